Context: an optimization exercise on an open-source flow, tuned for small area. The choices shown serve that exercise and are no tape-out recipe.
RTL that was checked went through simulation tests only; none was proved equivalent to the original.
The runs stand in the order in which they began. Some may have run side by side, so a run need not build on the results above it, and the first need not be the original design.
Some runs may be left out. An edit can pass the tests and still lose a function that they never use.
Function not checked in runs 4 to 6: the RTL went through the layout flow alone.
No activity file was given, so power comes from the tool's default toggle rates.

[design/flow/design.v]
module fc_tx (
    input  wire        clk,
    input  wire        rst,
    input  wire        cmd_valid,
    output wire        cmd_ready,
    input  wire [7:0]  cmd_id,
    input  wire [15:0] cmd_len,      
    input  wire        ack_valid,
    output wire        ack_ready,
    input  wire [7:0]  ack_seq,
    input  wire [7:0]  ack_type,
    input  wire        ack_short,    
    input  wire        pl_valid,
    output wire        pl_ready,
    input  wire [7:0]  pl_data,
    output wire        tx_valid,
    input  wire        tx_ready,
    output reg  [7:0]  tx_data,
    output reg  [3:0]  tx_err
);
    localparam [7:0] CTL_SOF = 8'h02;
    localparam [7:0] CTL_ACK = 8'h06;
    localparam [7:0] MT_CMD  = 8'hA0;
    localparam [7:0] LEN_ESC = 8'h82;
    localparam [15:0] CK_SEED = 16'h5725;
    localparam [3:0] T_IDLE  = 4'd0,
                     T_SOF   = 4'd1,
                     T_SEQ   = 4'd2,
                     T_TYPE  = 4'd3,
                     T_LEN0  = 4'd4,
                     T_LENHI = 4'd5,
                     T_LENLO = 4'd6,
                     T_ID    = 4'd7,
                     T_PAY   = 4'd8,
                     T_CKLO  = 4'd9,
                     T_CKHI  = 4'd10;
    reg [3:0]  state;
    reg        is_ack;
    reg [7:0]  seq_ctr;
    reg [7:0]  f_seq;
    reg [7:0]  f_type;
    reg [7:0]  f_id;
    reg [15:0] f_len;       
    reg [15:0] remain;      
    reg [15:0] acc;
    reg        par;
    wire idle = (state == T_IDLE);
    assign ack_ready = idle;
    assign cmd_ready = idle && !ack_valid;
    wire ack_fire = ack_valid && ack_ready;
    wire cmd_fire = cmd_valid && cmd_ready;
    wire ext_len = (f_len > 16'd255);
    assign tx_valid = !idle && (state != T_PAY || pl_valid);
    assign pl_ready = (state == T_PAY) && tx_ready;
    wire   tx_fire  = tx_valid && tx_ready;
    always @(*) begin
        case (state)
            T_SOF:   tx_data = is_ack ? CTL_ACK : CTL_SOF;
            T_SEQ:   tx_data = f_seq;
            T_TYPE:  tx_data = f_type;
            T_LEN0:  tx_data = ext_len ? LEN_ESC : f_len[7:0];
            T_LENHI: tx_data = f_len[15:8];
            T_LENLO: tx_data = f_len[7:0];
            T_ID:    tx_data = f_id;
            T_PAY:   tx_data = pl_data;
            T_CKLO:  tx_data = acc[7:0];
            T_CKHI:  tx_data = acc[15:8];
            default: tx_data = 8'h00;
        endcase
    end
    wire body_byte = (state == T_SEQ) || (state == T_TYPE) || (state == T_LEN0) ||
                     (state == T_LENHI) || (state == T_LENLO) || (state == T_ID) ||
                     (state == T_PAY);
    always @(posedge clk) begin
        if (rst) begin
            state   <= T_IDLE;
            seq_ctr <= 8'd0;
            tx_err  <= 4'd0;
        end else begin
            tx_err <= 4'd0;
            if (idle) begin
                if (ack_fire) begin
                    if (ack_short) begin
                        tx_err <= 4'd7;           
                    end else begin
                        is_ack <= 1'b1;
                        f_seq  <= ack_seq;
                        f_type <= ack_type;
                        acc    <= CK_SEED;
                        par    <= 1'b0;
                        state  <= T_SOF;
                    end
                end else if (cmd_fire) begin
                    if (cmd_len == 16'hFFFF) begin
                        tx_err <= 4'd8;           
                    end else begin
                        is_ack  <= 1'b0;
                        f_seq   <= seq_ctr;
                        seq_ctr <= seq_ctr + 8'd1;
                        f_type  <= MT_CMD;
                        f_id    <= cmd_id;
                        f_len   <= cmd_len + 16'd1;
                        remain  <= cmd_len;
                        acc     <= CK_SEED;
                        par     <= 1'b0;
                        state   <= T_SOF;
                    end
                end
            end else if (tx_fire) begin
                if (body_byte) begin
                    if (!par) acc[15:8] <= acc[15:8] ^ tx_data;
                    else      acc[7:0]  <= acc[7:0]  ^ tx_data;
                    par <= ~par;
                end
                case (state)
                    T_SOF:   state <= T_SEQ;
                    T_SEQ:   state <= T_TYPE;
                    T_TYPE:  state <= is_ack ? T_CKLO : T_LEN0;
                    T_LEN0:  state <= ext_len ? T_LENHI : T_ID;
                    T_LENHI: state <= T_LENLO;
                    T_LENLO: state <= T_ID;
                    T_ID:    state <= (remain == 16'd0) ? T_CKLO : T_PAY;
                    T_PAY: begin
                        remain <= remain - 16'd1;
                        if (remain == 16'd1) state <= T_CKLO;
                    end
                    T_CKLO:  state <= T_CKHI;
                    T_CKHI:  state <= T_IDLE;
                    default: state <= T_IDLE;
                endcase
            end
        end
    end
endmodule
module fc_rx #(
    parameter BUF   = 16,    
    parameter DEPTH = 8      
) (
    input  wire        clk,
    input  wire        rst,
    input  wire        open_req,
    input  wire        close_req,
    input  wire        in_valid,
    output wire        in_ready,
    input  wire [7:0]  in_data,
    output wire        q_valid,
    input  wire        q_pop,
    output wire        q_sentinel,
    output wire [7:0]  q_ctl,
    output wire [7:0]  q_seq,
    output wire [7:0]  q_mtype,
    output wire [15:0] q_len,
    output wire [15:0] q_cksum,
    input  wire [$clog2(BUF)-1:0] q_idx,
    output wire [7:0]  q_byte,
    output reg  [2:0]  ev_code,
    output wire        rx_closed,
    output reg         fault
);
    localparam [7:0] CTL_SOF = 8'h02;
    localparam [7:0] CTL_EOT = 8'h04;
    localparam [7:0] CTL_ACK = 8'h06;
    localparam [7:0] LEN_ESC = 8'h82;
    localparam [15:0] CK_SEED = 16'h5725;
    localparam [2:0] EV_NONE = 3'd0, EV_EMIT = 3'd1, EV_SENTINEL = 3'd2,
                     EV_BAD_MTYPE = 3'd3, EV_BAD_CKSUM = 3'd4,
                     EV_ZERO_LEN = 3'd5, EV_OVERFLOW = 3'd6;
    localparam [3:0] S_CLOSED = 4'd0,
                     S_SEEK   = 4'd1,
                     S_HSEQ   = 4'd2,
                     S_HTYPE  = 4'd3,
                     S_LEN0   = 4'd4,
                     S_LENHI  = 4'd5,
                     S_LENLO  = 4'd6,
                     S_BODY   = 4'd7,
                     S_CKLO   = 4'd8,
                     S_CKHI   = 4'd9,
                     S_FAULT  = 4'd10;
    localparam PW = $clog2(DEPTH);
    localparam IW = $clog2(BUF);
    reg [3:0]  state;
    reg        open_flag;
    reg [7:0]  r_ctl, r_seq, r_mtype, r_cklo;
    reg [15:0] r_len, r_cnt, r_acc;
    reg        r_par;
    reg [BUF*8-1:0] buf_q;      
    reg [BUF*8-1:0] qd [0:DEPTH-1];
    reg        qs    [0:DEPTH-1];
    reg [7:0]  qc    [0:DEPTH-1];
    reg [7:0]  qsq   [0:DEPTH-1];
    reg [7:0]  qm    [0:DEPTH-1];
    reg [15:0] ql    [0:DEPTH-1];
    reg [15:0] qk    [0:DEPTH-1];
    reg [PW-1:0] head, tail;
    reg [PW:0]   count;
    assign q_valid    = (count != 0);
    assign q_sentinel = qs[head];
    assign q_ctl      = qc[head];
    assign q_seq      = qsq[head];
    assign q_mtype    = qm[head];
    assign q_len      = ql[head];
    assign q_cksum    = qk[head];
    wire [BUF*8-1:0] q_head_data = qd[head];
    assign q_byte     = q_head_data[q_idx*8 +: 8];
    wire pop_fire = q_pop && q_valid;
    wire q_space  = (count < DEPTH) || pop_fire;
    assign in_ready  = (state == S_SEEK && open_flag) ||
                       (state != S_SEEK && state != S_CLOSED && state != S_FAULT);
    assign rx_closed = (state == S_CLOSED);
    wire in_fire = in_valid && in_ready;
    wire ctl_ok   = (in_data == CTL_SOF) || (in_data == CTL_EOT) || (in_data == CTL_ACK);
    wire mtype_ok = (in_data == 8'hA0) || (in_data == 8'hA1) || (in_data == 8'hBB);
    wire [15:0] acc_next = r_par ? {r_acc[15:8], r_acc[7:0] ^ in_data}
                                 : {r_acc[15:8] ^ in_data, r_acc[7:0]};
    wire ck_match = ({in_data, r_cklo} == r_acc);
    reg push_frame, push_sent;
    always @(*) begin
        push_frame = 1'b0;
        push_sent  = 1'b0;
        if (state == S_CKHI && in_fire && ck_match &&
            !(r_ctl == CTL_SOF && r_len == 16'd0) && q_space)
            push_frame = 1'b1;
        if (state == S_SEEK && !open_flag && q_space)
            push_sent = 1'b1;
    end
    always @(posedge clk) begin
        if (rst) begin
            state     <= S_CLOSED;
            open_flag <= 1'b0;
            fault     <= 1'b0;
            ev_code   <= EV_NONE;
        end else begin
            ev_code <= EV_NONE;
            if (close_req)
                open_flag <= 1'b0;
            case (state)
                S_CLOSED: begin
                    if (open_req) begin
                        state <= S_SEEK;
                        if (!close_req) open_flag <= 1'b1;
                    end
                end
                S_SEEK: begin
                    if (!open_flag) begin
                        if (q_space) begin
                            ev_code <= EV_SENTINEL;
                            state   <= S_CLOSED;
                        end else begin
                            ev_code <= EV_OVERFLOW;
                            fault   <= 1'b1;
                            state   <= S_FAULT;
                        end
                    end else if (in_fire && ctl_ok) begin
                        r_ctl <= in_data;
                        r_acc <= CK_SEED;
                        r_par <= 1'b0;
                        r_len <= 16'd0;
                        r_cnt <= 16'd0;
                        state <= S_HSEQ;
                    end
                end
                S_HSEQ: if (in_fire) begin
                    r_seq <= in_data;
                    r_acc <= acc_next;
                    r_par <= ~r_par;
                    state <= S_HTYPE;
                end
                S_HTYPE: if (in_fire) begin
                    r_mtype <= in_data;
                    r_acc   <= acc_next;
                    r_par   <= ~r_par;
                    if (!mtype_ok) begin
                        ev_code <= EV_BAD_MTYPE;
                        state   <= S_SEEK;
                    end else if (r_ctl == CTL_SOF)
                        state <= S_LEN0;
                    else
                        state <= S_CKLO;
                end
                S_LEN0: if (in_fire) begin
                    r_acc <= acc_next;
                    r_par <= ~r_par;
                    if (in_data == LEN_ESC)
                        state <= S_LENHI;
                    else begin
                        r_len <= {8'h00, in_data};
                        state <= (in_data == 8'h00) ? S_CKLO : S_BODY;
                    end
                end
                S_LENHI: if (in_fire) begin
                    r_acc <= acc_next;
                    r_par <= ~r_par;
                    r_len <= {in_data, 8'h00};
                    state <= S_LENLO;
                end
                S_LENLO: if (in_fire) begin
                    r_acc <= acc_next;
                    r_par <= ~r_par;
                    r_len <= {r_len[15:8], in_data};
                    state <= ({r_len[15:8], in_data} == 16'd0) ? S_CKLO : S_BODY;
                end
                S_BODY: if (in_fire) begin
                    r_acc <= acc_next;
                    r_par <= ~r_par;
                    r_cnt <= r_cnt + 16'd1;
                    if (r_cnt + 16'd1 == r_len)
                        state <= S_CKLO;
                end
                S_CKLO: if (in_fire) begin
                    r_cklo <= in_data;
                    state  <= S_CKHI;
                end
                S_CKHI: if (in_fire) begin
                    if (!ck_match) begin
                        ev_code <= EV_BAD_CKSUM;
                        state   <= S_SEEK;
                    end else if (r_ctl == CTL_SOF && r_len == 16'd0) begin
                        ev_code <= EV_ZERO_LEN;
                        state   <= S_SEEK;
                    end else if (!q_space) begin
                        ev_code <= EV_OVERFLOW;
                        fault   <= 1'b1;
                        state   <= S_FAULT;
                    end else begin
                        ev_code <= EV_EMIT;
                        state   <= S_SEEK;
                    end
                end
                S_FAULT: ;
                default: state <= S_CLOSED;
            endcase
        end
    end
    always @(posedge clk) begin
        if (state == S_BODY && in_fire && r_cnt < BUF)
            buf_q[r_cnt[IW-1:0]*8 +: 8] <= in_data;
    end
    always @(posedge clk) begin
        if (rst) begin
            head  <= {PW{1'b0}};
            tail  <= {PW{1'b0}};
            count <= {(PW+1){1'b0}};
        end else begin
            if (push_frame || push_sent)
                tail <= tail + 1'b1;
            if (pop_fire)
                head <= head + 1'b1;
            if ((push_frame || push_sent) && !pop_fire)
                count <= count + 1'b1;
            else if (pop_fire && !(push_frame || push_sent))
                count <= count - 1'b1;
        end
    end
    always @(posedge clk) begin
        if (push_sent) begin
            qs[tail] <= 1'b1;
        end else if (push_frame) begin
            qs[tail]  <= 1'b0;
            qc[tail]  <= r_ctl;
            qsq[tail] <= r_seq;
            qm[tail]  <= r_mtype;
            ql[tail]  <= r_len;
            qk[tail]  <= r_acc;
            qd[tail]  <= buf_q;
        end
    end
endmodule
module frame_codec (
    input  wire        clk,
    input  wire        rst,
    input  wire        cmd_valid,
    output wire        cmd_ready,
    input  wire [7:0]  cmd_id,
    input  wire [15:0] cmd_len,
    input  wire        ack_valid,
    output wire        ack_ready,
    input  wire [7:0]  ack_seq,
    input  wire [7:0]  ack_type,
    input  wire        ack_short,
    input  wire        pl_valid,
    output wire        pl_ready,
    input  wire [7:0]  pl_data,
    output wire        tx_valid,
    input  wire        tx_ready,
    output wire [7:0]  tx_data,
    output wire [3:0]  tx_err,
    input  wire        open_req,
    input  wire        close_req,
    input  wire        in_valid,
    output wire        in_ready,
    input  wire [7:0]  in_data,
    output wire        q_valid,
    input  wire        q_pop,
    output wire        q_sentinel,
    output wire [7:0]  q_ctl,
    output wire [7:0]  q_seq,
    output wire [7:0]  q_mtype,
    output wire [15:0] q_len,
    output wire [15:0] q_cksum,
    input  wire [3:0]  q_idx,
    output wire [7:0]  q_byte,
    output wire [2:0]  ev_code,
    output wire        rx_closed,
    output wire        fault
);
    fc_tx u_tx (
        .clk(clk), .rst(rst),
        .cmd_valid(cmd_valid), .cmd_ready(cmd_ready), .cmd_id(cmd_id), .cmd_len(cmd_len),
        .ack_valid(ack_valid), .ack_ready(ack_ready), .ack_seq(ack_seq),
        .ack_type(ack_type), .ack_short(ack_short),
        .pl_valid(pl_valid), .pl_ready(pl_ready), .pl_data(pl_data),
        .tx_valid(tx_valid), .tx_ready(tx_ready), .tx_data(tx_data),
        .tx_err(tx_err)
    );
    fc_rx #(.BUF(16), .DEPTH(8)) u_rx (
        .clk(clk), .rst(rst),
        .open_req(open_req), .close_req(close_req),
        .in_valid(in_valid), .in_ready(in_ready), .in_data(in_data),
        .q_valid(q_valid), .q_pop(q_pop), .q_sentinel(q_sentinel),
        .q_ctl(q_ctl), .q_seq(q_seq), .q_mtype(q_mtype), .q_len(q_len),
        .q_cksum(q_cksum), .q_idx(q_idx), .q_byte(q_byte),
        .ev_code(ev_code), .rx_closed(rx_closed), .fault(fault)
    );
endmodule
[design/flow/run.sh]
#!/bin/bash
# synth_recipe.tcl (not shown) runs the flow's synth.tcl, then flattens the netlist and writes it again
# the make line also repeats each setting of config.mk as NAME=value (left out here)
make -C /OpenROAD-flow-scripts/flow DESIGN_CONFIG=/design/flow/config.mk WORK_HOME=/design/flow/orfs CLKGATE_MAP_FILE= SYNTH_SCRIPT=/design/flow/synth_recipe.tcl finish
[design/flow/config.mk]
export PLATFORM = sky130hd
export DESIGN_NAME = frame_codec
export DESIGN_NICKNAME = frame_codec
export VERILOG_FILES = /design/flow/design.v
export SDC_FILE = /design/flow/constraint.sdc
export NUM_CORES = 4
export LEC_CHECK = 0
export CAP_MARGIN = 20
export CORE_MARGIN = 2
export CORE_UTILIZATION = 40
export SLEW_MARGIN = 20
[design/flow/constraint.sdc]
create_clock -name core_clock -period 10.0 [get_ports {clk}]
set_input_delay 2.0000 -clock core_clock [delete_from_list [all_inputs] [get_ports {clk}]]
set_output_delay 2.0000 -clock core_clock [all_outputs]
set_load 0.01 [all_outputs]
==> impl_metrics.csv, run 1 <==
group,metric,value,unit
run_status,status,"finished clean",
synth,ys_warn_count,2,
layout,layout-drive-gt1-share,0.245,
global_routing,grt-ovfl-total,0,
timing,slew_headroom,0.239,
timing,skew,32.2,ps
setup_path,r2r_start,"u_rx.state[2]$_SDFFE_PP0P_",
global_routing,grt_pass1_wl,239,mm
timing,fin_setup_tns,0,ps
floorplanning,dieArea,181000,um^2
timing,hold_viol,0,
synth,synth_edf_count,1763,
layout,final_cell_mix,"edfxtp_1 (1763), mux4_2 (451), clkbuf_16 (185)",
global_routing,antenna_found_initial,5,
floorplanning,start_util,0.404,
layout,utilization,0.463,
routing,viasPerCell,5.57,
synth,synth-async-reset-ratio,0,
clock_tree,hold_buffers,0,
layout,final_nets,3766,
setup_path,worst_setup_path_start_kind,"primary input",
floorplanning,coreArea,176000,um^2
pwr,powerDensity,217,nW/um^2
layout,final_common_cell,"edfxtp_1",
setup_path,worstPathCellList,"buf_4, buf_4, mux4_2, mux4_2, mux2_2, clkdlybuf4s50_1",
setup_path,r2r_cells,9,
routing,route.detailed.wl_per_inst,26.0,um
clock_tree,clock_path_buffers,3,
routing,wl,161,mm
timing,fin_crit_sh,0.710,
routing,antenna_left,0,
synth,synthCells,3452,
synth,syn_avg_cell_area,20.6,um^2
clock_tree,postCtsSetupRepairBufs,0,
floorplanning,fp.dieW,426,um
setup_path,critical_path_class,"primary input to primary output",
synth,synth_ff_type,"edfxtp_1",
global_routing,grt_pass1_vias,35400,
timing,slew_violations,0,
clock_tree,clock_tree.root_cell,"clkbuf_16",
clock_tree,clk_pin_slew,60,ps
setup_path,cp_num_buf_inv,3,
flow_run,cap_violations,0,
setup_path,crit_slowest_cell,"buf_4",
setup_path,r2r-end,"u_rx.qd[1][25]$_DFFE_PP_",
floorplanning,die_height,426,um
global_routing,track_usage,0.178,
setup_path,crit_family,"buffers and inverters",
layout,syn2layout_area_growth,14.6,%
setup_path,arrival,5100,ps
clock_tree,clkSinkCount,1799,
routing,drtIter0Drc,3012,
clock_tree,cts_tree,"done",
routing,first_pass_iters,6,
synth,synth_cell_types,64,
timing,rsz0062_at_grt,"no",
synth,ys_seq_area_frac,0.753,
setup_path,path_max_fanout,35,
setup_path,endpoint_kind,"primary output",
timing,setup-violations-final,0,
floorplanning,fp-row-count,154,
placement,hpwl,87.8,mm
pwr,peakVddDrop,172,uV
clock_tree,ctsResizeCount,0,
setup_path,max_stage_delay,610,ps
setup_path,reg2reg_slack,5350,ps
global_routing,grt_max_degree,135,
routing,num_vias,34400,
synth,syn_area,71200,um^2
routing,drc,0,
clock_tree,htree_levels,4,
pwr,total_leakage_power,24.9,nW
setup_path,crit_required,8000,ps
floorplanning,ios,159,
clock_tree,clk_latency,820,ps
clock_tree,cts_made_buffers,182,
setup_path,worstSetupEndpoint,"q_byte[2]",
timing,tightest_slew,1140,ps
setup_path,startpoint,"q_idx[1]",
timing,clock.fmax,141,MHz
synth,ys_seq_elements,1799,
setup_path,crit_cells,6,
placement,gp_congestion,0.801,
timing,post-route-min-period,7100,ps
placement,io_buffers,158,
hold_path,hp-class,"flop to flop",
[cells by family after synthesis]
| family | Yosys count | share of synthesized area |
|---|---|---|
| and+or+nand+nor | 503 | 0.0339 |
| xor gates and xnor gates | 102 | 0.0128 |
| adders and majority gates | 13 | 0.00239 |
| DFF | 1799 | 0.753 |
| buffers and inverters | 207 | 0.0118 |
| AOI/OAI and AO/OA | 248 | 0.0227 |
| muxes | 580 | 0.163 |
[flip-flops by register name, summed over array words and instances, names as in the netlist, 8 cells and up, named ones only]
name,count
u_rx.qd,1024
u_rx.buf_q,128
u_rx.qk,128
u_rx.ql,128
u_rx.qc,64
u_rx.qm,64
u_rx.qsq,64
u_rx.r_acc,16
u_rx.r_cnt,16
u_rx.r_len,16
u_tx.acc,16
u_tx.f_len,16
u_tx.remain,16
u_rx.qs,8
u_rx.r_cklo,8
u_rx.r_ctl,8
u_rx.r_mtype,8
u_rx.r_seq,8
u_tx.f_id,8
u_tx.f_seq,8
u_tx.f_type,8
u_tx.seq_ctr,8
[where the power goes]
| part | switching, mW | internal (mW) |
|---|---|---|
| Sequential | 0.184 | 8.37 |
| Combinational | 1.26 | 1.31 |
| Clock | 2.84 | 3.75 |
| Total | 4.29 | 13.4 |
[tightest hold or removal path, delay by kind of cell (launching register included)]
family | cells | cell delay, ps
AO/OA/AOI/OAI | 1 | 50
buffers and inverters | 1 | 50
flip-flops | 1 | 320
[cells in the mapped netlist (all sizes together), types with 6 or more instances]
cell,n,area (um^2)
and3,30,188
o21ai,81,405
nor4,26,163
nor3,29,145
a31oi,6,37.5
dfxtp,36,721
a22o,50,438
mux2,124,1400
nand4,14,87.6
nand2b,11,68.8
or2,8,50.1
buf,64,307
or3,8,50.1
xnor2,66,578
xor2,35,307
nor2,130,488
nand2,154,578
mux4,451,10200
or4,10,75.1
edfxtp,1763,52900
nor2b,19,119
a21oi,50,250
a22oi,13,97.6
inv,25,93.8
ha,12,150
clkbuf,116,435
nand3,33,165
and2,11,68.8
[cell type report]
class / instances / area (um^2)
antenna: 2 / 5.00
multi-input combinational: 1446 / 16800
clock buffer: 223 / 4810
tap: 2340 / 2930
fill: 14700 / 94900
timing repair buffer: 226 / 2290
sequential: 1799 / 53700
clock inverter: 113 / 990
inverter: 27 / 101
[per-stage QoR]
stage               std cells  power [mW]  setup WS, ps  hold slack [ps]  instance area, um^2
floorplan                3452        10.4         -2190              454                71200
global placement         5837        11.3          2950              437                75800
detailed placement       5838        11.3          2910              464                75800
CTS                      6174        17.9          2880              474                81600
global route             6174        18.4          2860              512                81600
finish                   6176        17.7          2900              468                81600
[how the worst min path moves through the flow]
stage                              start                 endpoint  slack [ps]  depth (start not counted)
6_report         u_rx.fault$_SDFFE_PP0P_  u_rx.fault$_SDFFE_PP0P_         470                          2
3_3_place_gp     u_rx.fault$_SDFFE_PP0P_  u_rx.fault$_SDFFE_PP0P_         440                          2
3_5_place_dp     u_rx.fault$_SDFFE_PP0P_  u_rx.fault$_SDFFE_PP0P_         460                          2
5_1_grt        u_rx.head[1]$_SDFFE_PP0P_                     flop         510                          2
4_1_cts          u_rx.fault$_SDFFE_PP0P_  u_rx.fault$_SDFFE_PP0P_         470                          2
2_1_floorplan  u_rx.head[1]$_SDFFE_PP0P_                     flop         450                          2
[metal layers]
layer	GRT usage	routed length, um	vias to the layer above
li1	-	-	14800
met2	0.296	80300	1061
met4	0.0457	3340	0
met5	0	0	-
met1	0.245	67900	18400
met3	0.0290	9060	209
==> inputs of run 2 (changes only) <==
--- a/design/flow/design.v
+++ b/design/flow/design.v
@@ -16,7 +16,7 @@
     output wire        tx_valid,
     input  wire        tx_ready,
     output reg  [7:0]  tx_data,
-    output reg  [3:0]  tx_err
+    output wire [3:0]  tx_err
 );
     localparam [7:0] CTL_SOF = 8'h02;
     localparam [7:0] CTL_ACK = 8'h06;
@@ -36,32 +36,31 @@
                      T_CKHI  = 4'd10;
     reg [3:0]  state;
     reg        is_ack;
-    reg [7:0]  seq_ctr;
-    reg [7:0]  f_seq;
-    reg [7:0]  f_type;
-    reg [7:0]  f_id;
+    reg [7:0]  seq_ctr;     
+    reg [7:0]  f_a;         
     reg [15:0] f_len;       
-    reg [15:0] remain;      
     reg [15:0] acc;
     reg        par;
+    reg        err7, err8;
+    assign tx_err = {err8, err7, err7, err7};
     wire idle = (state == T_IDLE);
     assign ack_ready = idle;
     assign cmd_ready = idle && !ack_valid;
     wire ack_fire = ack_valid && ack_ready;
     wire cmd_fire = cmd_valid && cmd_ready;
-    wire ext_len = (f_len > 16'd255);
+    wire ext_len = |f_len[15:8];
     assign tx_valid = !idle && (state != T_PAY || pl_valid);
     assign pl_ready = (state == T_PAY) && tx_ready;
     wire   tx_fire  = tx_valid && tx_ready;
     always @(*) begin
         case (state)
             T_SOF:   tx_data = is_ack ? CTL_ACK : CTL_SOF;
-            T_SEQ:   tx_data = f_seq;
-            T_TYPE:  tx_data = f_type;
+            T_SEQ:   tx_data = is_ack ? f_a : seq_ctr;
+            T_TYPE:  tx_data = is_ack ? f_len[7:0] : MT_CMD;
             T_LEN0:  tx_data = ext_len ? LEN_ESC : f_len[7:0];
             T_LENHI: tx_data = f_len[15:8];
             T_LENLO: tx_data = f_len[7:0];
-            T_ID:    tx_data = f_id;
+            T_ID:    tx_data = f_a;
             T_PAY:   tx_data = pl_data;
             T_CKLO:  tx_data = acc[7:0];
             T_CKHI:  tx_data = acc[15:8];
@@ -75,32 +74,30 @@
         if (rst) begin
             state   <= T_IDLE;
             seq_ctr <= 8'd0;
-            tx_err  <= 4'd0;
+            err7    <= 1'b0;
+            err8    <= 1'b0;
         end else begin
-            tx_err <= 4'd0;
+            err7 <= 1'b0;
+            err8 <= 1'b0;
             if (idle) begin
                 if (ack_fire) begin
                     if (ack_short) begin
-                        tx_err <= 4'd7;           
+                        err7 <= 1'b1;             
                     end else begin
-                        is_ack <= 1'b1;
-                        f_seq  <= ack_seq;
-                        f_type <= ack_type;
-                        acc    <= CK_SEED;
-                        par    <= 1'b0;
-                        state  <= T_SOF;
+                        is_ack     <= 1'b1;
+                        f_a        <= ack_seq;
+                        f_len[7:0] <= ack_type;
+                        acc        <= CK_SEED;
+                        par        <= 1'b0;
+                        state      <= T_SOF;
                     end
                 end else if (cmd_fire) begin
                     if (cmd_len == 16'hFFFF) begin
-                        tx_err <= 4'd8;           
+                        err8 <= 1'b1;             
                     end else begin
                         is_ack  <= 1'b0;
-                        f_seq   <= seq_ctr;
-                        seq_ctr <= seq_ctr + 8'd1;
-                        f_type  <= MT_CMD;
-                        f_id    <= cmd_id;
+                        f_a     <= cmd_id;
                         f_len   <= cmd_len + 16'd1;
-                        remain  <= cmd_len;
                         acc     <= CK_SEED;
                         par     <= 1'b0;
                         state   <= T_SOF;
@@ -114,15 +111,18 @@
                 end
                 case (state)
                     T_SOF:   state <= T_SEQ;
-                    T_SEQ:   state <= T_TYPE;
+                    T_SEQ: begin
+                        if (!is_ack) seq_ctr <= seq_ctr + 8'd1;
+                        state <= T_TYPE;
+                    end
                     T_TYPE:  state <= is_ack ? T_CKLO : T_LEN0;
                     T_LEN0:  state <= ext_len ? T_LENHI : T_ID;
                     T_LENHI: state <= T_LENLO;
                     T_LENLO: state <= T_ID;
-                    T_ID:    state <= (remain == 16'd0) ? T_CKLO : T_PAY;
+                    T_ID:    state <= (f_len == 16'd1) ? T_CKLO : T_PAY;
                     T_PAY: begin
-                        remain <= remain - 16'd1;
-                        if (remain == 16'd1) state <= T_CKLO;
+                        f_len <= f_len - 16'd1;
+                        if (f_len == 16'd2) state <= T_CKLO;
                     end
                     T_CKLO:  state <= T_CKHI;
                     T_CKHI:  state <= T_IDLE;
@@ -132,10 +132,7 @@
         end
     end
 endmodule
-module fc_rx #(
-    parameter BUF   = 16,    
-    parameter DEPTH = 8      
-) (
+module fc_rx (
     input  wire        clk,
     input  wire        rst,
     input  wire        open_req,
@@ -151,7 +148,7 @@
     output wire [7:0]  q_mtype,
     output wire [15:0] q_len,
     output wire [15:0] q_cksum,
-    input  wire [$clog2(BUF)-1:0] q_idx,
+    input  wire [3:0]  q_idx,
     output wire [7:0]  q_byte,
     output reg  [2:0]  ev_code,
     output wire        rx_closed,
@@ -176,53 +173,55 @@
                      S_CKLO   = 4'd8,
                      S_CKHI   = 4'd9,
                      S_FAULT  = 4'd10;
-    localparam PW = $clog2(DEPTH);
-    localparam IW = $clog2(BUF);
     reg [3:0]  state;
     reg        open_flag;
-    reg [7:0]  r_ctl, r_seq, r_mtype, r_cklo;
+    reg        r_sof, r_c6;
+    reg [7:0]  r_seq, r_cklo;
+    reg [1:0]  r_mt;
     reg [15:0] r_len, r_cnt, r_acc;
     reg        r_par;
-    reg [BUF*8-1:0] buf_q;      
-    reg [BUF*8-1:0] qd [0:DEPTH-1];
-    reg        qs    [0:DEPTH-1];
-    reg [7:0]  qc    [0:DEPTH-1];
-    reg [7:0]  qsq   [0:DEPTH-1];
-    reg [7:0]  qm    [0:DEPTH-1];
-    reg [15:0] ql    [0:DEPTH-1];
-    reg [15:0] qk    [0:DEPTH-1];
-    reg [PW-1:0] head, tail;
-    reg [PW:0]   count;
-    assign q_valid    = (count != 0);
-    assign q_sentinel = qs[head];
-    assign q_ctl      = qc[head];
+    reg [127:0] buf_q;      
+    reg [7:0]  qsq [0:7];
+    reg [1:0]  qm  [0:7];
+    reg        qc6 [0:7];
+    reg [15:0] ql  [0:7];
+    reg [15:0] qk  [0:7];
+    reg [2:0]  head, tail;
+    reg [3:0]  count;
+    reg [127:0] ring [0:7];
+    reg [2:0]   ph;         
+    reg         pend;       
+    reg [2:0]   pslot;
+    wire [1:0] hmt = qm[head];
+    assign q_valid    = (count != 4'd0);
+    assign q_sentinel = &hmt;
     assign q_seq      = qsq[head];
-    assign q_mtype    = qm[head];
     assign q_len      = ql[head];
     assign q_cksum    = qk[head];
-    wire [BUF*8-1:0] q_head_data = qd[head];
-    assign q_byte     = q_head_data[q_idx*8 +: 8];
+    assign q_mtype    = {1'b1, 1'b0, 1'b1, hmt[1], hmt[1], 1'b0, hmt[1], hmt[1] | hmt[0]};
+    wire   len_nz     = |q_len;
+    assign q_ctl      = {5'd0, ~len_nz, len_nz | qc6[head], 1'b0};
+    wire [2:0]   hpos   = head + ph;
+    wire [127:0] hdata  = ring[hpos];
+    wire         bypass = pend && (pslot == head);
+    assign q_byte = bypass ? buf_q[q_idx*8 +: 8] : hdata[q_idx*8 +: 8];
     wire pop_fire = q_pop && q_valid;
-    wire q_space  = (count < DEPTH) || pop_fire;
+    wire q_space  = !count[3] || pop_fire;
     assign in_ready  = (state == S_SEEK && open_flag) ||
                        (state != S_SEEK && state != S_CLOSED && state != S_FAULT);
     assign rx_closed = (state == S_CLOSED);
     wire in_fire = in_valid && in_ready;
     wire ctl_ok   = (in_data == CTL_SOF) || (in_data == CTL_EOT) || (in_data == CTL_ACK);
-    wire mtype_ok = (in_data == 8'hA0) || (in_data == 8'hA1) || (in_data == 8'hBB);
+    wire is_a1    = (in_data == 8'hA1);
+    wire is_bb    = (in_data == 8'hBB);
+    wire mtype_ok = (in_data == 8'hA0) || is_a1 || is_bb;
     wire [15:0] acc_next = r_par ? {r_acc[15:8], r_acc[7:0] ^ in_data}
                                  : {r_acc[15:8] ^ in_data, r_acc[7:0]};
     wire ck_match = ({in_data, r_cklo} == r_acc);
-    reg push_frame, push_sent;
-    always @(*) begin
-        push_frame = 1'b0;
-        push_sent  = 1'b0;
-        if (state == S_CKHI && in_fire && ck_match &&
-            !(r_ctl == CTL_SOF && r_len == 16'd0) && q_space)
-            push_frame = 1'b1;
-        if (state == S_SEEK && !open_flag && q_space)
-            push_sent = 1'b1;
-    end
+    wire push_frame = (state == S_CKHI) && in_fire && ck_match &&
+                      !(r_sof && r_len == 16'd0) && q_space;
+    wire push_sent  = (state == S_SEEK) && !open_flag && q_space;
+    wire push       = push_frame || push_sent;
     always @(posedge clk) begin
         if (rst) begin
             state     <= S_CLOSED;
@@ -251,7 +250,8 @@
                             state   <= S_FAULT;
                         end
                     end else if (in_fire && ctl_ok) begin
-                        r_ctl <= in_data;
+                        r_sof <= (in_data == CTL_SOF);
+                        r_c6  <= (in_data == CTL_ACK);
                         r_acc <= CK_SEED;
                         r_par <= 1'b0;
                         r_len <= 16'd0;
@@ -266,13 +266,13 @@
                     state <= S_HTYPE;
                 end
                 S_HTYPE: if (in_fire) begin
-                    r_mtype <= in_data;
-                    r_acc   <= acc_next;
-                    r_par   <= ~r_par;
+                    r_mt  <= {is_bb, is_a1};
+                    r_acc <= acc_next;
+                    r_par <= ~r_par;
                     if (!mtype_ok) begin
                         ev_code <= EV_BAD_MTYPE;
                         state   <= S_SEEK;
-                    end else if (r_ctl == CTL_SOF)
+                    end else if (r_sof)
                         state <= S_LEN0;
                     else
                         state <= S_CKLO;
@@ -314,7 +314,7 @@
                     if (!ck_match) begin
                         ev_code <= EV_BAD_CKSUM;
                         state   <= S_SEEK;
-                    end else if (r_ctl == CTL_SOF && r_len == 16'd0) begin
+                    end else if (r_sof && r_len == 16'd0) begin
                         ev_code <= EV_ZERO_LEN;
                         state   <= S_SEEK;
                     end else if (!q_space) begin
@@ -332,38 +332,57 @@
         end
     end
     always @(posedge clk) begin
-        if (state == S_BODY && in_fire && r_cnt < BUF)
-            buf_q[r_cnt[IW-1:0]*8 +: 8] <= in_data;
+        if (state == S_BODY && in_fire && r_cnt[15:4] == 12'd0)
+            buf_q[r_cnt[3:0]*8 +: 8] <= in_data;
     end
     always @(posedge clk) begin
         if (rst) begin
-            head  <= {PW{1'b0}};
-            tail  <= {PW{1'b0}};
-            count <= {(PW+1){1'b0}};
+            head  <= 3'd0;
+            tail  <= 3'd0;
+            count <= 4'd0;
         end else begin
-            if (push_frame || push_sent)
-                tail <= tail + 1'b1;
+            if (push)
+                tail <= tail + 3'd1;
             if (pop_fire)
-                head <= head + 1'b1;
-            if ((push_frame || push_sent) && !pop_fire)
-                count <= count + 1'b1;
-            else if (pop_fire && !(push_frame || push_sent))
-                count <= count - 1'b1;
+                head <= head + 3'd1;
+            if (push && !pop_fire)
+                count <= count + 4'd1;
+            else if (pop_fire && !push)
+                count <= count - 4'd1;
         end
     end
     always @(posedge clk) begin
-        if (push_sent) begin
-            qs[tail] <= 1'b1;
-        end else if (push_frame) begin
-            qs[tail]  <= 1'b0;
-            qc[tail]  <= r_ctl;
+        if (push) begin
+            qm[tail]  <= push_sent ? 2'd3 : r_mt;
             qsq[tail] <= r_seq;
-            qm[tail]  <= r_mtype;
+            qc6[tail] <= r_c6;
             ql[tail]  <= r_len;
             qk[tail]  <= r_acc;
-            qd[tail]  <= buf_q;
         end
     end
+    wire       want   = push_frame || pend;
+    wire [2:0] islot  = pend ? pslot : tail;
+    wire [2:0] ipos   = islot + ph + 3'd1;
+    wire       ins    = want && (ipos[1:0] == 2'd0);
+    wire       ins0   = ins && !ipos[2];
+    wire       ins4   = ins &&  ipos[2];
+    always @(posedge clk) begin
+        if (rst) begin
+            ph   <= 3'd0;
+            pend <= 1'b0;
+        end else begin
+            ph   <= ph + 3'd1;
+            pend <= want && !ins;
+        end
+        pslot <= islot;
+    end
+    integer p;
+    always @(posedge clk) begin
+        ring[0] <= ins0 ? buf_q : ring[7];
+        ring[4] <= ins4 ? buf_q : ring[3];
+        for (p = 1; p < 8; p = p + 1)
+            if (p != 4) ring[p] <= ring[p-1];
+    end
 endmodule
 module frame_codec (
     input  wire        clk,
@@ -412,7 +431,7 @@
         .tx_valid(tx_valid), .tx_ready(tx_ready), .tx_data(tx_data),
         .tx_err(tx_err)
     );
-    fc_rx #(.BUF(16), .DEPTH(8)) u_rx (
+    fc_rx u_rx (
         .clk(clk), .rst(rst),
         .open_req(open_req), .close_req(close_req),
         .in_valid(in_valid), .in_ready(in_ready), .in_data(in_data),
==> impl_metrics.csv, run 2 <==
group,metric,value,unit
clock_tree,cts_tree,"done",
routing,route.detailed.wl_per_inst,25.8,um
setup_path,crit_slowest_cell,"fa_4",
setup_path,path_max_fanout,41,
setup_path,arrival,6340,ps
synth,synthCells,4708,
global_routing,grt_pass1_wl,266,mm
global_routing,track_usage,0.225,
layout,fin_cells,6991,
flow_run,cap_violations,0,
setup_path,r2r-end,"u_rx.qc6[4]$_DFFE_PP_",
setup_path,crit_family,"buffers and inverters",
synth,ys_warn_count,3,
pwr,powerDensity,244,nW/um^2
setup_path,max_stage_delay,1120,ps
placement,hpwl,109,mm
floorplanning,dieArea,158000,um^2
global_routing,antenna_found_initial,3,
setup_path,crit_required,8000,ps
routing,m1WireLength,76.7,mm
global_routing,grt-ovfl-total,0,
clock_tree,cts_made_buffers,167,
timing,hold_viol,0,
timing,skew,55.3,ps
floorplanning,coreArea,154000,um^2
synth,synth_edf_count,583,
synth,yosys-top-cells-count,"dfxtp_1 (1067), edfxtp_1 (583), mux2_2 (367), nand2_1 (328), o21ai_0 (248)",
routing,viasPerCell,5.76,
clock_tree,clock_tree.root_cell,"clkbuf_16",
synth,synth_ff_type,"dfxtp_1",
timing,post-route-min-period,8340,ps
routing,wl_met2,82.3,mm
clock_tree,clock_path_buffers,3,
hold_path,min-delay-start,"u_rx.ring[2][18]$_DFF_P_",
synth,syn_avg_cell_area,13.1,um^2
layout,top_register,"u_rx.ring",
timing,fin_setup_tns,0,ps
synth,ys_seq_elements,1650,
synth,yosysTopAreaCell,"dfxtp_1",
clock_tree,postCtsSetupRepairBufs,0,
floorplanning,ios,159,
timing,slew_violations,0,
timing,holdWs,326,ps
routing,num_vias,40300,
clock_tree,hold_buffers,0,
synth,syn_area,61700,um^2
clock_tree,clkSinkCount,1650,
pwr,total_leakage_power,25.1,nW
floorplanning,fp-row-count,144,
setup_path,r2r_start,"u_rx.r_acc[11]$_SDFFCE_PP0P_",
floorplanning,start_util,0.402,
timing,setup-violations-final,0,
placement,place_inst,6675,
timing,fin_crit_sh,0.834,
layout,final_cell_mix,"dfxtp_1 (1064), edfxtp_1 (583), mux2_2 (367)",
hold_path,hold_depth,0,
layout,final_nets,4890,
timing,clock.fmax,120,MHz
layout,utilization,0.460,
global_routing,grt_max_degree,129,
floorplanning,fp.dieW,397,um
setup_path,endpoint_kind,"primary output",
setup_path,cp_num_buf_inv,3,
setup_path,critical_path_class,"flop to primary output",
hold_path,hp-class,"flop to flop",
pwr,peakVddDrop,184,uV
layout,final_common_cell,"dfxtp_1",
routing,antenna_left,0,
timing,slew_headroom,0.163,
layout,layout-drive-gt1-share,0.191,
routing,met3WireLength,14.7,mm
global_routing,grt_pass1_vias,39900,
synth,ys_seq_area_frac,0.629,
timing,rsz0062_at_grt,"no",
timing,tightest_slew,1250,ps
setup_path,r2r_cells,9,
clock_tree,clk_latency,800,ps
synth,yosysMostFrequentCell,"dfxtp_1",
hold_path,holdPathEnd,"u_rx.ring[3][18]$_DFF_P_",
clock_tree,htree_levels,4,
layout,largest_reg_flops,1024,
setup_path,reg2reg_slack,5630,ps
synth,synth_top_area_share,0.346,
routing,drtIter0Drc,3823,
synth,synth_cell_types,94,
clock_tree,clk_pin_slew,60,ps
synth,synth-async-reset-ratio,0,
setup_path,worst_setup_path_start_kind,"flop",
synth,synthTopCellsByArea,"dfxtp_1 (35%), edfxtp_1 (28%), mux2_2 (6.7%)",
layout,syn2layout_area_growth,14.6,%
routing,highest_layer,"met4",
setup_path,worstPathCellList,"ha_4, fa_4, buf_4, nor2_2, nand2_4, buf_4, nor2_1, a311oi_1, nor2_1, a221oi_1, o221ai_1, o31ai_1, clkdlybuf4s50_1",
run_status,status,"finished clean",
routing,drc,0,
placement,io_buffers,148,
routing,first_pass_iters,5,
clock_tree,ctsResizeCount,0,
floorplanning,die_height,397,um
routing,wl,180,mm
placement,gp_congestion,0.922,
## run 2: changes by cell type in the layout (fill, tap and decap cells not counted), sizes merged, moves of 53 or more
cell,change
edfxtp,-1180
dfxtp,+1031
mux2,+257
nand2,+177
mux4,-294
o21ai,+172
nand3,+73
mux2i,+116
a21oi,+122
a221oi,+53
nor2,+122
## run 2: cell type report
| class | count | area [um^2] |
|---|---|---|
| Antenna cell | 4 | 10.0 |
| Clock buffer | 243 | 4870 |
| Clock inverter | 69 | 761 |
| Fill cell | 13600 | 82900 |
| Inverter | 41 | 159 |
| Multi-Input combinational cell | 2700 | 21200 |
| Sequential cell | 1650 | 38900 |
| Tap cell | 2044 | 2560 |
| Timing Repair Buffer | 240 | 2280 |
## run 2: worst max path at each step
stage | startpoint | end | slack [ps] | cells past startpoint
5_1_grt | u_rx.head[0]$_SDFFE_PP0P_ | q_byte[1] | 1500 | 13
3_5_place_dp | q_idx[0] | q_byte[3] | 2540 | 9
2_1_floorplan | in_valid | u_rx.buf_q[0]$_DFFE_PP_ | 1650 | 3
6_report | u_rx.head[0]$_SDFFE_PP0P_ | q_byte[1] | 1660 | 13
3_3_place_gp | q_idx[0] | q_byte[7] | 2510 | 9
4_1_cts | u_rx.head[0]$_SDFFE_PP0P_ | q_byte[7] | 1780 | 12
## run 2: logic make-up (layout without fill, tap and decap cells)
family / after synthesis / count (layout) / synth area share
adders and majority gates: 19 / 19 / 0.00409
and+or+nand+nor: 1004 / 1004 / 0.0767
AOI/OAI and AO/OA: 897 / 897 / 0.0968
xor gates and xnor gates: 111 / 111 / 0.0171
muxes: 659 / 659 / 0.146
DFF: 1650 / 1650 / 0.629
other: 2 / 14 / 0.000122
buffers and inverters: 366 / 593 / 0.0294
## run 2: layer usage
layer	vias up	track usage
met3	351	0.0456
met2	1864	0.353
met5	-	0
li1	17800	-
met4	0	0.0899
met1	20300	0.305
## run 2: where the power goes
| part | internal [mW] | total [mW] | switching (mW) |
|---|---|---|---|
| logic | 1.30 | 3.50 | 2.19 |
| clock network | 3.63 | 6.34 | 2.71 |
| registers | 7.20 | 7.44 | 0.238 |
| total | 12.1 | 17.3 | 5.14 |
## run 2: stage by stage
| step | setup WS, ps | total power [mW] | instance area, um^2 |
|---|---|---|---|
| 4_1_cts | 1780 | 17.3 | 70700 |
| 3_3_place_gp | 2510 | 11.0 | 65100 |
| 6_report | 1660 | 17.3 | 70800 |
| 2_1_floorplan | 1650 | 9.63 | 61800 |
| 5_1_grt | 1500 | 17.9 | 70800 |
| 3_5_place_dp | 2540 | 11.0 | 65100 |
==> inputs of run 3 (changes only) <==
--- a/design/flow/config.mk
+++ b/design/flow/config.mk
@@ -5,6 +5,7 @@
 export SDC_FILE = /design/flow/constraint.sdc
 export NUM_CORES = 4
 export LEC_CHECK = 0
+export ABC_AREA = 1
 export CAP_MARGIN = 20
 export CORE_MARGIN = 2
 export CORE_UTILIZATION = 40
==> impl_metrics.csv, run 3 <==
group,metric,value,unit
run_status,status,"finished clean",
pwr,peakVddDrop,177,uV
layout,largest_reg_flops,1024,
floorplanning,fp-row-count,145,
timing,clock.fmax,127,MHz
placement,gp_congestion,0.908,
pwr,powerDensity,252,nW/um^2
flow_run,cap_violations,0,
synth,ys_seq_area_frac,0.614,
pwr,switching_share,0.331,
layout,syn2layout_area_growth,13.7,%
hold_path,hold_depth,0,
pwr,total_leakage_power,29.2,nW
setup_path,crit_required,8000,ps
timing,fin_setup_tns,0,ps
setup_path,reg2reg_slack,5220,ps
clock_tree,hold_buffers,0,
routing,drc,0,
routing,route.detailed.wl_per_inst,19.5,um
routing,antenna_left,0,
global_routing,grt-ovfl-total,0,
hold_path,holdPathEnd,"u_rx.ring[1][102]$_DFF_P_",
layout,layout-drive-gt1-share,0.0564,
layout,top_register,"u_rx.ring",
timing,slew_headroom,0.175,
synth,ys_warn_count,3,
pwr,power_switching,6.01,mW
layout,multi_input_area,20900,um^2
setup_path,arrival,5880,ps
floorplanning,die_height,402,um
global_routing,grt_max_degree,171,
timing,post-route-min-period,7880,ps
floorplanning,ios,159,
setup_path,r2r-end,"u_rx.buf_q[96]$_DFFE_PP_",
routing,viasPerCell,5.33,
hold_path,hp-class,"flop to flop",
placement,post-place-ws,2440,ps
clock_tree,clock_tree.root_cell,"clkbuf_16",
clock_tree,clkSinkCount,1650,
synth,yosysMostFrequentCell,"nand2_1",
clock_tree,htree_levels,4,
global_routing,use_met1,0.297,
clock_tree,cts_tree,"done",
synth,synth_top_area_share,0.337,
routing,num_vias,49200,
synth,synth_cell_types,55,
synth,syn_area,63300,um^2
pwr,power_frac_seq,0.414,
pwr,intPower,12.1,mW
timing,setup_slack,2120,ps
clock_tree,clk_pin_slew,60,ps
global_routing,antenna_found_initial,5,
global_routing,grt.busiest_layer,"met2",
timing,rsz0062_at_grt,"no",
clock_tree,postCtsSetupRepairBufs,0,
timing,fin_crit_sh,0.788,
synth,synth-async-reset-ratio,0,
clock_tree,cts_made_buffers,169,
layout,final_nets,7126,
clock_tree,ctsResizeCount,0,
synth,syn_avg_cell_area,8.99,um^2
clock_tree,clock_path_buffers,3,
synth,yosys-top-cells-count,"nand2_1 (1645), dfxtp_1 (1067), nand3_1 (874), nor2_1 (738), edfxtp_1 (583)",
synth,synth_ff_type,"dfxtp_1",
synth,yosysTopAreaCell,"dfxtp_1",
routing,wl,180,mm
floorplanning,dieArea,161000,um^2
routing,first_pass_iters,5,
synth,ys_seq_elements,1650,
floorplanning,start_util,0.404,
layout,n_fill_cell,14800,
pwr,clkPwrFrac,0.352,
setup_path,critical_path_class,"flop to primary output",
clock_tree,clk_latency,840,ps
timing,skew,67.3,ps
synth,synthTopCellsByArea,"dfxtp_1 (34%), edfxtp_1 (28%), nand2_1 (9.8%)",
placement,io_buffers,148,
layout,regArea,38900,um^2
timing,hold_viol,0,
setup_path,r2r_cells,10,
placement,hpwl,106,mm
floorplanning,fp.dieW,402,um
synth,synthCells,7044,
layout,final_common_cell,"nand2_1",
setup_path,r2r_start,"u_rx.r_cnt[0]$_SDFFCE_PN0P_",
setup_path,endpoint_kind,"primary output",
setup_path,path_max_fanout,67,
timing,slew_violations,0,
routing,drtIter0Drc,4640,
layout,final_cell_mix,"nand2_1 (1642), dfxtp_1 (1065), nand3_1 (874)",
pwr,p_comb_frac,0.234,
global_routing,use_met2,0.355,
setup_path,worst_setup_path_start_kind,"flop",
global_routing,track_usage,0.218,
global_routing,grt_pass1_wl,277,mm
floorplanning,coreArea,157000,um^2
global_routing,gr-usage-met3,0.0365,
synth,synth_edf_count,583,
global_routing,grt_pass1_vias,46700,
hold_path,min-delay-start,"u_rx.ring[0][102]$_DFF_P_",
timing,setup-violations-final,0,
timing,tightest_slew,1230,ps
## run 3: changes by cell type after synthesis, moves of 237 or more
cell / delta
nand3_1: +768
nand2_1: +1317
mux2_2: -367
nor2_1: +492
inv_1: +391
o21ai_1: +237
## run 3: power groups by stage
stage / Sequential (mW) / Clock, mW / Combinational (mW)
global route: 7.55 / 6.77 / 4.64
CTS: 7.52 / 6.49 / 4.23
finish: 7.52 / 6.39 / 4.24
global placement: 7.65 / 0 / 4.19
detailed placement: 7.66 / 0 / 4.22
floorplan: 7.55 / 0 / 2.67
## run 3: worst max-delay path by stage
stage / to / slack (ps) / from
global placement: q_byte[6] / 2440 / q_idx[0]
global route: q_byte[1] / 1960 / u_rx.ph[0]$_SDFF_PP0_
floorplan: u_rx.buf_q[0]$_DFFE_PP_ / 190 / in_valid
CTS: q_byte[6] / 2120 / u_rx.ph[0]$_SDFF_PP0_
detailed placement: q_byte[6] / 2440 / q_idx[0]
finish: q_byte[6] / 2120 / u_rx.ph[0]$_SDFF_PP0_
## run 3: critical path: stages, from the launching register on
cell             delay, ps
dfxtp_1                340
ha_1                   210
fa_1                   560
nor2_4                 380
buf_4                  440
inv_1                  190
nor2_4                 630
buf_12                 510
nand2_1                 90
nand2_1                 80
nor2_1                  50
nand2_1                 50
nand2_1                 70
nand3_1                 80
nand3_1                130
nand2_1                150
nand3_1                 90
nand2_1                340
clkdlybuf4s50_1        630
## run 3: area by class of cell
| class | count | area share |
|---|---|---|
| clock inverters | 65 | 0.0113 |
| multi-input cells | 4535 | 0.290 |
| repair buffers | 234 | 0.0310 |
| flip-flops and latches | 1650 | 0.540 |
| well taps | 2058 | 0.0358 |
| clock buffers | 249 | 0.0686 |
| inverters | 446 | 0.0234 |
| diodes | 1 | 0.0000348 |
## run 3: per-layer routing
metal | up-vias | share of wire
met5 | - | 0.000061
met4 | 2 | 0.024
met3 | 278 | 0.068
met2 | 1699 | 0.47
met1 | 23800 | 0.44
li1 | 23500 | -
## run 3: cell families after synthesis
family / synth area share
adder cells (fa/ha/maj): 0.00399
XOR/XNOR: 0.00868
AND/OR/NAND/NOR: 0.221
AO/OA/AOI/OAI: 0.0924
buffers and inverters: 0.0598
flip-flops: 0.614
other: 0.000119
## run 3: through the flow
step | cells | power, mW | cell area [um^2] | hold slack, ps | utilization
2_1_floorplan | 7052 | 10.2 | 63300 | 326 | -
6_report | 9238 | 18.1 | 72000 | 319 | 0.459
4_1_cts | 9237 | 18.2 | 72000 | 316 | 0.459
5_1_grt | 9237 | 19.0 | 72000 | 327 | 0.459
3_3_place_gp | 8923 | 11.8 | 66200 | 328 | 0.422
3_5_place_dp | 8923 | 11.9 | 66200 | 331 | 0.422
==> inputs of run 4 (changes only) <==
--- a/design/flow/design.v
+++ b/design/flow/design.v
@@ -175,36 +175,35 @@
                      S_FAULT  = 4'd10;
     reg [3:0]  state;
     reg        open_flag;
-    reg        r_sof, r_c6;
-    reg [7:0]  r_seq, r_cklo;
+    reg        r_sof, r_c6k, r_c6;
+    reg [7:0]  r_seq;
     reg [1:0]  r_mt;
     reg [15:0] r_len, r_cnt, r_acc;
-    reg        r_par;
+    reg        r_par, r_cklo_ok;
     reg [127:0] buf_q;      
-    reg [7:0]  qsq [0:7];
-    reg [1:0]  qm  [0:7];
-    reg        qc6 [0:7];
-    reg [15:0] ql  [0:7];
-    reg [15:0] qk  [0:7];
+    reg        qs [0:7];
     reg [2:0]  head, tail;
     reg [3:0]  count;
-    reg [127:0] ring [0:7];
-    reg [2:0]   ph;         
-    reg         pend;       
+    reg [42:0]  hring [0:7];    
+    reg [127:0] dring [0:7];
+    reg [2:0]   ph;
+    reg         hpend, dpend;   
     reg [2:0]   pslot;
-    wire [1:0] hmt = qm[head];
+    wire [2:0]   hpos  = head + ph;
+    wire         hbyp  = hpend && (pslot == head);
+    wire         dbyp  = dpend && (pslot == head);
+    wire [42:0]  hhd   = hbyp ? {r_c6, r_mt, r_seq, r_len, r_acc} : hring[hpos];
+    wire [127:0] dhd   = dring[hpos];
+    wire [1:0]   hmt   = hhd[41:40];
     assign q_valid    = (count != 4'd0);
-    assign q_sentinel = &hmt;
-    assign q_seq      = qsq[head];
-    assign q_len      = ql[head];
-    assign q_cksum    = qk[head];
+    assign q_sentinel = qs[head];
+    assign q_seq      = hhd[39:32];
+    assign q_len      = hhd[31:16];
+    assign q_cksum    = hhd[15:0];
     assign q_mtype    = {1'b1, 1'b0, 1'b1, hmt[1], hmt[1], 1'b0, hmt[1], hmt[1] | hmt[0]};
     wire   len_nz     = |q_len;
-    assign q_ctl      = {5'd0, ~len_nz, len_nz | qc6[head], 1'b0};
-    wire [2:0]   hpos   = head + ph;
-    wire [127:0] hdata  = ring[hpos];
-    wire         bypass = pend && (pslot == head);
-    assign q_byte = bypass ? buf_q[q_idx*8 +: 8] : hdata[q_idx*8 +: 8];
+    assign q_ctl      = {5'd0, ~len_nz, len_nz | hhd[42], 1'b0};
+    assign q_byte     = dbyp ? buf_q[q_idx*8 +: 8] : dhd[q_idx*8 +: 8];
     wire pop_fire = q_pop && q_valid;
     wire q_space  = !count[3] || pop_fire;
     assign in_ready  = (state == S_SEEK && open_flag) ||
@@ -217,7 +216,7 @@
     wire mtype_ok = (in_data == 8'hA0) || is_a1 || is_bb;
     wire [15:0] acc_next = r_par ? {r_acc[15:8], r_acc[7:0] ^ in_data}
                                  : {r_acc[15:8] ^ in_data, r_acc[7:0]};
-    wire ck_match = ({in_data, r_cklo} == r_acc);
+    wire ck_match = r_cklo_ok && (in_data == r_acc[15:8]);
     wire push_frame = (state == S_CKHI) && in_fire && ck_match &&
                       !(r_sof && r_len == 16'd0) && q_space;
     wire push_sent  = (state == S_SEEK) && !open_flag && q_space;
@@ -251,18 +250,17 @@
                         end
                     end else if (in_fire && ctl_ok) begin
                         r_sof <= (in_data == CTL_SOF);
-                        r_c6  <= (in_data == CTL_ACK);
-                        r_acc <= CK_SEED;
-                        r_par <= 1'b0;
-                        r_len <= 16'd0;
-                        r_cnt <= 16'd0;
+                        r_c6k <= (in_data == CTL_ACK);
                         state <= S_HSEQ;
                     end
                 end
                 S_HSEQ: if (in_fire) begin
                     r_seq <= in_data;
-                    r_acc <= acc_next;
-                    r_par <= ~r_par;
+                    r_c6  <= r_c6k;
+                    r_acc <= {CK_SEED[15:8] ^ in_data, CK_SEED[7:0]};
+                    r_par <= 1'b1;
+                    r_len <= 16'd0;
+                    r_cnt <= 16'd0;
                     state <= S_HTYPE;
                 end
                 S_HTYPE: if (in_fire) begin
@@ -307,8 +305,8 @@
                         state <= S_CKLO;
                 end
                 S_CKLO: if (in_fire) begin
-                    r_cklo <= in_data;
-                    state  <= S_CKHI;
+                    r_cklo_ok <= (in_data == r_acc[7:0]);
+                    state     <= S_CKHI;
                 end
                 S_CKHI: if (in_fire) begin
                     if (!ck_match) begin
@@ -352,36 +350,41 @@
         end
     end
     always @(posedge clk) begin
-        if (push) begin
-            qm[tail]  <= push_sent ? 2'd3 : r_mt;
-            qsq[tail] <= r_seq;
-            qc6[tail] <= r_c6;
-            ql[tail]  <= r_len;
-            qk[tail]  <= r_acc;
-        end
+        if (push)
+            qs[tail] <= push_sent;
     end
-    wire       want   = push_frame || pend;
-    wire [2:0] islot  = pend ? pslot : tail;
-    wire [2:0] ipos   = islot + ph + 3'd1;
-    wire       ins    = want && (ipos[1:0] == 2'd0);
-    wire       ins0   = ins && !ipos[2];
-    wire       ins4   = ins &&  ipos[2];
+    wire [2:0] islot = push_frame ? tail : pslot;
+    wire [2:0] ipos  = islot + ph + 3'd1;
+    wire       hwant = push_frame || hpend;
+    wire       dwant = push_frame || dpend;
+    wire       hins  = hwant && (ipos == 3'd0 || ipos == 3'd3 || ipos == 3'd6);
+    wire       dins  = dwant && (ipos[1:0] == 2'd0);
     always @(posedge clk) begin
         if (rst) begin
-            ph   <= 3'd0;
-            pend <= 1'b0;
+            ph    <= 3'd0;
+            hpend <= 1'b0;
+            dpend <= 1'b0;
         end else begin
-            ph   <= ph + 3'd1;
-            pend <= want && !ins;
+            ph    <= ph + 3'd1;
+            hpend <= hwant && !hins;
+            dpend <= dwant && !dins;
         end
-        pslot <= islot;
+        if (push_frame)
+            pslot <= tail;
     end
+    wire [42:0] hnew = {r_c6, r_mt, r_seq, r_len, r_acc};
     integer p;
     always @(posedge clk) begin
-        ring[0] <= ins0 ? buf_q : ring[7];
-        ring[4] <= ins4 ? buf_q : ring[3];
-        for (p = 1; p < 8; p = p + 1)
-            if (p != 4) ring[p] <= ring[p-1];
+        for (p = 0; p < 8; p = p + 1) begin
+            if ((p == 0 || p == 3 || p == 6) && hins && ipos == p)
+                hring[p] <= hnew;
+            else
+                hring[p] <= hring[(p + 7) % 8];
+            if ((p == 0 || p == 4) && dins && ipos == p)
+                dring[p] <= buf_q;
+            else
+                dring[p] <= dring[(p + 7) % 8];
+        end
     end
 endmodule
 module frame_codec (
--- a/design/flow/config.mk
+++ b/design/flow/config.mk
@@ -9,4 +9,6 @@
 export CAP_MARGIN = 20
 export CORE_MARGIN = 2
 export CORE_UTILIZATION = 40
+export CTS_BUF_LIST = sky130_fd_sc_hd__clkbuf_4 sky130_fd_sc_hd__clkbuf_8
+export CTS_CLUSTER_SIZE = 20
 export SLEW_MARGIN = 20
==> impl_metrics.csv, run 4 <==
group,metric,value,unit
floorplanning,start_util,0.402,
placement,io_buffers,148,
placement,gp_congestion,0.918,
timing,tightest_slew,1230,ps
synth,synth_ff_type,"dfxtp_1",
setup_path,worstPathCellList,"ha_1, fa_1, nand3_4, nand2_8, buf_4, nand2_1, inv_4, buf_4, nand2_1, o21ai_0, inv_1, nand2_1, o21bai_1, nand2_1, nor2_1, nand2_1, nor2_1, nand3_1, clkdlybuf4s50_1",
pwr,total_leakage_power,29.8,nW
timing,clock.fmax,117,MHz
routing,first_pass_iters,8,
timing,slew_violations,0,
global_routing,grt_pass1_wl,297,mm
setup_path,reg2reg_slack,5240,ps
clock_tree,hold_buffers,0,
pwr,peakVddDrop,300,uV
timing,setup-violations-final,0,
synth,yosys-top-cells-count,"nand2_1 (2327), dfxtp_1 (1412), o21ai_0 (579), inv_1 (568), nor2_1 (542)",
floorplanning,ios,159,
setup_path,worst_setup_path_start_kind,"flop",
floorplanning,dieArea,156000,um^2
layout,layout-drive-gt1-share,0.0835,
global_routing,grt-ovfl-total,0,
synth,syn_avg_cell_area,8.27,um^2
clock_tree,htree_levels,5,
global_routing,grt_pass1_vias,49000,
layout,largest_reg_flops,1024,
routing,antenna_left,0,
layout,utilization,0.460,
synth,synthCells,7390,
clock_tree,cts_made_buffers,287,
layout,final_nets,7602,
timing,hold_viol,0,
synth,yosysMostFrequentCell,"nand2_1",
floorplanning,fp-row-count,143,
setup_path,crit_slowest_cell,"inv_4",
clock_tree,clkSinkCount,1653,
layout,syn2layout_area_growth,14.4,%
clock_tree,clock_path_buffers,4,
setup_path,critical_path_class,"flop to primary output",
hold_path,hp-class,"flop to flop",
clock_tree,ctsResizeCount,0,
synth,synth-async-reset-ratio,0,
clock_tree,postCtsSetupRepairBufs,0,
routing,drc,0,
pwr,powerDensity,245,nW/um^2
synth,synthTopCellsByArea,"dfxtp_1 (46%), nand2_1 (14%), edfxtp_1 (12%)",
timing,slew_headroom,0.177,
timing,fin_crit_sh,0.857,
setup_path,max_stage_delay,780,ps
clock_tree,cts_tree,"done",
timing,fin_setup_tns,0,ps
global_routing,grt_max_degree,162,
setup_path,arrival,6570,ps
setup_path,critPathMostFrequentCell,"nand2_1",
synth,ys_seq_area_frac,0.581,
flow_run,cap_violations,0,
timing,setup_slack,1430,ps
floorplanning,coreArea,152000,um^2
layout,final_cell_mix,"nand2_1 (2327), dfxtp_1 (1412), o21ai_0 (579)",
floorplanning,fp.dieW,395,um
global_routing,track_usage,0.246,
clock_tree,clk_latency,1000,ps
timing,rsz0062_at_grt,"no",
routing,route.detailed.wl_per_inst,20.1,um
placement,hpwl,115,mm
setup_path,endpoint_kind,"primary output",
run_status,status,"finished clean",
global_routing,antenna_found_initial,6,
routing,viasPerCell,5.20,
synth,synth_cell_types,60,
timing,post-route-min-period,8570,ps
layout,top_register,"u_rx.dring",
synth,syn_area,61100,um^2
floorplanning,die_height,395,um
routing,drtIter0Drc,4978,
layout,final_common_cell,"nand2_1",
synth,yosysTopAreaCell,"dfxtp_1",
setup_path,crit_required,8000,ps
clock_tree,clock_tree.root_cell,"clkbuf_8",
synth,synth_edf_count,241,
routing,num_vias,50700,
setup_path,path_max_fanout,67,
routing,wl,196,mm
synth,ys_seq_elements,1653,
synth,ys_warn_count,4,
synth,synth_top_area_share,0.462,
timing,skew,70.4,ps
layout,n_fill_cell,14700,
clock_tree,clk_pin_slew,60,ps
placement,post-place-ws,2470,ps
[run 4: cell types whose count changed after synthesis, moves of 116 or more]
cell / before / now
nand3_1: 874 / 483
edfxtp_1: 583 / 241
nand4_1: 29 / 149
nor2_1: 738 / 542
inv_1: 431 / 568
nand2_1: 1645 / 2327
o21ai_0: 463 / 579
dfxtp_1: 1067 / 1412
o21ai_1: 242 / 108
[run 4: per-stage QoR]
step	total power, mW	hold WS, ps	area, um^2	std cells
finish	17.1	297	69900	9743
global route	17.9	305	69900	9741
CTS	17.2	307	69900	9739
detailed placement	10.9	330	64000	9252
global placement	10.9	327	64000	9252
floorplan	9.33	324	61200	7398
[run 4: worst max-delay path, delay by kind of cell (launching register included)]
| kind | cells | cell delay (ps) |
|---|---|---|
| flip-flops | 1 | 420 |
| buffers and inverters | 5 | 2380 |
| adder cells (fa/ha/maj) | 2 | 440 |
| AND/OR/NAND/NOR | 10 | 1980 |
| AO/OA/AOI/OAI | 2 | 270 |
[run 4: metal layers]
layer  track usage  vias to the layer above  share of wire
li1              -                    24200              -
met1         0.327                    23800           0.43
met2         0.393                     2165           0.45
met3        0.0454                      445          0.079
met4         0.101                        6          0.038
met5             0                        -        0.00021
[run 4: area by class of cell]
| class | count | area, um^2 | area share |
|---|---|---|---|
| clock buffer | 447 | 5500 | 0.0787 |
| inverter | 590 | 2240 | 0.0320 |
| sequential | 1653 | 35500 | 0.508 |
| tap | 2030 | 2540 | 0.0363 |
| clock inverter | 40 | 352 | 0.00503 |
| multi-input combinational | 4752 | 21600 | 0.309 |
| timing repair buffer | 228 | 2170 | 0.0310 |
| antenna | 3 | 7.51 | 0.000107 |
[run 4: report_power, final]
group          total, mW  internal [mW]  switching (mW)  leakage [nW]
Sequential          6.99           6.89          0.0968          13.6
Combinational       3.79           1.07            2.72          13.0
Clock               6.35           3.63            2.72          3.14
Total               17.1           11.6            5.53          29.8
[run 4: path summary, 6_finish.rpt]
check,to,from,depth (start not counted)
min reg2reg,u_rx.hring[2][20]$_DFF_P_,u_rx.hring[1][20]$_DFF_P_,0
max reg2reg,u_rx.dring[0][40]$_DFF_P_,u_rx.r_acc[11]$_DFFE_PP_,20
max,q_ctl[1],u_rx.head[0]$_SDFFE_PP0P_,19
min,u_rx.hring[2][20]$_DFF_P_,u_rx.hring[1][20]$_DFF_P_,0
[run 4: logic make-up (layout without fill, tap and decap cells)]
kind of cell / count (synthesis) / in the layout / share of synthesized area
AO/OA/AOI/OAI: 1053 / 1053 / 0.0945
XOR/XNOR: 52 / 52 / 0.00790
adder cells (fa/ha/maj): 19 / 19 / 0.00426
buffers and inverters: 993 / 1305 / 0.0686
flip-flops: 1653 / 1653 / 0.581
multiplexers: 1 / 1 / 0.000184
other: 2 / 13 / 0.000123
AND/OR/NAND/NOR: 3617 / 3617 / 0.244
==> inputs of run 5 (changes only) <==
--- a/design/flow/design.v
+++ b/design/flow/design.v
@@ -184,16 +184,15 @@
     reg        qs [0:7];
     reg [2:0]  head, tail;
     reg [3:0]  count;
-    reg [42:0]  hring [0:7];    
-    reg [127:0] dring [0:7];
+    reg [170:0] ring [0:7];     
     reg [2:0]   ph;
-    reg         hpend, dpend;   
+    reg         pend;           
     reg [2:0]   pslot;
     wire [2:0]   hpos  = head + ph;
-    wire         hbyp  = hpend && (pslot == head);
-    wire         dbyp  = dpend && (pslot == head);
-    wire [42:0]  hhd   = hbyp ? {r_c6, r_mt, r_seq, r_len, r_acc} : hring[hpos];
-    wire [127:0] dhd   = dring[hpos];
+    wire         byp   = pend && (pslot == head);
+    wire [170:0] rhd   = ring[hpos];
+    wire [42:0]  hhd   = byp ? {r_c6, r_mt, r_seq, r_len, r_acc} : rhd[170:128];
+    wire [127:0] dhd   = rhd[127:0];
     wire [1:0]   hmt   = hhd[41:40];
     assign q_valid    = (count != 4'd0);
     assign q_sentinel = qs[head];
@@ -203,7 +202,7 @@
     assign q_mtype    = {1'b1, 1'b0, 1'b1, hmt[1], hmt[1], 1'b0, hmt[1], hmt[1] | hmt[0]};
     wire   len_nz     = |q_len;
     assign q_ctl      = {5'd0, ~len_nz, len_nz | hhd[42], 1'b0};
-    assign q_byte     = dbyp ? buf_q[q_idx*8 +: 8] : dhd[q_idx*8 +: 8];
+    assign q_byte     = byp ? buf_q[q_idx*8 +: 8] : dhd[q_idx*8 +: 8];
     wire pop_fire = q_pop && q_valid;
     wire q_space  = !count[3] || pop_fire;
     assign in_ready  = (state == S_SEEK && open_flag) ||
@@ -255,18 +254,16 @@
                     end
                 end
                 S_HSEQ: if (in_fire) begin
-                    r_seq <= in_data;
-                    r_c6  <= r_c6k;
-                    r_acc <= {CK_SEED[15:8] ^ in_data, CK_SEED[7:0]};
-                    r_par <= 1'b1;
-                    r_len <= 16'd0;
-                    r_cnt <= 16'd0;
-                    state <= S_HTYPE;
+                    r_cnt[7:0] <= in_data;
+                    state      <= S_HTYPE;
                 end
                 S_HTYPE: if (in_fire) begin
+                    r_seq <= r_cnt[7:0];
+                    r_c6  <= r_c6k;
                     r_mt  <= {is_bb, is_a1};
-                    r_acc <= acc_next;
-                    r_par <= ~r_par;
+                    r_len <= 16'd0;
+                    r_acc <= CK_SEED ^ {r_cnt[7:0], in_data};
+                    r_par <= 1'b0;
                     if (!mtype_ok) begin
                         ev_code <= EV_BAD_MTYPE;
                         state   <= S_SEEK;
@@ -278,6 +275,7 @@
                 S_LEN0: if (in_fire) begin
                     r_acc <= acc_next;
                     r_par <= ~r_par;
+                    r_cnt <= 16'd0;
                     if (in_data == LEN_ESC)
                         state <= S_LENHI;
                     else begin
@@ -355,36 +353,28 @@
     end
     wire [2:0] islot = push_frame ? tail : pslot;
     wire [2:0] ipos  = islot + ph + 3'd1;
-    wire       hwant = push_frame || hpend;
-    wire       dwant = push_frame || dpend;
-    wire       hins  = hwant && (ipos == 3'd0 || ipos == 3'd3 || ipos == 3'd6);
-    wire       dins  = dwant && (ipos[1:0] == 2'd0);
+    wire       want  = push_frame || pend;
+    wire       ins   = want && (ipos[1:0] == 2'd0);
+    wire       ins0  = ins && !ipos[2];
+    wire       ins4  = ins &&  ipos[2];
     always @(posedge clk) begin
         if (rst) begin
-            ph    <= 3'd0;
-            hpend <= 1'b0;
-            dpend <= 1'b0;
+            ph   <= 3'd0;
+            pend <= 1'b0;
         end else begin
-            ph    <= ph + 3'd1;
-            hpend <= hwant && !hins;
-            dpend <= dwant && !dins;
+            ph   <= ph + 3'd1;
+            pend <= want && !ins;
         end
         if (push_frame)
             pslot <= tail;
     end
-    wire [42:0] hnew = {r_c6, r_mt, r_seq, r_len, r_acc};
+    wire [170:0] rnew = {r_c6, r_mt, r_seq, r_len, r_acc, buf_q};
     integer p;
     always @(posedge clk) begin
-        for (p = 0; p < 8; p = p + 1) begin
-            if ((p == 0 || p == 3 || p == 6) && hins && ipos == p)
-                hring[p] <= hnew;
-            else
-                hring[p] <= hring[(p + 7) % 8];
-            if ((p == 0 || p == 4) && dins && ipos == p)
-                dring[p] <= buf_q;
-            else
-                dring[p] <= dring[(p + 7) % 8];
-        end
+        ring[0] <= ins0 ? rnew : ring[7];
+        ring[4] <= ins4 ? rnew : ring[3];
+        for (p = 1; p < 8; p = p + 1)
+            if (p != 4) ring[p] <= ring[p-1];
     end
 endmodule
 module frame_codec (
--- a/design/flow/config.mk
+++ b/design/flow/config.mk
@@ -5,7 +5,6 @@
 export SDC_FILE = /design/flow/constraint.sdc
 export NUM_CORES = 4
 export LEC_CHECK = 0
-export ABC_AREA = 1
 export CAP_MARGIN = 20
 export CORE_MARGIN = 2
 export CORE_UTILIZATION = 40
==> impl_metrics.csv, run 5 <==
group,metric,value,unit
synth,syn_avg_cell_area,11.3,um^2
floorplanning,ios,159,
clock_tree,postCtsSetupRepairBufs,0,
routing,wl,211,mm
clock_tree,htree_levels,5,
timing,hold_viol,0,
timing,slew_headroom,0.136,
floorplanning,fp.dieW,390,um
global_routing,track_usage,0.270,
synth,ys_seq_area_frac,0.595,
timing,slew_violations,0,
clock_tree,clk_latency,1000,ps
setup_path,endpoint_kind,"primary output",
layout,largest_reg_flops,1368,
synth,synthTopCellsByArea,"dfxtp_1 (47%), edfxtp_1 (12%), mux2_2 (6.6%)",
timing,tightest_slew,1290,ps
timing,fin_crit_sh,0.881,
run_status,status,"finished clean",
timing,rsz0062_at_grt,"no",
setup_path,r2r_cells,14,
timing,setup_slack,1190,ps
synth,synth_ff_type,"dfxtp_1",
timing,clock.fmax,113,MHz
global_routing,antenna_found_initial,17,
setup_path,crit_required,8000,ps
hold_path,hp-class,"flop to flop",
routing,first_pass_iters,7,
pwr,peakVddDrop,205,uV
placement,post-place-ws,2360,ps
floorplanning,fp-row-count,141,
synth,synth_top_area_share,0.473,
timing,setup-violations-final,0,
synth,syn_area,59700,um^2
layout,regArea,35500,um^2
synth,synth-async-reset-ratio,0,
clock_tree,clk_pin_slew,60,ps
layout,final_nets,5538,
routing,route.detailed.wl_per_inst,27.9,um
floorplanning,coreArea,148000,um^2
pwr,p_total,17.9,mW
setup_path,critical_path_class,"flop to primary output",
pwr,total_leakage_power,26.3,nW
layout,fin_cells,7583,
setup_path,path_max_fanout,47,
layout,syn2layout_area_growth,15.3,%
synth,ys_seq_elements,1652,
clock_tree,cts_tree,"done",
layout,final_cell_mix,"dfxtp_1 (1411), nand2_1 (426), mux2_2 (349)",
clock_tree,hold_buffers,0,
floorplanning,dieArea,152000,um^2
setup_path,arrival,6810,ps
placement,placed_area,63000,um^2
clock_tree,clock_tree.root_cell,"clkbuf_8",
floorplanning,die_height,390,um
routing,num_vias,45300,
floorplanning,start_util,0.404,
layout,n_fill_cell,13500,
flow_run,cap_violations,0,
clock_tree,ctsResizeCount,0,
layout,multi_input_area,22600,um^2
pwr,powerDensity,260,nW/um^2
synth,yosys-top-cells-count,"dfxtp_1 (1411), nand2_1 (427), mux2_2 (349), o21ai_0 (340), nor2_1 (320)",
synth,synth_edf_count,241,
global_routing,grt_max_degree,129,
placement,gp_congestion,0.928,
layout,layout-drive-gt1-share,0.182,
global_routing,grt-ovfl-total,0,
timing,holdWs,318,ps
placement,io_buffers,148,
global_routing,grt_pass1_vias,43900,
global_routing,grt_pass1_wl,304,mm
routing,drc,0,
layout,final_common_cell,"dfxtp_1",
clock_tree,cts_made_buffers,281,
routing,viasPerCell,5.97,
synth,yosysTopAreaCell,"dfxtp_1",
timing,fin_setup_tns,0,ps
setup_path,reg2reg_slack,4620,ps
timing,skew,66.4,ps
synth,ys_warn_count,3,
placement,place_inst,7095,
routing,drtIter0Drc,6095,
routing,antenna_left,0,
synth,yosysMostFrequentCell,"dfxtp_1",
layout,utilization,0.465,
synth,synthCells,5274,
clock_tree,clkSinkCount,1652,
synth,synth_cell_types,92,
hold_path,hold_depth,0,
setup_path,worst_setup_path_start_kind,"flop",
layout,top_register,"u_rx.ring",
layout,fin_area,68800,um^2
timing,post-route-min-period,8810,ps
placement,hpwl,132,mm
clock_tree,clock_path_buffers,4,
## run 5: cells by family (layout without fill, tap and decap cells)
logic type / after synthesis / count (layout) / share of synthesized area
compound gates: 1294 / 1294 / 0.144
xor+xnor: 97 / 97 / 0.0147
fa+ha+maj: 20 / 20 / 0.00440
buf+inv: 434 / 789 / 0.0325
flops: 1652 / 1652 / 0.595
mux: 619 / 619 / 0.122
other cells: 2 / 26 / 0.000126
simple gates: 1156 / 1156 / 0.0874
## run 5: area by class of cell
cell class / instances / share of cell area
Clock buffer: 420 / 0.0769
Clock inverter: 52 / 0.00613
Tap cell: 1930 / 0.0351
Inverter: 66 / 0.00364
Sequential cell: 1652 / 0.516
Timing Repair Buffer: 251 / 0.0341
Antenna cell: 16 / 0.000582
Multi-Input combinational cell: 3196 / 0.328
## run 5: power by group
part,total [mW],internal [mW],switching [mW]
sequential,7.04,6.88,0.154
clock,6.23,3.53,2.70
combinational,4.63,1.43,3.20
total,17.9,11.8,6.06
## run 5: layer usage
metal  track usage  share of wire
met4         0.133          0.050
met3        0.0632          0.096
met2         0.412           0.44
met1         0.358           0.41
met5             0        0.00066
## run 5: final timing paths
kind,endpoint,start
worst max-delay path,q_byte[0],u_rx.head[0]$_SDFFE_PP0P_
worst min register to register,u_rx.ring[3][149]$_DFF_P_,u_rx.ring[2][149]$_DFF_P_
worst min-delay path,u_rx.ring[3][149]$_DFF_P_,u_rx.ring[2][149]$_DFF_P_
worst max register to register,u_rx.ring[4][12]$_DFF_P_,u_rx.r_acc[9]$_DFFE_PP_
## run 5: worst max-delay path: stages (launching register included)
cell and delay (ps):
dfxtp_1 460, ha_4 160, inv_1 40, fa_4 540
xor3_4 620, buf_4 610, nand2_1 780, o22ai_1 420
nand3_1 110, o2111a_1 170, o21ai_1 390, o21ai_0 270
or4b_1 700, clkdlybuf4s50_1 540
==> inputs of run 6 (changes only) <==
==> design/flow/config.mk (replaced) <==
export PLATFORM = sky130hd
export DESIGN_NAME = frame_codec
export DESIGN_NICKNAME = frame_codec
export VERILOG_FILES = /design/flow/design.v
export SDC_FILE = /design/flow/constraint.sdc
export NUM_CORES = 4
export LEC_CHECK = 0
export CAP_MARGIN = 20
export CORE_MARGIN = 2
export CORE_UTILIZATION = 55
export CTS_BUF_LIST = sky130_fd_sc_hd__clkbuf_4
export CTS_CLUSTER_SIZE = 30
export SLEW_MARGIN = 20
==> impl_metrics.csv, run 6 <==
group,metric,value,unit
run_status,status,"finished clean",
placement,post-place-ws,2040,ps
setup_path,r2r-end,"u_rx.ring[0][132]$_DFF_P_",
flow_run,cap_violations,0,
timing,slew_violations,0,
synth,yosys-top-cells-count,"dfxtp_1 (1411), nand2_1 (427), mux2_2 (349), o21ai_0 (340), nor2_1 (320)",
clock_tree,clk_latency,1280,ps
layout,final_cell_mix,"dfxtp_1 (1411), clkbuf_4 (633), nand2_1 (426)",
setup_path,worstSetupEndpoint,"q_byte[4]",
placement,hpwl,132,mm
pwr,switching_share,0.347,
routing,drc,0,
floorplanning,dieArea,111000,um^2
layout,syn2layout_area_growth,13.6,%
layout,top_register,"u_rx.ring",
floorplanning,fp.dieW,333,um
clock_tree,htree_levels,5,
hold_path,hp-class,"flop to flop",
synth,synthTopCellsByArea,"dfxtp_1 (47%), edfxtp_1 (12%), mux2_2 (6.6%)",
pwr,p_comb_frac,0.266,
timing,setup-violations-final,0,
setup_path,reg2reg_slack,4420,ps
clock_tree,postCtsSetupRepairBufs,0,
placement,io_buffers,148,
global_routing,antenna_found_initial,10,
clock_tree,clkSinkCount,1652,
synth,synth_top_area_share,0.473,
routing,wl,209,mm
timing,hold_viol,0,
setup_path,r2r_start,"u_rx.r_acc[10]$_DFFE_PP_",
synth,syn_avg_cell_area,11.3,um^2
setup_path,startpoint,"u_rx.ph[0]$_SDFF_PP0_",
synth,ys_warn_count,3,
hold_path,hold_depth,0,
setup_path,crit_required,8000,ps
routing,num_vias,46300,
synth,synthCells,5274,
timing,skew,114,ps
synth,synth_compound_area_frac,0.144,
pwr,powerDensity,256,nW/um^2
setup_path,arrival,7110,ps
pwr,clkPwrFrac,0.329,
clock_tree,clock_path_buffers,4,
global_routing,grt-ovfl-total,0,
floorplanning,coreArea,107000,um^2
floorplanning,die_height,333,um
global_routing,track_usage,0.368,
layout,final_nets,5696,
setup_path,endpoint_kind,"primary output",
clock_tree,clk_pin_slew,60,ps
pwr,p_total,17.4,mW
routing,drtIter0Drc,5428,
timing,slew_headroom,0.159,
timing,fin_setup_tns,0,ps
timing,holdWs,281,ps
global_routing,grt_max_degree,129,
layout,fin_cells,7312,
synth,ys_seq_elements,1652,
synth,syn_area,59700,um^2
routing,route.detailed.wl_per_inst,28.5,um
setup_path,r2r_cells,14,
pwr,total_leakage_power,26.5,nW
layout,final_common_cell,"dfxtp_1",
pwr,power_frac_seq,0.405,
timing,post-route-min-period,9110,ps
synth,synth_edf_count,241,
synth,ys_seq_area_frac,0.595,
timing,tightest_slew,1260,ps
floorplanning,ios,159,
pwr,intPower,11.3,mW
setup_path,critical_path_class,"flop to primary output",
timing,rsz0062_at_grt,"no",
synth,synth_cell_types,92,
synth,synth_ff_type,"dfxtp_1",
synth,synth-xor-area-share,0.0147,
clock_tree,clock_tree.root_cell,"clkbuf_4",
pwr,power_switching,6.04,mW
placement,place_inst,6580,
clock_tree,ctsResizeCount,0,
synth,yosysMostFrequentCell,"dfxtp_1",
routing,viasPerCell,6.34,
clock_tree,cts_tree,"done",
routing,antenna_left,0,
placement,gp_congestion,0.925,
synth,synth-simple-area-share,0.0874,
floorplanning,start_util,0.556,
synth,synth-async-reset-ratio,0,
setup_path,worst_setup_path_start_kind,"flop",
synth,synth_mux_area_frac,0.122,
layout,layout-drive-gt1-share,0.208,
timing,fin_crit_sh,0.911,
synth,synth_fa_ha_area_frac,0.00440,
pwr,peakVddDrop,190,uV
floorplanning,fp-row-count,120,
synth,synth_comb_area_leader,"compound AO/OA/AOI/OAI gates",
clock_tree,hold_buffers,0,
synth,yosysTopAreaCell,"dfxtp_1",
timing,setup_slack,892,ps
clock_tree,cts_made_buffers,426,
routing,first_pass_iters,9,
global_routing,grt_pass1_wl,303,mm
layout,largest_reg_flops,1368,
setup_path,path_max_fanout,41,
global_routing,grt_pass1_vias,45100,
timing,clock.fmax,110,MHz
[run 6: cell counts after synthesis]
No cell type changed its count.
[run 6: critical path: stages, from the launching register on]
cell	delay (ps)
dfxtp_1	420
ha_4	150
inv_1	40
fa_4	1290
nand2b_1	460
buf_4	440
nor2_4	140
buf_4	640
a21oi_1	160
nor3_1	190
nor2_1	150
o311ai_0	1000
clkdlybuf4s50_1	700
[run 6: kinds of logic after synthesis]
| kind of cell | count (synthesis) |
|---|---|
| other | 2 |
| buffers and inverters | 434 |
| and+or+nand+nor | 1156 |
| adders and majority gates | 20 |
| xor gates and xnor gates | 97 |
| muxes | 619 |
| AOI/OAI and AO/OA | 1294 |
| DFF | 1652 |
[run 6: metal layers]
metal / vias up / wire length, um / global-route usage
li1: 20300 / - / -
met2: 2766 / 90400 / 0.549
met1: 22700 / 88000 / 0.507
met4: 10 / 9180 / 0.165
met5: - / 63 / 0
met3: 558 / 21000 / 0.0906
[run 6: how the worst min path moves through the flow]
stage,slack (ps),endpoint,start
finish,280,u_rx.ring[3][129]$_DFF_P_,u_rx.ring[2][129]$_DFF_P_
global route,290,u_rx.ring[3][129]$_DFF_P_,u_rx.ring[2][129]$_DFF_P_
global placement,330,u_rx.ring[3][63]$_DFF_P_,u_rx.ring[2][63]$_DFF_P_
floorplan,320,u_rx.ring[2][153]$_DFF_P_,u_rx.ring[1][153]$_DFF_P_
detailed placement,330,u_rx.ring[3][149]$_DFF_P_,u_rx.ring[2][149]$_DFF_P_
CTS,270,u_rx.ring[3][129]$_DFF_P_,u_rx.ring[2][129]$_DFF_P_
[run 6: power by group through the flow]
stage | combinational [mW] | clock (mW) | sequential (mW)
2_1_floorplan | 2.56 | 0 | 7.09
3_3_place_gp | 4.48 | 0 | 7.18
3_5_place_dp | 4.49 | 0 | 7.18
4_1_cts | 4.51 | 5.79 | 7.04
5_1_grt | 4.81 | 6.15 | 7.05
6_report | 4.62 | 5.72 | 7.04
[run 6: area by class of cell]
| cell class | count | area [um^2] |
|---|---|---|
| fillers | 8984 | 39600 |
| well taps | 1403 | 1760 |
| flip-flops and latches | 1652 | 35500 |
| diodes | 14 | 35.0 |
| clock buffers | 633 | 4750 |
| inverters | 66 | 250 |
| multi-input cells | 3196 | 22500 |
| repair buffers | 264 | 2440 |
| clock inverters | 84 | 520 |
[run 6: metrics by stage]
stage	area (um^2)	utilization
2_1_floorplan	59700	-
3_3_place_gp	62400	0.582
3_5_place_dp	62400	0.582
4_1_cts	67700	0.631
5_1_grt	67700	0.631
6_report	67800	0.631
==> inputs of run 7 (changes only) <==
--- a/design/flow/design.v
+++ b/design/flow/design.v
@@ -190,10 +190,40 @@
     reg [2:0]   pslot;
     wire [2:0]   hpos  = head + ph;
     wire         byp   = pend && (pslot == head);
-    wire [170:0] rhd   = ring[hpos];
-    wire [42:0]  hhd   = byp ? {r_c6, r_mt, r_seq, r_len, r_acc} : rhd[170:128];
-    wire [127:0] dhd   = rhd[127:0];
+    wire [8:0]   hsel;
+    genvar gi, gb;
+    generate
+        for (gi = 0; gi < 8; gi = gi + 1) begin : g_hsel
+            assign hsel[gi] = !byp && (hpos == gi);
+        end
+    endgenerate
+    assign hsel[8] = byp;
+    wire [170:0] rnew = {r_c6, r_mt, r_seq, r_len, r_acc, buf_q};
+    wire [170:0] rhd;
+    generate
+        for (gb = 0; gb < 171; gb = gb + 1) begin : g_rd
+            fc_sel9 u_sel (
+                .s(hsel),
+                .d({rnew[gb], ring[7][gb], ring[6][gb], ring[5][gb], ring[4][gb],
+                    ring[3][gb], ring[2][gb], ring[1][gb], ring[0][gb]}),
+                .y(rhd[gb]));
+        end
+    endgenerate
+    wire [42:0]  hhd   = rhd[170:128];
     wire [1:0]   hmt   = hhd[41:40];
+    wire [15:0]  isel;
+    generate
+        for (gi = 0; gi < 16; gi = gi + 1) begin : g_isel
+            assign isel[gi] = (q_idx == gi);
+        end
+        for (gb = 0; gb < 8; gb = gb + 1) begin : g_byte
+            wire [15:0] col;
+            for (gi = 0; gi < 16; gi = gi + 1) begin : g_col
+                assign col[gi] = rhd[8*gi + gb];
+            end
+            fc_sel16 u_sel (.s(isel), .d(col), .y(q_byte[gb]));
+        end
+    endgenerate
     assign q_valid    = (count != 4'd0);
     assign q_sentinel = qs[head];
     assign q_seq      = hhd[39:32];
@@ -202,7 +232,6 @@
     assign q_mtype    = {1'b1, 1'b0, 1'b1, hmt[1], hmt[1], 1'b0, hmt[1], hmt[1] | hmt[0]};
     wire   len_nz     = |q_len;
     assign q_ctl      = {5'd0, ~len_nz, len_nz | hhd[42], 1'b0};
-    assign q_byte     = byp ? buf_q[q_idx*8 +: 8] : dhd[q_idx*8 +: 8];
     wire pop_fire = q_pop && q_valid;
     wire q_space  = !count[3] || pop_fire;
     assign in_ready  = (state == S_SEEK && open_flag) ||
@@ -216,6 +245,9 @@
     wire [15:0] acc_next = r_par ? {r_acc[15:8], r_acc[7:0] ^ in_data}
                                  : {r_acc[15:8] ^ in_data, r_acc[7:0]};
     wire ck_match = r_cklo_ok && (in_data == r_acc[15:8]);
+    wire [1:0]  c_mt   = r_cnt[9:8];
+    wire [7:0]  c_type = {1'b1, 1'b0, 1'b1, c_mt[1], c_mt[1], 1'b0, c_mt[1], c_mt[1] | c_mt[0]};
+    wire [15:0] c_acc  = CK_SEED ^ {r_cnt[7:0], c_type};
     wire push_frame = (state == S_CKHI) && in_fire && ck_match &&
                       !(r_sof && r_len == 16'd0) && q_space;
     wire push_sent  = (state == S_SEEK) && !open_flag && q_space;
@@ -258,12 +290,7 @@
                     state      <= S_HTYPE;
                 end
                 S_HTYPE: if (in_fire) begin
-                    r_seq <= r_cnt[7:0];
-                    r_c6  <= r_c6k;
-                    r_mt  <= {is_bb, is_a1};
-                    r_len <= 16'd0;
-                    r_acc <= CK_SEED ^ {r_cnt[7:0], in_data};
-                    r_par <= 1'b0;
+                    r_cnt[9:8] <= {is_bb, is_a1};
                     if (!mtype_ok) begin
                         ev_code <= EV_BAD_MTYPE;
                         state   <= S_SEEK;
@@ -273,8 +300,11 @@
                         state <= S_CKLO;
                 end
                 S_LEN0: if (in_fire) begin
-                    r_acc <= acc_next;
-                    r_par <= ~r_par;
+                    r_seq <= r_cnt[7:0];
+                    r_c6  <= r_c6k;
+                    r_mt  <= c_mt;
+                    r_acc <= c_acc ^ {in_data, 8'h00};
+                    r_par <= 1'b1;
                     r_cnt <= 16'd0;
                     if (in_data == LEN_ESC)
                         state <= S_LENHI;
@@ -303,8 +333,17 @@
                         state <= S_CKLO;
                 end
                 S_CKLO: if (in_fire) begin
-                    r_cklo_ok <= (in_data == r_acc[7:0]);
-                    state     <= S_CKHI;
+                    if (r_sof)
+                        r_cklo_ok <= (in_data == r_acc[7:0]);
+                    else begin
+                        r_seq     <= r_cnt[7:0];
+                        r_c6      <= r_c6k;
+                        r_mt      <= c_mt;
+                        r_len     <= 16'd0;
+                        r_acc     <= c_acc;
+                        r_cklo_ok <= (in_data == c_acc[7:0]);
+                    end
+                    state <= S_CKHI;
                 end
                 S_CKHI: if (in_fire) begin
                     if (!ck_match) begin
@@ -327,9 +366,12 @@
             endcase
         end
     end
+    wire buf_wr = (state == S_BODY) && in_fire && (r_cnt[15:4] == 12'd0);
+    integer k;
     always @(posedge clk) begin
-        if (state == S_BODY && in_fire && r_cnt[15:4] == 12'd0)
-            buf_q[r_cnt[3:0]*8 +: 8] <= in_data;
+        for (k = 0; k < 16; k = k + 1)
+            if (buf_wr && r_cnt[3:0] == k)
+                buf_q[8*k +: 8] <= in_data;
     end
     always @(posedge clk) begin
         if (rst) begin
@@ -351,32 +393,79 @@
         if (push)
             qs[tail] <= push_sent;
     end
-    wire [2:0] islot = push_frame ? tail : pslot;
-    wire [2:0] ipos  = islot + ph + 3'd1;
-    wire       want  = push_frame || pend;
-    wire       ins   = want && (ipos[1:0] == 2'd0);
-    wire       ins0  = ins && !ipos[2];
-    wire       ins4  = ins &&  ipos[2];
+    reg s0, n0, s4, n4;
+    wire       ins    = s0 || s4;
+    wire       wait_n = push_frame || (pend && !ins);
+    wire [2:0] wslot  = push_frame ? tail : pslot;
+    wire [2:0] wpos   = wslot + ph + 3'd2;    
+    wire       at0    = wait_n && (wpos == 3'd0);
+    wire       at4    = wait_n && (wpos == 3'd4);
     always @(posedge clk) begin
         if (rst) begin
             ph   <= 3'd0;
             pend <= 1'b0;
+            s0   <= 1'b0;
+            n0   <= 1'b1;
+            s4   <= 1'b0;
+            n4   <= 1'b1;
         end else begin
             ph   <= ph + 3'd1;
-            pend <= want && !ins;
+            pend <= wait_n;
+            s0   <= at0;
+            n0   <= !at0;
+            s4   <= at4;
+            n4   <= !at4;
         end
         if (push_frame)
             pslot <= tail;
     end
-    wire [170:0] rnew = {r_c6, r_mt, r_seq, r_len, r_acc, buf_q};
     integer p;
     always @(posedge clk) begin
-        ring[0] <= ins0 ? rnew : ring[7];
-        ring[4] <= ins4 ? rnew : ring[3];
+        ring[0] <= ({171{s0}} & rnew) | ({171{n0}} & ring[7]);
+        ring[4] <= ({171{s4}} & rnew) | ({171{n4}} & ring[3]);
         for (p = 1; p < 8; p = p + 1)
             if (p != 4) ring[p] <= ring[p-1];
     end
 endmodule
+module fc_aoi222 (
+    input  wire [2:0] a,
+    input  wire [2:0] b,
+    output wire       y
+);
+    assign y = ~|(a & b);
+endmodule
+module fc_aoi22 (
+    input  wire [1:0] a,
+    input  wire [1:0] b,
+    output wire       y
+);
+    assign y = ~|(a & b);
+endmodule
+module fc_sel9 (
+    input  wire [8:0] s,
+    input  wire [8:0] d,
+    output wire       y
+);
+    wire [2:0] t;
+    fc_aoi222 u0 (.a(s[2:0]), .b(d[2:0]), .y(t[0]));
+    fc_aoi222 u1 (.a(s[5:3]), .b(d[5:3]), .y(t[1]));
+    fc_aoi222 u2 (.a(s[8:6]), .b(d[8:6]), .y(t[2]));
+    assign y = ~&t;
+endmodule
+module fc_sel16 (
+    input  wire [15:0] s,
+    input  wire [15:0] d,
+    output wire        y
+);
+    wire [5:0] t;
+    fc_aoi222 u0 (.a(s[2:0]),   .b(d[2:0]),   .y(t[0]));
+    fc_aoi222 u1 (.a(s[5:3]),   .b(d[5:3]),   .y(t[1]));
+    fc_aoi222 u2 (.a(s[8:6]),   .b(d[8:6]),   .y(t[2]));
+    fc_aoi222 u3 (.a(s[11:9]),  .b(d[11:9]),  .y(t[3]));
+    fc_aoi22  u4 (.a(s[13:12]), .b(d[13:12]), .y(t[4]));
+    fc_aoi22  u5 (.a(s[15:14]), .b(d[15:14]), .y(t[5]));
+    assign y = ~&t;
+endmodule
 module frame_codec (
     input  wire        clk,
     input  wire        rst,
==> design/flow/flow/run.sh (new file) <==
#!/bin/bash
# Layout: the standard flow (standard.sh, its synthesis unchanged), with
# two changes to how the layout is built:
#  - clock tree: clkbuf_4 buffers driving sink clusters of up to 8 registers,
#    and no dummy loads (the default tree pads every level with them);
#  - each port gets the smallest buffer, buf_1, instead of clkdlybuf4s50_1.
# The make output goes to standard.log; each ORFS step keeps its own log
# under orfs/logs.
set -euo pipefail
export CTS_ARGS="-sink_clustering_enable -repair_clock_nets -dont_use_dummy_load -buf_list {sky130_fd_sc_hd__clkbuf_4} -sink_clustering_size 8 -sink_clustering_max_diameter 50"
export BUFFER_PORTS_ARGS="-buffer_cell sky130_fd_sc_hd__buf_1"
bash standard.sh > standard.log 2>&1
==> design/flow/standard.sh (new file) <==
#!/bin/bash
# synth_recipe.tcl (not shown) runs the flow's synth.tcl, then flattens the netlist and writes it again
# the make line also repeats each setting of config.mk as NAME=value (left out here)
make -C /OpenROAD-flow-scripts/flow DESIGN_CONFIG=/design/flow/config.mk WORK_HOME=/design/flow/orfs CLKGATE_MAP_FILE= SYNTH_SCRIPT=/design/flow/synth_recipe.tcl "${@:-finish}"
--- a/design/flow/config.mk
+++ b/design/flow/config.mk
@@ -8,6 +8,5 @@
 export CAP_MARGIN = 20
 export CORE_MARGIN = 2
 export CORE_UTILIZATION = 55
-export CTS_BUF_LIST = sky130_fd_sc_hd__clkbuf_4
-export CTS_CLUSTER_SIZE = 30
 export SLEW_MARGIN = 20
+export SYNTH_HIERARCHICAL = 1
removed: design/flow/run.sh
==> impl_metrics.csv, run 7 <==
group,metric,value,unit
run_status,status,"finished clean",
clock_tree,clk_pin_slew,90,ps
layout,final_common_cell,"dfxtp_1",
setup_path,critical_path_class,"flop to primary output",
clock_tree,clock_path_buffers,3,
clock_tree,clock_tree.root_cell,"clkbuf_4",
layout,largest_reg_flops,1368,
global_routing,antenna_found_initial,5,
timing,clock.fmax,131,MHz
routing,highest_layer,"met5",
synth,synth_ff_type,"dfxtp_1",
routing,route.detailed.wl_per_inst,29.1,um
floorplanning,dieArea,96400,um^2
global_routing,grt-ovfl-total,0,
placement,place_inst,5084,
placement,placed_area,53600,um^2
floorplanning,ios,159,
floorplanning,die_height,311,um
setup_path,endpoint_kind,"primary output",
synth,syn_area,51700,um^2
synth,syn_avg_cell_area,13.6,um^2
synth,synth-async-reset-ratio,0,
synth,yosysTopAreaCell,"dfxtp_1",
pwr,peakVddDrop,258,uV
routing,met3WireLength,14.0,mm
global_routing,grt_max_degree,144,
synth,yosysMostFrequentCell,"dfxtp_1",
timing,fin_crit_sh,0.762,
synth,ys_seq_area_frac,0.688,
synth,synth_edf_count,241,
placement,gp_congestion,0.882,
clock_tree,htree_levels,4,
timing,rsz0062_at_grt,"no",
pwr,total_leakage_power,20.1,nW
timing,setup-violations-final,0,
setup_path,path_max_fanout,132,
clock_tree,hold_buffers,0,
timing,slew_violations,0,
timing,hold_viol,0,
layout,layout-drive-gt1-share,0.0944,
floorplanning,coreArea,93200,um^2
layout,syn2layout_area_growth,7.15,%
setup_path,crit_required,8000,ps
global_routing,grt_pass1_wl,232,mm
flow_run,cap_violations,0,
timing,skew,99.7,ps
timing,post-route-min-period,7620,ps
layout,fin_area,55400,um^2
clock_tree,ctsResizeCount,0,
timing,slew_headroom,0.235,
routing,m1WireLength,63.2,mm
routing,wl_met2,72.9,mm
synth,ys_seq_elements,1656,
synth,synthTopCellsByArea,"dfxtp_1 (55%), edfxtp_1 (14%), a222oi_1 (11%)",
placement,io_buffers,148,
timing,tightest_slew,1150,ps
routing,drc,0,
synth,synthCells,3804,
pwr,powerDensity,216,nW/um^2
routing,viasPerCell,6.92,
floorplanning,fp.dieW,311,um
clock_tree,clk_latency,1190,ps
global_routing,grt_pass1_vias,37800,
clock_tree,clkSinkCount,1656,
floorplanning,fp-row-count,112,
synth,synth_top_area_share,0.548,
layout,utilization,0.594,
routing,wl,155,mm
routing,antenna_left,0,
layout,fin_cells,5321,
synth,yosys-top-cells-count,"dfxtp_1 (1415), a222oi_1 (545), a22o_1 (346), edfxtp_1 (241), nand3_1 (216)",
placement,hpwl,84.6,mm
routing,num_vias,36800,
hold_path,hp-class,"flop to flop",
clock_tree,postCtsSetupRepairBufs,0,
routing,drtIter0Drc,6784,
routing,first_pass_iters,10,
synth,ys_warn_count,9,
setup_path,arrival,5620,ps
layout,final_nets,4151,
setup_path,worst_setup_path_start_kind,"flop",
synth,synth_cell_types,85,
clock_tree,cts_made_buffers,226,
global_routing,track_usage,0.310,
floorplanning,start_util,0.555,
clock_tree,cts_tree,"done",
timing,fin_setup_tns,0,ps
timing,holdWs,267,ps
layout,top_register,"u_rx.ring",
layout,final_cell_mix,"dfxtp_1 (1411), a222oi_1 (545), a22o_1 (346)",
run 7: cell count changes in the layout (fill, tap and decap cells not counted), sizes merged, moves of 260 or more:
cell    change
a222oi    +534
mux2      -429
clkbuf    -398
nand2     -324
o21ai     -300
a22o      +260
run 7: power by group:
part           switching (mW)  internal [mW]  total (mW)
clock network            2.08           1.03        3.11
registers               0.178           6.91        7.09
logic                    1.34          0.411        1.75
total                    3.60           8.35        12.0
run 7: cell type report:
type                    count  area [um^2]
diodes                     10         25.0
clock buffers             226         1700
fillers                  7400        37800
inverters                  34          133
multi-input cells        1929        15200
flip-flops and latches   1656        35600
well taps                1254         1570
repair buffers            212         1190
run 7: per-module statistics from Yosys, one instance, submodules excluded, excerpt:
module / flip-flops and latches / times used
fc_rx: 1600 / 1
fc_tx: 56 / 1
fc_sel16: 0 / 8
fc_aoi22: 0 / 16
fc_aoi222: 0 / 545
fc_sel9: 0 / 171
run 7: logic make-up (layout without fill, tap and decap cells):
group,count (synthesis),in the layout,share of synthesized area
compound gates,1093,1093,0.193
flops,1656,1656,0.688
other cells,2,20,0.000145
mux,52,52,0.0109
simple gates,664,664,0.0656
fa+ha+maj,21,21,0.00537
xor+xnor,89,89,0.0159
buf+inv,227,472,0.0213
run 7: stage by stage:
| stage | worst slack, ps | total power, mW |
|---|---|---|
| 6_report | 2380 | 12.0 |
| 3_3_place_gp | 3480 | 8.94 |
| 3_5_place_dp | 3420 | 8.97 |
| 5_1_grt | 2190 | 12.4 |
| 4_1_cts | 2420 | 12.0 |
| 2_1_floorplan | 289 | 8.16 |
run 7: metal layers:
metal | vias up | track usage
li1 | 15900 | -
met1 | 18500 | 0.411
met2 | 2131 | 0.503
met3 | 309 | 0.0576
met4 | 2 | 0.127
met5 | - | 0
run 7: final timing paths:
check | from | end | slack, ps | cells after the start
worst max-delay path | u_rx.head[0]$_SDFFE_PP0P_ | q_byte[2] | 2380 | 12
worst min-delay path | u_rx.ring[4][101]$_DFF_P_ | u_rx.ring[5][101]$_DFF_P_ | 270 | 0
worst max register to register | u_rx.state[2]$_SDFFE_PP0P_ | u_rx.buf_q[124]$_DFFE_PP_ | 5740 | 6
worst min register to register | u_rx.ring[4][101]$_DFF_P_ | u_rx.ring[5][101]$_DFF_P_ | 270 | 0
run 7: worst max-delay path: stages, from the launching register on:
cell and delay, ps:
dfxtp_1 450, xnor2_1 150, nand4_1 230, inv_6 590, or2_2 360, nor2_4 50
buf_12 250, buf_4 480, a222oi_1 430, nand3_1 160, a222oi_1 760, nand3_1 220
buf_1 190
==> inputs of run 8 (changes only) <==
--- a/design/flow/design.v
+++ b/design/flow/design.v
@@ -186,24 +186,27 @@
     reg [3:0]  count;
     reg [170:0] ring [0:7];     
     reg [2:0]   ph;
-    reg         pend;           
-    reg [2:0]   pslot;
+    reg         pend, pendb;    
+    reg [2:0]   pslot, pslotb;
     wire [2:0]   hpos  = head + ph;
     wire         byp   = pend && (pslot == head);
-    wire [8:0]   hsel;
+    wire         bypb  = pendb && (pslotb == head);
+    wire [8:0]   hsel, hselb;
     genvar gi, gb;
     generate
         for (gi = 0; gi < 8; gi = gi + 1) begin : g_hsel
-            assign hsel[gi] = !byp && (hpos == gi);
+            assign hsel[gi]  = !byp && (hpos == gi);
+            assign hselb[gi] = !bypb && (hpos == gi);
         end
     endgenerate
-    assign hsel[8] = byp;
+    assign hsel[8]  = byp;
+    assign hselb[8] = bypb;
     wire [170:0] rnew = {r_c6, r_mt, r_seq, r_len, r_acc, buf_q};
     wire [170:0] rhd;
     generate
         for (gb = 0; gb < 171; gb = gb + 1) begin : g_rd
             fc_sel9 u_sel (
-                .s(hsel),
+                .s((gb >= 24 && gb < 128) ? hselb : hsel),
                 .d({rnew[gb], ring[7][gb], ring[6][gb], ring[5][gb], ring[4][gb],
                     ring[3][gb], ring[2][gb], ring[1][gb], ring[0][gb]}),
                 .y(rhd[gb]));
@@ -393,36 +396,49 @@
         if (push)
             qs[tail] <= push_sent;
     end
-    reg s0, n0, s4, n4;
-    wire       ins    = s0 || s4;
-    wire       wait_n = push_frame || (pend && !ins);
-    wire [2:0] wslot  = push_frame ? tail : pslot;
-    wire [2:0] wpos   = wslot + ph + 3'd2;    
-    wire       at0    = wait_n && (wpos == 3'd0);
-    wire       at4    = wait_n && (wpos == 3'd4);
+    localparam [170:0] PART_B = {43'd0, {104{1'b1}}, 24'd0};
+    reg s0, n0, s4, n4, sb, nb;
+    wire       push_b  = push_frame && (r_len[15:2] != 14'd0);
+    wire       wait_n  = push_frame || (pend && !(s0 || s4));
+    wire       wait_b  = push_b || (pendb && !sb);
+    wire [2:0] wpos    = (push_frame ? tail : pslot) + ph + 3'd2;   
+    wire [2:0] wposb   = (push_b ? tail : pslotb) + ph + 3'd2;      
+    wire       at0     = wait_n && (wpos == 3'd0);
+    wire       at4     = wait_n && (wpos == 3'd4);
+    wire       atb     = wait_b && (wposb == 3'd0);
     always @(posedge clk) begin
         if (rst) begin
-            ph   <= 3'd0;
-            pend <= 1'b0;
-            s0   <= 1'b0;
-            n0   <= 1'b1;
-            s4   <= 1'b0;
-            n4   <= 1'b1;
+            ph    <= 3'd0;
+            pend  <= 1'b0;
+            pendb <= 1'b0;
+            s0    <= 1'b0;
+            n0    <= 1'b1;
+            s4    <= 1'b0;
+            n4    <= 1'b1;
+            sb    <= 1'b0;
+            nb    <= 1'b1;
         end else begin
-            ph   <= ph + 3'd1;
-            pend <= wait_n;
-            s0   <= at0;
-            n0   <= !at0;
-            s4   <= at4;
-            n4   <= !at4;
+            ph    <= ph + 3'd1;
+            pend  <= wait_n;
+            pendb <= wait_b;
+            s0    <= at0;
+            n0    <= !at0;
+            s4    <= at4;
+            n4    <= !at4;
+            sb    <= atb;
+            nb    <= !atb;
         end
         if (push_frame)
             pslot <= tail;
+        if (push_b)
+            pslotb <= tail;
     end
     integer p;
     always @(posedge clk) begin
-        ring[0] <= ({171{s0}} & rnew) | ({171{n0}} & ring[7]);
-        ring[4] <= ({171{s4}} & rnew) | ({171{n4}} & ring[3]);
+        ring[0] <= (~PART_B & (({171{s0}} & rnew) | ({171{n0}} & ring[7]))) |
+                   ( PART_B & (({171{sb}} & rnew) | ({171{nb}} & ring[7])));
+        ring[4] <= (~PART_B & (({171{s4}} & rnew) | ({171{n4}} & ring[3]))) |
+                   ( PART_B & ring[3]);
         for (p = 1; p < 8; p = p + 1)
             if (p != 4) ring[p] <= ring[p-1];
     end
==> design/flow/flow/run.sh (replaced) <==
#!/bin/bash
# Layout: the standard flow (standard.sh, its synthesis unchanged), with
# two changes to how the layout is built:
#  - clock tree: clkbuf_4 buffers driving sink clusters of up to 9 registers,
#    and no dummy loads (the default tree pads every level with them);
#  - each port gets the smallest buffer, buf_1, instead of clkdlybuf4s50_1.
# The make output goes to standard.log; each ORFS step keeps its own log
# under orfs/logs.
set -euo pipefail
export CTS_ARGS="-sink_clustering_enable -repair_clock_nets -dont_use_dummy_load -buf_list {sky130_fd_sc_hd__clkbuf_4} -sink_clustering_size 9 -sink_clustering_max_diameter 45"
export BUFFER_PORTS_ARGS="-buffer_cell sky130_fd_sc_hd__buf_1"
bash standard.sh > standard.log 2>&1
==> impl_metrics.csv, run 8 <==
group,metric,value,unit
run_status,status,"finished clean",
timing,fin_setup_tns,0,ps
setup_path,worst_setup_path_start_kind,"flop",
global_routing,antenna_found_initial,4,
synth,ys_seq_elements,1662,
timing,fin_crit_sh,0.805,
synth,yosysMostFrequentCell,"dfxtp_1",
synth,synth_top_area_share,0.556,
clock_tree,clock_tree.root_cell,"clkbuf_4",
timing,clock.fmax,124,MHz
clock_tree,ctsResizeCount,0,
floorplanning,dieArea,95400,um^2
clock_tree,clock_path_buffers,3,
clock_tree,cts_made_buffers,207,
synth,synth-async-reset-ratio,0,
synth,synth_edf_count,241,
setup_path,crit_family,"simple AND/OR/NAND/NOR gates",
synth,synthTopCellsByArea,"dfxtp_1 (56%), edfxtp_1 (14%), a222oi_1 (11%)",
layout,final_common_cell,"dfxtp_1",
setup_path,path_max_fanout,45,
floorplanning,start_util,0.556,
pwr,peakVddDrop,168,uV
clock_tree,cts_tree,"done",
routing,num_vias,35300,
clock_tree,htree_levels,4,
clock_tree,clk_pin_slew,100,ps
layout,layout-drive-gt1-share,0.0986,
pwr,powerDensity,221,nW/um^2
global_routing,gr-usage-met3,0.0549,
timing,tightest_slew,1230,ps
timing,post-route-min-period,8050,ps
setup_path,crit_required,8000,ps
layout,fin_cells,5219,
setup_path,crit_slowest_cell,"nor2_4",
clock_tree,clk_latency,1180,ps
setup_path,reg2reg_slack,5270,ps
setup_path,arrival,6050,ps
synth,syn_avg_cell_area,13.8,um^2
clock_tree,clkSinkCount,1662,
routing,antenna_left,0,
synth,synthCells,3704,
timing,rsz0062_at_grt,"no",
global_routing,grt-ovfl-total,0,
routing,drtIter0Drc,5913,
placement,post-place-ws,3100,ps
floorplanning,fp-row-count,111,
floorplanning,fp.dieW,309,um
setup_path,cp_num_buf_inv,3,
layout,n_fill_cell,7373,
placement,gp_congestion,0.902,
placement,io_buffers,148,
floorplanning,die_height,309,um
flow_run,cap_violations,0,
layout,utilization,0.595,
synth,ys_seq_area_frac,0.698,
floorplanning,coreArea,91900,um^2
routing,viasPerCell,6.76,
layout,syn2layout_area_growth,6.97,%
synth,synth_ff_type,"dfxtp_1",
global_routing,grt_pass1_wl,222,mm
hold_path,hp-class,"flop to flop",
clock_tree,hold_buffers,0,
layout,largest_reg_flops,1368,
global_routing,grt_pass1_vias,36300,
timing,setup_slack,1950,ps
placement,place_inst,5001,
synth,yosys-top-cells-count,"dfxtp_1 (1421), a222oi_1 (546), a22o_1 (248), edfxtp_1 (241), nand3_1 (215)",
timing,skew,110,ps
routing,wl,147,mm
setup_path,max_stage_delay,810,ps
synth,yosysTopAreaCell,"dfxtp_1",
synth,synth_cell_types,95,
routing,first_pass_iters,10,
global_routing,use_met1,0.394,
timing,slew_headroom,0.175,
placement,hpwl,85.0,mm
timing,setup-violations-final,0,
layout,top_register,"u_rx.ring",
global_routing,use_met2,0.502,
routing,route.detailed.wl_per_inst,28.3,um
clock_tree,postCtsSetupRepairBufs,0,
layout,multi_input_area,14600,um^2
global_routing,track_usage,0.304,
global_routing,grt.busiest_layer,"met2",
routing,drc,0,
timing,slew_violations,0,
setup_path,critical_path_class,"flop to primary output",
synth,syn_area,51100,um^2
timing,hold_viol,0,
pwr,total_leakage_power,20.0,nW
setup_path,worstPathCellList,"ha_1, fa_1, xnor2_1, xnor2_1, nand2_1, nor2_4, buf_4, buf_4, a222oi_1, nand3_1, a22oi_2, and4_1, nand3_1, buf_1",
layout,regArea,35700,um^2
setup_path,endpoint_kind,"primary output",
floorplanning,ios,159,
global_routing,grt_max_degree,105,
layout,final_nets,4063,
layout,final_cell_mix,"dfxtp_1 (1414), a222oi_1 (546), a22o_1 (248)",
synth,ys_warn_count,9,
[run 8: cell types whose count changed in the layout (fill, tap and decap cells not counted), sizes merged, moves of 7 or more]
cell,previous run,this run
o21ai,48,32
buf,203,211
xnor2,47,55
nor2,126,141
and3,7,14
a22o,346,248
and2,25,18
clkbuf,235,217
[run 8: modules after synthesis (local to each module, per instance), excerpt]
module / flip-flops and latches / cells
fc_rx: 1606 / 2550
fc_tx: 56 / 406
fc_sel16: 0 / 2
fc_aoi22: 0 / 1
fc_aoi222: 0 / 1
fc_sel9: 0 / 1
[run 8: layer usage]
metal,wire (um),vias up,part of all wire
met2,70500,1938,0.48
met5,11,-,0.000075
met4,5200,2,0.035
li1,-,15400,-
met3,12100,346,0.082
met1,59600,17600,0.40
[run 8: worst paths after layout]
check,startpoint,end,cells past startpoint
worst max-delay path,u_rx.head[0]$_SDFFE_PP0P_,q_byte[0],14
worst min-delay path,u_rx.ring[6][20]$_DFF_P_,u_rx.ring[7][20]$_DFF_P_,0
worst max register to register,u_rx.state[2]$_SDFFE_PP0P_,u_rx.buf_q[3]$_DFFE_PP_,6
worst min register to register,u_rx.ring[6][20]$_DFF_P_,u_rx.ring[7][20]$_DFF_P_,0
[run 8: power breakdown]
part	leakage, nW	switching, mW	internal, mW
combinational	5.35	1.49	0.489
clock	0.952	2.04	0.946
sequential	13.7	0.190	6.95
[run 8: final cells by class]
type,instances,area share
Sequential cell,1662,0.653
Inverter,38,0.00265
Antenna cell,10,0.000457
Timing Repair Buffer,221,0.0208
Clock buffer,207,0.0284
Tap cell,1243,0.0284
Multi-Input combinational cell,1838,0.267
[run 8: metrics by stage]
| step | instance area (um^2) | hold slack [ps] | power [mW] |
|---|---|---|---|
| after global placement | 53100 | 331 | 9.22 |
| after floorplan | 51200 | 330 | 8.40 |
| after CTS | 54700 | 265 | 12.1 |
| final | 54700 | 265 | 12.1 |
| after detailed placement | 53100 | 335 | 9.24 |
| after global routing | 54700 | 263 | 12.6 |
[run 8: kinds of logic after synthesis]
group,synth area share
DFF,0.698
AOI/OAI and AO/OA,0.178
and+or+nand+nor,0.0679
buffers and inverters,0.0209
xor gates and xnor gates,0.0176
muxes,0.0117
adders and majority gates,0.00617
other,0.000147
[run 8: worst register-to-register path: stages (launching register included)]
cell	delay [ps]
dfxtp_1	660
inv_1	270
nor2_1	450
nand3_1	660
nor4_1	940
nand2_1	430
nor3_2	890
==> inputs of run 9 (changes only) <==
--- a/design/flow/design.v
+++ b/design/flow/design.v
@@ -181,7 +181,7 @@
     reg [15:0] r_len, r_cnt, r_acc;
     reg        r_par, r_cklo_ok;
     reg [127:0] buf_q;      
-    reg        qs [0:7];
+    reg [7:0]  qs;              
     reg [2:0]  head, tail;
     reg [3:0]  count;
     reg [170:0] ring [0:7];     
@@ -394,7 +394,8 @@
     end
     always @(posedge clk) begin
         if (push)
-            qs[tail] <= push_sent;
+            for (k = 0; k < 8; k = k + 1)
+                if (tail == k) qs[k] <= push_sent;
     end
     localparam [170:0] PART_B = {43'd0, {104{1'b1}}, 24'd0};
     reg s0, n0, s4, n4, sb, nb;
@@ -412,22 +413,19 @@
             pend  <= 1'b0;
             pendb <= 1'b0;
             s0    <= 1'b0;
-            n0    <= 1'b1;
             s4    <= 1'b0;
-            n4    <= 1'b1;
             sb    <= 1'b0;
-            nb    <= 1'b1;
         end else begin
             ph    <= ph + 3'd1;
             pend  <= wait_n;
             pendb <= wait_b;
             s0    <= at0;
-            n0    <= !at0;
             s4    <= at4;
-            n4    <= !at4;
             sb    <= atb;
-            nb    <= !atb;
         end
+        n0 <= !at0;
+        n4 <= !at4;
+        nb <= !atb;
         if (push_frame)
             pslot <= tail;
         if (push_b)
==> design/flow/flow/run.sh (replaced) <==
#!/bin/bash
# Layout: the standard flow (standard.sh with synth_recipe.tcl), with
# three changes to how the layout is built:
#  - technology mapping: ORFS's scripts are copied into scripts/ here and the
#    ABC script that synthesis runs (abc_speed.script) is replaced by
#    flow/abc_area.script, an area-recovering mapping without ABC's buffering
#    and gate upsizing (placement repairs the nets that need buffers). The
#    registers are mapped by dfflibmap before ABC runs, so they are the
#    standard synthesis's;
#  - clock tree: clkbuf_4 buffers driving sink clusters of up to 9 registers,
#    and no dummy loads (the default tree pads every level with them);
#  - each port gets the smallest buffer, buf_1, instead of clkdlybuf4s50_1.
# The make output goes to standard.log; each ORFS step keeps its own log
# under orfs/logs.
set -euo pipefail
rm -rf scripts
cp -r "$FLOW_HOME/scripts" scripts
cp flow/abc_area.script scripts/abc_speed.script
export SCRIPTS_DIR="$PWD/scripts"
export CTS_ARGS="-sink_clustering_enable -repair_clock_nets -dont_use_dummy_load -buf_list {sky130_fd_sc_hd__clkbuf_4} -sink_clustering_size 9 -sink_clustering_max_diameter 45"
export BUFFER_PORTS_ARGS="-buffer_cell sky130_fd_sc_hd__buf_1"
bash standard.sh > standard.log 2>&1
==> design/flow/flow/abc_area.script (new file) <==
strash
&get -n
&fraig -x
&put
scorr
dc2
dretime
strash
&get -n
&dch -f
&nf -R 1000
&put
--- a/design/flow/config.mk
+++ b/design/flow/config.mk
@@ -9,4 +9,3 @@
 export CORE_MARGIN = 2
 export CORE_UTILIZATION = 55
 export SLEW_MARGIN = 20
-export SYNTH_HIERARCHICAL = 1
==> impl_metrics.csv, run 9 <==
group,metric,value,unit
floorplanning,start_util,0.553,
layout,fin_cells,5101,
flow_run,cap_violations,0,
timing,slew_violations,0,
layout,n_fill_cell,6985,
global_routing,grt_max_degree,105,
layout,syn2layout_area_growth,8.06,%
clock_tree,hold_buffers,0,
clock_tree,clk_latency,1150,ps
global_routing,grt_pass1_vias,36000,
layout,final_cell_mix,"dfxtp_1 (1412), a222oi_1 (517), edfxtp_1 (241)",
synth,yosysMostFrequentCell,"dfxtp_1",
floorplanning,die_height,304,um
clock_tree,postCtsSetupRepairBufs,0,
routing,num_vias,35300,
routing,wl,149,mm
floorplanning,fp-row-count,110,
floorplanning,fp.dieW,304,um
synth,synth_top_area_share,0.573,
synth,ys_warn_count,3,
floorplanning,coreArea,89600,um^2
layout,fin_area,53500,um^2
placement,io_buffers,148,
routing,route.detailed.wl_per_inst,29.3,um
synth,synth_edf_count,241,
layout,largest_reg_flops,1368,
routing,antenna_left,0,
placement,hpwl,88.0,mm
timing,setup_slack,2090,ps
placement,post-place-ws,3090,ps
pwr,peakVddDrop,171,uV
synth,yosys-top-cells-count,"dfxtp_1 (1418), a222oi_1 (517), edfxtp_1 (241), a22o_1 (240), nand2_1 (137)",
synth,synthTopCellsByArea,"dfxtp_1 (57%), edfxtp_1 (15%), a222oi_1 (10%)",
setup_path,crit_required,8000,ps
hold_path,hp-class,"flop to flop",
synth,syn_area,49600,um^2
global_routing,grt_pass1_wl,223,mm
synth,ys_seq_area_frac,0.719,
timing,clock.fmax,126,MHz
synth,yosysTopAreaCell,"dfxtp_1",
timing,hold_viol,0,
global_routing,grt-ovfl-total,0,
layout,utilization,0.598,
clock_tree,clkSinkCount,1659,
clock_tree,cts_made_buffers,207,
layout,layout-drive-gt1-share,0.0840,
clock_tree,ctsResizeCount,0,
clock_tree,cts_tree,"done",
clock_tree,clock_path_buffers,3,
synth,synth_cell_types,57,
run_status,status,"finished clean",
timing,tightest_slew,1140,ps
clock_tree,clock_tree.root_cell,"clkbuf_4",
layout,top_register,"u_rx.ring",
routing,drtIter0Drc,6567,
clock_tree,clk_pin_slew,90,ps
layout,final_nets,4017,
timing,setup-violations-final,0,
setup_path,worst_setup_path_start_kind,"flop",
layout,final_common_cell,"dfxtp_1",
floorplanning,ios,159,
clock_tree,htree_levels,4,
timing,post-route-min-period,7910,ps
setup_path,endpoint_kind,"primary output",
pwr,total_leakage_power,18.6,nW
timing,slew_headroom,0.236,
synth,synth_ff_type,"dfxtp_1",
timing,skew,104,ps
setup_path,critical_path_class,"flop to primary output",
placement,gp_congestion,0.909,
global_routing,antenna_found_initial,5,
global_routing,track_usage,0.316,
setup_path,arrival,5910,ps
placement,place_inst,4884,
routing,viasPerCell,6.92,
timing,fin_crit_sh,0.791,
synth,ys_seq_elements,1659,
pwr,powerDensity,229,nW/um^2
floorplanning,dieArea,92500,um^2
placement,placed_area,52000,um^2
setup_path,path_max_fanout,44,
timing,rsz0062_at_grt,"no",
routing,first_pass_iters,11,
synth,synthCells,3541,
synth,syn_avg_cell_area,14.0,um^2
synth,synth-async-reset-ratio,0,
timing,fin_setup_tns,0,ps
routing,drc,0,
run 9: cell count changes after synthesis, sizes merged, moves of 36 or more:
cell | previous run | this run
clkinv | 1 | 41
nand3 | 215 | 79
buf | 101 | 65
nand2 | 99 | 137
clkbuf | 73 | 0
inv | 37 | 0
a31oi | 6 | 135
run 9: cell type report:
type	instances	area [um^2]	area share
Timing Repair Buffer	224	1190	0.0223
Sequential cell	1659	35600	0.666
Inverter	41	154	0.00287
Antenna cell	10	25.0	0.000467
Tap cell	1176	1470	0.0275
Multi-Input combinational cell	1784	13500	0.252
Clock buffer	207	1550	0.0290
run 9: layer usage:
metal	share of wire	global-route usage	wire length (um)	vias to the layer above
met1	0.39	0.411	58900	17500
met3	0.093	0.0555	13900	350
met5	0	0	0	-
met4	0.038	0.145	5740	0
li1	-	-	-	15200
met2	0.47	0.517	70800	2278
run 9: stage by stage:
stage / total power [mW] / hold slack [ps]
6_report: 12.3 / 263
2_1_floorplan: 8.32 / 330
5_1_grt: 12.7 / 254
3_5_place_dp: 9.40 / 335
4_1_cts: 12.3 / 223
3_3_place_gp: 9.36 / 332
run 9: path summary, 6_finish.rpt:
kind | startpoint | end | slack (ps) | cells past startpoint
max | u_rx.head[0]$_SDFFE_PP0P_ | q_byte[0] | 2090 | 13
min | u_rx.ring[1][41]$_DFF_P_ | u_rx.ring[2][41]$_DFF_P_ | 260 | 0
max reg2reg | u_rx.r_acc[13]$_DFFE_PP_ | u_rx.count[3]$_SDFFE_PP0P_ | 5070 | 15
min reg2reg | u_rx.ring[1][41]$_DFF_P_ | u_rx.ring[2][41]$_DFF_P_ | 260 | 0
run 9: cell families after synthesis:
logic type	after synthesis	share of synthesized area
xor gates and xnor gates	78	0.0138
buffers and inverters	106	0.0130
AOI/OAI and AO/OA	1096	0.189
and+or+nand+nor	564	0.0557
DFF	1659	0.719
other	2	0.000152
adders and majority gates	29	0.00763
muxes	7	0.00192
run 9: worst max-delay path: stages (launching register included):
cell and delay [ps]:
dfxtp_1 520, ha_1 220, clkinv_1 70, fa_1 380, xor2_1 180, xnor2_1 340, nand2_1 230, nor2_4 720
buf_4 730, a222oi_1 240, a31oi_1 570, nor4_1 150, nand4_1 260, buf_1 210
run 9: where the power goes:
group / switching [mW] / internal, mW / total (mW)
Clock: 2.03 / 0.946 / 2.97
Sequential: 0.166 / 6.95 / 7.11
Combinational: 1.73 / 0.456 / 2.18
==> inputs of run 10 (changes only) <==
--- a/design/flow/design.v
+++ b/design/flow/design.v
@@ -97,7 +97,7 @@
                     end else begin
                         is_ack  <= 1'b0;
                         f_a     <= cmd_id;
-                        f_len   <= cmd_len + 16'd1;
+                        f_len   <= cmd_len;
                         acc     <= CK_SEED;
                         par     <= 1'b0;
                         state   <= T_SOF;
@@ -110,7 +110,10 @@
                     par <= ~par;
                 end
                 case (state)
-                    T_SOF:   state <= T_SEQ;
+                    T_SOF: begin
+                        if (!is_ack) f_len <= f_len + 16'd1;
+                        state <= T_SEQ;
+                    end
                     T_SEQ: begin
                         if (!is_ack) seq_ctr <= seq_ctr + 8'd1;
                         state <= T_TYPE;
@@ -119,10 +122,13 @@
                     T_LEN0:  state <= ext_len ? T_LENHI : T_ID;
                     T_LENHI: state <= T_LENLO;
                     T_LENLO: state <= T_ID;
-                    T_ID:    state <= (f_len == 16'd1) ? T_CKLO : T_PAY;
+                    T_ID: begin
+                        f_len <= ~f_len;
+                        state <= (f_len == 16'd1) ? T_CKLO : T_PAY;
+                    end
                     T_PAY: begin
-                        f_len <= f_len - 16'd1;
-                        if (f_len == 16'd2) state <= T_CKLO;
+                        f_len <= f_len + 16'd1;
+                        if (f_len == 16'hFFFD) state <= T_CKLO;
                     end
                     T_CKLO:  state <= T_CKHI;
                     T_CKHI:  state <= T_IDLE;
@@ -183,7 +189,7 @@
     reg [127:0] buf_q;      
     reg [7:0]  qs;              
     reg [2:0]  head, tail;
-    reg [3:0]  count;
+    reg        full;            
     reg [170:0] ring [0:7];     
     reg [2:0]   ph;
     reg         pend, pendb;    
@@ -227,7 +233,7 @@
             fc_sel16 u_sel (.s(isel), .d(col), .y(q_byte[gb]));
         end
     endgenerate
-    assign q_valid    = (count != 4'd0);
+    assign q_valid    = full || (head != tail);
     assign q_sentinel = qs[head];
     assign q_seq      = hhd[39:32];
     assign q_len      = hhd[31:16];
@@ -236,7 +242,7 @@
     wire   len_nz     = |q_len;
     assign q_ctl      = {5'd0, ~len_nz, len_nz | hhd[42], 1'b0};
     wire pop_fire = q_pop && q_valid;
-    wire q_space  = !count[3] || pop_fire;
+    wire q_space  = !full || pop_fire;
     assign in_ready  = (state == S_SEEK && open_flag) ||
                        (state != S_SEEK && state != S_CLOSED && state != S_FAULT);
     assign rx_closed = (state == S_CLOSED);
@@ -380,16 +386,16 @@
         if (rst) begin
             head  <= 3'd0;
             tail  <= 3'd0;
-            count <= 4'd0;
+            full  <= 1'b0;
         end else begin
             if (push)
                 tail <= tail + 3'd1;
             if (pop_fire)
                 head <= head + 3'd1;
             if (push && !pop_fire)
-                count <= count + 4'd1;
+                full <= (tail + 3'd1 == head);
             else if (pop_fire && !push)
-                count <= count - 4'd1;
+                full <= 1'b0;
         end
     end
     always @(posedge clk) begin
==> impl_metrics.csv, run 10 <==
group,metric,value,unit
timing,tightest_slew,1210,ps
placement,gp_congestion,0.889,
flow_run,cap_violations,0,
routing,route.detailed.wl_per_inst,29.3,um
setup_path,arrival,6180,ps
synth,synthCells,3498,
setup_path,worst_setup_path_start_kind,"flop",
timing,setup-violations-final,0,
synth,yosys-top-cells-count,"dfxtp_1 (1415), a222oi_1 (520), edfxtp_1 (241), a22o_1 (239), nor2_1 (144)",
layout,syn2layout_area_growth,7.74,%
setup_path,startpoint,"u_rx.head[1]$_SDFFE_PP0N_",
routing,wl,148,mm
floorplanning,die_height,304,um
synth,synth_ff_type,"dfxtp_1",
synth,synth_cell_types,62,
synth,syn_area,49300,um^2
routing,num_vias,34900,
synth,yosysTopAreaCell,"dfxtp_1",
placement,place_inst,4813,
setup_path,r2r-end,"u_rx.s4$_SDFF_PP0_",
clock_tree,clkSinkCount,1656,
floorplanning,fp.dieW,304,um
timing,clock.fmax,122,MHz
routing,drc,0,
clock_tree,cts_made_buffers,206,
setup_path,critical_path_class,"flop to primary output",
routing,first_pass_iters,29,
floorplanning,dieArea,92100,um^2
setup_path,crit_required,8000,ps
clock_tree,cts_tree,"done",
global_routing,grt-ovfl-total,0,
timing,fin_setup_tns,0,ps
timing,skew,89.9,ps
timing,post-route-min-period,8180,ps
setup_path,path_max_fanout,54,
pwr,peakVddDrop,185,uV
layout,top_register,"u_rx.ring",
floorplanning,coreArea,88600,um^2
pwr,powerDensity,223,nW/um^2
floorplanning,start_util,0.557,
pwr,total_leakage_power,18.4,nW
clock_tree,hold_buffers,0,
clock_tree,htree_levels,4,
synth,synthTopCellsByArea,"dfxtp_1 (57%), edfxtp_1 (15%), a222oi_1 (11%)",
global_routing,grt_max_degree,105,
synth,synth_edf_count,241,
synth,syn_avg_cell_area,14.1,um^2
setup_path,r2r_cells,17,
synth,ys_seq_elements,1656,
run_status,status,"finished clean",
placement,io_buffers,148,
layout,final_nets,3951,
routing,viasPerCell,6.93,
setup_path,endpoint_kind,"primary output",
setup_path,reg2reg_slack,5340,ps
timing,slew_violations,0,
clock_tree,ctsResizeCount,0,
placement,hpwl,84.3,mm
timing,rsz0062_at_grt,"no",
synth,ys_seq_area_frac,0.721,
synth,synth_top_area_share,0.574,
timing,hold_viol,0,
layout,final_cell_mix,"dfxtp_1 (1409), a222oi_1 (520), edfxtp_1 (241)",
routing,antenna_left,0,
floorplanning,fp-row-count,109,
global_routing,grt_pass1_vias,35700,
clock_tree,clock_path_buffers,3,
floorplanning,ios,159,
clock_tree,postCtsSetupRepairBufs,0,
synth,synth-async-reset-ratio,0,
global_routing,grt_pass1_wl,219,mm
clock_tree,clock_tree.root_cell,"clkbuf_4",
hold_path,hp-class,"flop to flop",
routing,drtIter0Drc,6234,
synth,ys_warn_count,3,
global_routing,track_usage,0.313,
global_routing,antenna_found_initial,4,
layout,fin_cells,5031,
clock_tree,clk_pin_slew,100,ps
layout,final_common_cell,"dfxtp_1",
timing,slew_headroom,0.190,
setup_path,worstSetupEndpoint,"q_byte[7]",
layout,layout-drive-gt1-share,0.0802,
clock_tree,clk_latency,1150,ps
timing,fin_crit_sh,0.818,
setup_path,r2r_start,"u_rx.state[0]$_SDFFE_PP0P_",
synth,yosysMostFrequentCell,"dfxtp_1",
layout,largest_reg_flops,1368,
==> run 10: changes by cell type after synthesis, sizes merged, moves of 6 or more <==
cell   delta
nand2    -38
o21ai     -8
xor2      +8
and2     +10
or4       -8
nor2     +10
a21oi    -10
mux2      +9
nor2b     -6
nor3     +11
==> run 10: logic make-up after synthesis <==
logic type / Yosys count / synth area share
flops: 1656 / 0.721
simple gates: 538 / 0.0537
buf+inv: 104 / 0.0129
mux: 14 / 0.00357
other cells: 2 / 0.000152
fa+ha+maj: 24 / 0.00624
xor+xnor: 84 / 0.0149
compound gates: 1076 / 0.188
==> run 10: metal layers <==
metal | track usage | wire [um] | share of wire
met4 | 0.130 | 4660 | 0.032
met5 | 0 | 0 | 0
met3 | 0.0594 | 13700 | 0.093
met2 | 0.505 | 69900 | 0.47
met1 | 0.415 | 59200 | 0.40
==> run 10: area by class of cell <==
class,instances,area (um^2)
multi-input combinational,1746,13400
clock buffer,206,1550
timing repair buffer,207,1060
fill,6984,35500
inverter,39,146
tap,1165,1460
sequential,1656,35600
antenna,12,30.0
==> run 10: where the power goes <==
part / leakage [nW] / total [mW] / internal (mW) / switching (mW)
registers: 13.6 / 7.05 / 6.90 / 0.153
logic: 3.87 / 1.82 / 0.374 / 1.44
clock network: 0.948 / 2.97 / 0.942 / 2.02
==> run 10: worst min path at each step <==
stage	from	cells after the start	to	slack [ps]
global route	u_rx.ring[6][167]$_DFF_P_	0	u_rx.ring[7][167]$_DFF_P_	270
detailed placement	u_rx.ring[4][50]$_DFF_P_	0	u_rx.ring[5][50]$_DFF_P_	340
floorplan	u_rx.ring[0][102]$_DFF_P_	0	u_rx.ring[1][102]$_DFF_P_	330
global placement	u_rx.ring[3][96]$_DFF_P_	0	u_rx.ring[4][96]$_DFF_P_	330
finish	u_rx.ring[2][167]$_DFF_P_	0	u_rx.ring[3][167]$_DFF_P_	280
CTS	u_rx.ring[6][167]$_DFF_P_	0	u_rx.ring[7][167]$_DFF_P_	270
==> run 10: through the flow <==
stage / hold slack, ps / setup WS [ps] / total power [mW] / utilization / instance area [um^2]
after CTS: 265 / 1820 / 11.9 / 0.599 / 53100
after detailed placement: 336 / 3100 / 8.98 / 0.582 / 51600
after global routing: 269 / 1620 / 12.3 / 0.600 / 53200
final: 285 / 1820 / 11.8 / 0.600 / 53200
after floorplan: 330 / 980 / 8.08 / - / 49400
after global placement: 331 / 3130 / 8.96 / 0.582 / 51600
==> run 10: worst max-delay path: stages (launching register included) <==
cell and delay [ps]:
dfxtp_1 460, clkinv_1 280, a221oi_1 330, and2_4 830
nor2_4 290, buf_4 470, a222oi_1 490, a31oi_1 170
nor4_1 290, o21ai_0 300, nor4_1 660, nand3_1 250
buf_1 190
==> inputs of run 11 (changes only) <==
--- a/design/flow/config.mk
+++ b/design/flow/config.mk
@@ -7,5 +7,5 @@
 export LEC_CHECK = 0
 export CAP_MARGIN = 20
 export CORE_MARGIN = 2
-export CORE_UTILIZATION = 55
+export CORE_UTILIZATION = 70
 export SLEW_MARGIN = 20
==> impl_metrics.csv, run 11 <==
group,metric,value,unit
clock_tree,clock_path_buffers,3,
layout,layout-drive-gt1-share,0.0796,
clock_tree,clkSinkCount,1656,
synth,synth_ff_type,"dfxtp_1",
timing,fin_setup_tns,0,ps
synth,synth-async-reset-ratio,0,
pwr,power_frac_seq,0.599,
global_routing,grt_max_degree,113,
synth,synth_edf_count,241,
layout,utilization,0.757,
pwr,peakVddDrop,229,uV
setup_path,crit_required,8000,ps
synth,syn_avg_cell_area,14.1,um^2
routing,wl,139,mm
pwr,p_comb_frac,0.152,
synth,synth_comb_area_leader,"compound AO/OA/AOI/OAI gates",
global_routing,track_usage,0.375,
layout,final_common_cell,"dfxtp_1",
timing,rsz0062_at_grt,"no",
timing,tightest_slew,1210,ps
timing,slew_headroom,0.186,
synth,ys_warn_count,3,
clock_tree,cts_made_buffers,204,
routing,num_vias,35300,
synth,synthCells,3498,
floorplanning,start_util,0.706,
global_routing,antenna_found_initial,5,
layout,n_fill_cell,4465,
synth,synth_mux_area_frac,0.00357,
synth,ys_seq_area_frac,0.721,
layout,syn2layout_area_growth,7.21,%
global_routing,grt-ovfl-total,0,
setup_path,worst_setup_path_start_kind,"flop",
synth,synth-xor-area-share,0.0149,
timing,hold_viol,0,
clock_tree,clock_tree.root_cell,"clkbuf_4",
global_routing,grt_pass1_wl,212,mm
global_routing,grt_pass1_vias,36200,
routing,first_pass_iters,12,
timing,post-route-min-period,8780,ps
floorplanning,ios,159,
routing,drtIter0Drc,7165,
setup_path,critical_path_class,"flop to primary output",
synth,synth_cell_types,62,
placement,placed_area,51400,um^2
placement,place_inst,4591,
pwr,powerDensity,222,nW/um^2
layout,fin_area,52900,um^2
timing,setup_slack,1220,ps
clock_tree,clk_latency,1130,ps
placement,gp_congestion,0.943,
timing,holdWs,267,ps
clock_tree,ctsResizeCount,0,
clock_tree,hold_buffers,0,
timing,setup-violations-final,0,
synth,yosysMostFrequentCell,"dfxtp_1",
timing,fin_crit_sh,0.878,
placement,post-place-ws,2430,ps
flow_run,cap_violations,0,
floorplanning,die_height,270,um
routing,antenna_left,0,
layout,fin_cells,4801,
synth,synth_fa_ha_area_frac,0.00624,
pwr,switching_share,0.303,
floorplanning,coreArea,69900,um^2
clock_tree,htree_levels,4,
pwr,intPower,8.20,mW
timing,slew_violations,0,
synth,ys_seq_elements,1656,
floorplanning,dieArea,72600,um^2
setup_path,path_max_fanout,44,
pwr,power_switching,3.57,mW
routing,route.detailed.wl_per_inst,29.0,um
layout,largest_reg_flops,1368,
synth,syn_area,49300,um^2
setup_path,endpoint_kind,"primary output",
routing,viasPerCell,7.35,
synth,synth-simple-area-share,0.0537,
floorplanning,fp.dieW,270,um
layout,final_cell_mix,"dfxtp_1 (1409), a222oi_1 (520), edfxtp_1 (241)",
placement,io_buffers,148,
pwr,total_leakage_power,18.4,nW
synth,synth_compound_area_frac,0.188,
placement,hpwl,78.9,mm
routing,drc,0,
synth,synthTopCellsByArea,"dfxtp_1 (57%), edfxtp_1 (15%), a222oi_1 (11%)",
clock_tree,clk_pin_slew,100,ps
clock_tree,cts_tree,"done",
synth,yosys-top-cells-count,"dfxtp_1 (1415), a222oi_1 (520), edfxtp_1 (241), a22o_1 (239), nor2_1 (144)",
layout,final_nets,3952,
synth,synth_top_area_share,0.574,
run_status,status,"finished clean",
timing,skew,143,ps
pwr,p_total,11.8,mW
clock_tree,postCtsSetupRepairBufs,0,
setup_path,arrival,6780,ps
hold_path,hp-class,"flop to flop",
floorplanning,fp-row-count,97,
pwr,clkPwrFrac,0.248,
layout,top_register,"u_rx.ring",
timing,clock.fmax,114,MHz
synth,yosysTopAreaCell,"dfxtp_1",
==> run 11: cell counts after synthesis <==
Identical to the previous run, type by type.
==> run 11: layer usage <==
| layer | track usage | share of wire | vias up |
|---|---|---|---|
| met1 | 0.490 | 0.37 | 17200 |
| met4 | 0.194 | 0.046 | 0 |
| li1 | - | - | 15000 |
| met2 | 0.595 | 0.46 | 2637 |
| met5 | 0 | 0 | - |
| met3 | 0.0778 | 0.12 | 447 |
==> run 11: worst paths after layout <==
| check | end | slack, ps | depth (start not counted) | startpoint |
|---|---|---|---|---|
| worst min-delay path | u_rx.ring[4][29]$_DFF_P_ | 270 | 0 | u_rx.ring[3][29]$_DFF_P_ |
| worst min register to register | u_rx.ring[4][29]$_DFF_P_ | 270 | 0 | u_rx.ring[3][29]$_DFF_P_ |
| worst max register to register | u_rx.s4$_SDFF_PP0_ | 5350 | 16 | u_rx.r_len[5]$_DFFE_PP_ |
| worst max-delay path | q_byte[6] | 1220 | 11 | u_rx.head[1]$_SDFFE_PP0N_ |
==> run 11: cell families (layout without fill, tap and decap cells) <==
family	after synthesis	count (layout)
buf+inv	104	453
other cells	2	16
simple gates	538	538
compound gates	1076	1076
xor+xnor	84	84
fa+ha+maj	24	24
mux	14	14
flops	1656	1656
==> run 11: area by class of cell <==
type | instances | area, um^2 | area share
Sequential cell | 1656 | 35600 | 0.672
Multi-Input combinational cell | 1746 | 13300 | 0.252
Clock buffer | 204 | 1530 | 0.0289
Tap cell | 940 | 1180 | 0.0222
Timing Repair Buffer | 210 | 1120 | 0.0211
Inverter | 39 | 146 | 0.00277
Antenna cell | 6 | 15.0 | 0.000284
==> run 11: power groups by stage <==
stage / clock, mW / combinational (mW) / sequential [mW]
finish: 2.92 / 1.79 / 7.05
floorplan: 0 / 0.940 / 7.14
global route: 3.21 / 1.87 / 7.06
detailed placement: 0 / 1.72 / 7.19
global placement: 0 / 1.71 / 7.19
CTS: 2.95 / 1.73 / 7.04
==> run 11: critical path: stages (launching register included) <==
cell and delay, ps:
dfxtp_1 450, clkinv_1 230, a221oi_1 330, nor2b_4 950
buf_4 780, nor2_4 340, buf_4 450, a222oi_1 400
a31oi_1 180, nor4_1 1040, nand3_1 300, buf_1 210

## static timing again, ports no longer ideal
In the flow no input, the clock included, has a driving cell. The finished layouts below were timed again as built, in two steps.
Step 1 (the two cells are an assumption about what drives the block):
set clk [get_ports {clk}]
set_driving_cell -lib_cell sky130_fd_sc_hd__clkbuf_16 $clk
set_driving_cell -lib_cell sky130_fd_sc_hd__buf_2 [delete_from_list [all_inputs] $clk]
Step 2 also shifts input and output timing later by t, the mid clock arrival at the registers, as if the neighbouring blocks saw the same clock.
Three values: no drivers, after step 1, after step 2; two values: the first two.
| run | shift t [ns] | setup slack, ns | worst slew at a driven data input, ns | cell pins on the clock port's net |
|---|---|---|---|---|
| run 1 | 0.881 | 2.903 / 2.867 / 2.867 | 0.08 | 1 |
| run 2 | 0.861 | 1.657 / 1.577 / 2.438 | 0.11 | 1 |
| run 3 | 0.879 | 2.124 / 2.047 / 2.316 | 0.06 | 1 |
| run 4 | 1.052 | 1.425 / 1.341 / 2.393 | 0.05 | 1 |
| run 5 | 1.043 | 1.187 / 1.114 / 2.157 | 0.10 | 1 |
| run 6 | 1.297 | 0.892 / 0.825 / 1.893 | 0.06 | 1 |
| run 7 | 1.208 | 2.382 / 2.315 / 3.523 | 0.07 | 1 |
| run 8 | 1.183 | 1.952 / 1.888 / 3.070 | 0.07 | 1 |
| run 9 | 1.171 | 2.093 / 2.026 / 3.069 | 0.08 | 1 |
| run 10 | 1.181 | 1.817 / 1.747 / 2.929 | 0.06 | 1 |
| run 11 | 1.127 | 1.221 / 1.153 / 2.280 | 0.07 | 1 |
After both steps every run listed still meets setup and hold. The setup slack of run 1, which loses most, moves by -0.036 ns with the drivers and by -0.036 ns with both steps.
